Background: an optimization exercise with open tools, aiming at small area. Do not read the settings as production practice.
RTL that was checked went through simulation tests only; none was proved equivalent to the original.
Runs are listed by start time; runs that overlapped did not see each other's results, and the first one shown may already differ from the original design.
Not every run is shown, and edits may drop behaviour that the tests do not exercise.
Only the layout flow was run in run 3; the RTL was not checked for function there.
Power is estimated from default activity; no workload was simulated.

==> flow/design.v <==
module mtmc16_alu (
    input  wire [1:0]  mode,
    input  wire [16:0] x,
    input  wire [16:0] y,
    input  wire        cin,
    output reg  [16:0] r
);
    always @(*) begin
        case (mode)
            2'd0:    r = x + y + {16'd0, cin};
            2'd1:    r = x & y;
            2'd2:    r = x | y;
            default: r = x ^ y;
        endcase
    end
endmodule
module mtmc16_core (
    input  wire        clk,
    input  wire        rst,
    input  wire [15:0] bp_init,
    output wire        mem_req,
    output wire        mem_we,
    output wire        mem_word,
    output wire [11:0] mem_addr,
    output wire [15:0] mem_wdata,
    input  wire        mem_gnt,
    input  wire        mem_rvalid,
    input  wire [15:0] mem_rdata,
    output wire [1:0]  status,
    output wire [2:0]  fault_cause,
    output wire [16:0] fault_info,
    input  wire [4:0]  dbg_sel,
    output wire [15:0] dbg_data
);
    localparam [5:0]
        S_F0   = 6'd0,    
        S_F1   = 6'd1,    
        S_F2   = 6'd2,    
        S_EX   = 6'd3,    
        S_ILL  = 6'd4,    
        S_DZ   = 6'd5,    
        S_SE1  = 6'd6,    
        S_SE2  = 6'd7,    
        S_SE3  = 6'd8,    
        S_SE4  = 6'd9,    
        S_A1   = 6'd10,   
        S_AL   = 6'd11,   
        S_NA   = 6'd12,   
        S_NB   = 6'd13,   
        S_CLR  = 6'd14,   
        S_LOOP = 6'd15,   
        S_POST = 6'd16,   
        S_MV   = 6'd17,   
        S_FIN  = 6'd18,   
        S_WB   = 6'd19,   
        S_MW   = 6'd20,   
        S_RD1  = 6'd21,   
        S_SP2  = 6'd22,   
        S_SP3  = 6'd23,   
        S_SP4  = 6'd24,   
        S_X1   = 6'd25,   
        S_X2   = 6'd26,   
        S_X3   = 6'd27,   
        S_T1   = 6'd28,   
        S_M1   = 6'd29,   
        S_M2   = 6'd30,   
        S_MR   = 6'd31,   
        S_M3   = 6'd32,   
        S_PU   = 6'd33,   
        S_PO2  = 6'd34,   
        S_SW1  = 6'd35,   
        S_SW2  = 6'd36,   
        S_SW3  = 6'd37,   
        S_SW4  = 6'd38,   
        S_R1   = 6'd39,   
        S_R2   = 6'd40,   
        S_R3   = 6'd41,   
        S_R4   = 6'd42,   
        S_R5   = 6'd43,   
        S_R6   = 6'd44,   
        S_R10  = 6'd45,   
        S_JAL  = 6'd46,   
        S_HALT = 6'd47;
    localparam [1:0] X_0 = 2'd0, X_RP = 2'd1, X_A = 2'd2, X_C = 2'd3;
    localparam [1:0] Y_0 = 2'd0, Y_B = 2'd1, Y_IMM = 2'd2, Y_K = 2'd3;
    localparam [1:0] L_ADD = 2'd0, L_AND = 2'd1, L_OR = 2'd2, L_XOR = 2'd3;
    reg [15:0] x [0:15];
    reg        tflag;
    reg [15:0] ir;
    reg [15:0] A, B;
    reg [16:0] C;
    reg [5:0]  state;
    reg        wresp;                
    reg [3:0]  cnt;
    reg        fneg;
    reg [2:0]  cause;
    wire       halted = (state == S_HALT);
    wire [3:0] ty = ir[15:12];
    wire [3:0] op = ir[11:8];
    wire [3:0] f1 = ir[7:4];
    wire [3:0] f0 = ir[3:0];
    wire c_misc = (ty == 4'h0);
    wire c_alu  = (ty == 4'h1);
    wire c_stk  = (ty == 4'h2);
    wire c_memr = (ty[3:2] == 2'b01);
    wire c_load = (ty == 4'h8);
    wire c_sop  = c_stk && (op == 4'h7);
    wire [3:0] aop = c_alu ? ((op == 4'hF) ? f0 : op) : f1;
    wire a_mul   = (aop == 4'h2);
    wire a_div   = (aop == 4'h3);
    wire a_mod   = (aop == 4'h4);
    wire a_dm    = a_div | a_mod;
    wire a_shl   = (aop == 4'h8);
    wire a_shr   = (aop == 4'h9);
    wire a_sh    = a_shl | a_shr;
    wire a_mm    = (aop[3:1] == 3'b101);             
    wire a_lnot  = (aop == 4'hD);
    wire a_unary = (aop[3:2] == 2'b11);              
    wire ls_store = c_memr ? ty[1] : op[2];
    wire ls_byte  = c_memr ? ty[0] : op[1];
    wire [3:0] ls_v = c_memr ? f0 : f1;
    reg  [3:0] rsel;
    reg  [1:0] xsel, ysel, lmode;
    reg        xinv, yinv, ysgn, cin, xsh;
    reg  [2:0] kval;
    reg  [1:0] imask;                
    reg        ldA, shA, ldB, ldC, wen, ldT, tval;
    reg  [3:0] wsel;
    reg        mem_st, m_we, m_word;  
    reg  [5:0] nxt;
    reg        ldcnt, deccnt, ldneg, negval, ldIR;
    reg  [3:0] cntval;
    reg        do_halt;
    reg  [2:0] hcause;
    wire [15:0] RP = x[halted ? dbg_sel[3:0] : rsel];
    wire [16:0] R;
    wire        Rz = (R[15:0] == 16'd0);
    wire fneg_a = A[15] & a_dm;
    wire sat  = (B[15:4] != 12'd0);
    wire dw   = (mem_rdata[15:12] == 4'h1 && mem_rdata[11:8] == 4'hF) ||
                (mem_rdata[15:12] == 4'h2 && mem_rdata[11:8] == 4'hF) ||
                (mem_rdata[15:12] == 4'h8 && mem_rdata[11:8] <= 4'h9);
    wire inr  = (C[16:12] == 5'd0) && !(m_word && C[11:0] == 12'hFFF);
    reg cmp;
    always @(*) begin
        case (op[2:0])
            3'd0: cmp = Rz;
            3'd1: cmp = !Rz;
            3'd2: cmp = !R[16] && !Rz;
            3'd3: cmp = !R[16];
            3'd4: cmp = R[16];
            default: cmp = R[16] || Rz;
        endcase
    end
    always @(*) begin
        rsel = f1; xsel = X_0; ysel = Y_0; lmode = L_ADD;
        xinv = 1'b0; yinv = 1'b0; ysgn = 1'b1; cin = 1'b0; xsh = 1'b0;
        kval = 3'd2; imask = 2'd0;
        ldA = 1'b0; shA = 1'b0; ldB = 1'b0; ldC = 1'b0; wen = 1'b0; ldT = 1'b0; tval = 1'b0;
        wsel = f1;
        mem_st = 1'b0; m_we = 1'b0; m_word = 1'b1;
        nxt = state;
        ldcnt = 1'b0; deccnt = 1'b0; cntval = 4'd0; ldneg = 1'b0; negval = 1'b0; ldIR = 1'b0;
        do_halt = 1'b0; hcause = 3'd0;
        case (state)
        S_F0: begin
            rsel = 4'd15; xsel = X_RP; ldC = 1'b1; nxt = S_F1;
        end
        S_F1: begin
            mem_st = 1'b1;
            xsel = X_C; ysel = Y_K;                      
            if (wresp && mem_rvalid) begin
                ldIR = 1'b1;
                if (dw) begin ldC = 1'b1; nxt = S_F2; end
                else begin wen = 1'b1; wsel = 4'd15; nxt = S_EX; end
            end
        end
        S_F2: begin
            mem_st = 1'b1;
            xsel = X_C; ysel = Y_K;
            if (wresp && mem_rvalid) begin
                ldB = 1'b1; wen = 1'b1; wsel = 4'd15; nxt = S_EX;
            end
        end
        S_EX: begin
            case (ty)
            4'h0: case (op)
                4'h0: begin rsel = f0; xsel = X_RP; wen = 1'b1; nxt = S_F0; end
                4'h2: begin xsel = X_RP; ysel = Y_IMM; wen = 1'b1; nxt = S_F0; end
                4'h3: begin xsel = X_RP; ysel = Y_IMM; yinv = 1'b1; cin = 1'b1;
                            wen = 1'b1; nxt = S_F0; end
                4'h4: begin ysel = Y_IMM; wen = 1'b1; nxt = S_F0; end
                4'hF: nxt = S_F0;
                4'h1: begin
                    if (ir[7:0] == 8'h00) begin
                        ldC = 1'b1; do_halt = 1'b1; hcause = 3'd0;    
                    end else if (ir[7:0] == 8'hFF) begin
                        rsel = 4'd6; xsel = X_RP; ldC = 1'b1; nxt = S_SE1;
                    end else nxt = S_ILL;
                end
                default: nxt = S_ILL;
            endcase
            4'h1: begin
                if (op == 4'hF && f0[3:2] == 2'b11) nxt = S_ILL;
                else begin
                    if (op == 4'hF) ysel = Y_B;
                    else begin rsel = f0; xsel = X_RP; end
                    ldB = 1'b1; nxt = S_A1;
                end
            end
            4'h2: begin
                rsel = f0; xsel = X_RP;
                case (op)
                4'h0: begin rsel = f1; ldB = 1'b1; nxt = S_PU; end           
                4'hF: nxt = S_PU;                                            
                4'h1, 4'h2, 4'h3, 4'h6: begin ldC = 1'b1; nxt = S_RD1; end   
                4'h5: begin ysel = Y_K; ldC = 1'b1; nxt = S_RD1; end          
                4'h4: begin ysel = Y_K; wen = 1'b1; wsel = f0; nxt = S_F0; end   
                4'h7: begin
                    if (f1 == 4'hF) nxt = S_ILL;
                    else begin ldC = 1'b1; nxt = S_RD1; end
                end
                default: nxt = S_ILL;
                endcase
            end
            4'h3: begin
                if (op[2:1] == 2'b11) nxt = S_ILL;
                else begin
                    if (op[3]) ysel = Y_IMM;
                    else begin rsel = f0; xsel = X_RP; end
                    ldB = 1'b1; nxt = S_T1;
                end
            end
            4'h4, 4'h5, 4'h6, 4'h7: begin
                xsel = X_RP; ldB = 1'b1; nxt = S_M1;                         
            end
            4'h8: begin
                if (op >= 4'hA) nxt = S_ILL;
                else if (op[3]) begin ysel = Y_B; wen = 1'b1; nxt = S_F0; end    
                else begin
                    rsel = f0; if (op[0]) xsel = X_RP;
                    ysel = Y_B; ldC = 1'b1; nxt = S_M2;
                end
            end
            4'h9: begin rsel = f0; xsel = X_RP; wen = 1'b1; wsel = 4'd15; nxt = S_F0; end
            4'hC, 4'hD, 4'hE: begin
                ysel = Y_IMM; imask = 2'd1; wsel = 4'd15; nxt = S_F0;
                wen = (ty == 4'hC) || (ty == 4'hD && !tflag) || (ty == 4'hE && tflag);
            end
            4'hF: begin
                rsel = 4'd15; xsel = X_RP; wen = 1'b1; wsel = 4'd11; nxt = S_JAL;
            end
            default: nxt = S_ILL;
            endcase
        end
        S_JAL: begin
            ysel = Y_IMM; imask = 2'd1; wen = 1'b1; wsel = 4'd15; nxt = S_F0;
        end
        S_ILL: begin
            ysel = Y_IMM; imask = 2'd2; ldC = 1'b1; do_halt = 1'b1; hcause = 3'd3;
        end
        S_DZ: begin
            ysel = Y_IMM; imask = 2'd2; ldC = 1'b1; do_halt = 1'b1; hcause = 3'd4;
        end
        S_SE1: begin
            mem_st = 1'b1; m_word = 1'b0;
            if (wresp && mem_rvalid) begin ldB = 1'b1; nxt = S_SE2; end
        end
        S_SE2: begin
            ysel = Y_B; nxt = Rz ? S_SE4 : S_SE3;
        end
        S_SE3: begin
            xsel = X_C; ysel = Y_K; kval = 3'd1; ldC = 1'b1; nxt = S_SE1;
        end
        S_SE4: begin
            rsel = 4'd6; xsel = X_RP; ldC = 1'b1; do_halt = 1'b1; hcause = 3'd2;
        end
        S_A1: begin
            xsel = X_RP; ldA = 1'b1; nxt = S_AL;                     
        end
        S_AL: begin
            xsel = X_A; ysel = Y_B;
            case (aop)
            4'h0: ;
            4'h1: begin yinv = 1'b1; cin = 1'b1; end
            4'h5: lmode = L_AND;
            4'h6: lmode = L_OR;
            4'h7: lmode = L_XOR;
            4'hC: begin xinv = 1'b1; ysel = Y_0; end
            4'hE: begin xinv = 1'b1; ysel = Y_0; cin = 1'b1; end
            default: ;
            endcase
            if (a_mul) begin
                ldcnt = 1'b1; cntval = 4'd0; nxt = S_CLR;
            end else if (a_dm) begin
                xsel = X_0;                                           
                ldneg = 1'b1; negval = a_div ? (A[15] ^ B[15]) : A[15];
                nxt = Rz ? S_DZ : S_NA;
            end else if (a_sh) begin
                ldneg = 1'b1; negval = a_shr & A[15] & sat; nxt = S_NA;
            end else if (a_mm) begin
                yinv = 1'b1; cin = 1'b1;                              
                ldT = 1'b1; tval = aop[0] ? !R[16] : (R[16] || Rz);
                nxt = S_FIN;
            end else if (a_lnot) begin
                ysel = Y_0; ldT = 1'b1; tval = Rz; nxt = S_FIN;
            end else begin
                ldB = 1'b1; ldT = 1'b1; tval = !Rz; nxt = S_WB;
            end
        end
        S_NA: begin                                                  
            xsel = X_A; xinv = fneg_a; cin = fneg_a; ldA = 1'b1;
            nxt = a_dm ? S_NB : S_CLR;
        end
        S_NB: begin                                                  
            ysel = Y_B; yinv = B[15]; cin = B[15]; ldB = 1'b1; nxt = S_CLR;
        end
        S_CLR: begin
            ldC = 1'b1; ldcnt = 1'b1;
            cntval = a_shl ? (sat ? 4'd0 : B[3:0]) : a_shr ? (4'd0 - B[3:0]) : 4'd0;
            nxt = (a_shl ? (!sat && B[3:0] == 4'd0) : (a_shr && sat)) ? S_POST : S_LOOP;
        end
        S_LOOP: begin
            xsel = X_C; xsh = 1'b1; ldC = 1'b1; shA = 1'b1; deccnt = 1'b1;
            if (a_mul) ysel = A[15] ? Y_B : Y_0;
            else if (a_dm) begin ysel = Y_B; ysgn = 1'b0; yinv = !C[16]; cin = !C[16]; end
            if (cnt == 4'd1) nxt = S_POST;
        end
        S_POST: begin
            xsel = X_C; ysel = (a_dm && C[16]) ? Y_B : Y_0; ysgn = 1'b0; ldC = a_dm;
            nxt = (a_mod || a_shr) ? S_MV : S_FIN;
        end
        S_MV: begin
            xsel = X_C; ldA = 1'b1; nxt = S_FIN;
        end
        S_FIN: begin
            ldB = 1'b1; ldT = 1'b1; tval = !Rz; nxt = S_WB;
            if (a_lnot) cin = tflag;
            else if (a_mm) begin
                if (tflag) xsel = X_A; else ysel = Y_B;
            end else if (a_mul) xsel = X_C;
            else begin
                xsel = X_A; xinv = fneg; cin = fneg & a_dm;
            end
        end
        S_WB: begin
            if (c_alu) begin ysel = Y_B; wen = 1'b1; nxt = S_F0; end
            else if (a_unary) nxt = S_MW;
            else begin
                rsel = f0; xsel = X_RP; ysel = Y_K; ldC = 1'b1; wen = 1'b1; wsel = f0; nxt = S_MW;
            end
        end
        S_MW: begin
            mem_st = 1'b1; m_we = 1'b1; m_word = !((c_memr || c_load) && ls_byte);
            nxt = S_F0;
        end
        S_RD1: begin
            mem_st = 1'b1;
            if (wresp && mem_rvalid) begin
                ldB = 1'b1;
                nxt = (op == 4'h1) ? S_PO2 : (op == 4'h2 || op == 4'h5) ? S_PU : S_SP2;
            end
        end
        S_PO2: begin
            xsel = X_C; ysel = Y_K; wen = 1'b1; wsel = f0; nxt = S_M3;
        end
        S_PU: begin
            rsel = f0; xsel = X_RP; ysel = Y_K; yinv = 1'b1; cin = 1'b1;
            ldC = 1'b1; wen = 1'b1; wsel = f0; nxt = S_MW;
        end
        S_SP2: begin
            ysel = Y_B; ldA = 1'b1;
            nxt = (c_sop && a_unary) ? S_AL : S_SP3;
        end
        S_SP3: begin
            xsel = X_C; ysel = Y_K; ldC = 1'b1; nxt = S_SP4;
        end
        S_SP4: begin
            mem_st = 1'b1;
            if (wresp && mem_rvalid) begin
                ldB = 1'b1;
                nxt = (op == 4'h3) ? S_SW1 : (op == 4'h6) ? S_R1 : S_X1;
            end
        end
        S_X1: begin xsel = X_A; ysel = Y_B; lmode = L_XOR; ldA = 1'b1; nxt = S_X2; end
        S_X2: begin xsel = X_A; ysel = Y_B; lmode = L_XOR; ldB = 1'b1; nxt = S_X3; end
        S_X3: begin
            xsel = X_A; ysel = Y_B; lmode = L_XOR; ldA = 1'b1;
            nxt = c_sop ? S_AL : S_R10;
        end
        S_SW1: begin
            xsel = X_C; ysel = Y_K; yinv = 1'b1; cin = 1'b1; ldC = 1'b1; nxt = S_SW2;
        end
        S_SW2: begin
            mem_st = 1'b1; m_we = 1'b1; nxt = S_SW3;
        end
        S_SW3: begin
            xsel = X_C; ysel = Y_K; ldC = 1'b1; nxt = S_SW4;
        end
        S_SW4: begin
            xsel = X_A; ldB = 1'b1; nxt = S_MW;
        end
        S_R1: begin
            xsel = X_C; ysel = Y_K; ldC = 1'b1; nxt = S_R2;
        end
        S_R2: begin
            mem_st = 1'b1;
            if (wresp && mem_rvalid) begin ldB = 1'b1; nxt = S_R3; end
        end
        S_R3: begin
            xsel = X_C; ysel = Y_K; kval = 3'd4; yinv = 1'b1; cin = 1'b1; ldC = 1'b1; nxt = S_R4;
        end
        S_R4: begin
            mem_st = 1'b1; m_we = 1'b1; nxt = S_R5;
        end
        S_R5: begin
            xsel = X_C; ysel = Y_K; ldC = 1'b1; nxt = S_R6;
        end
        S_R6: begin
            mem_st = 1'b1;
            if (wresp && mem_rvalid) begin ldB = 1'b1; nxt = S_X1; end
        end
        S_R10: begin
            mem_st = 1'b1; m_we = 1'b1; nxt = S_SW3;
        end
        S_T1: begin
            xsel = X_RP; ysel = Y_B; yinv = 1'b1; cin = 1'b1;
            ldT = 1'b1; tval = cmp; nxt = S_F0;
        end
        S_M1: begin
            rsel = op; xsel = X_RP; ysel = Y_B; ldC = 1'b1; nxt = S_M2;
        end
        S_M2: begin
            rsel = ls_v; xsel = X_RP; ldB = ls_store;
            nxt = ls_store ? S_MW : S_MR;
        end
        S_MR: begin
            mem_st = 1'b1; m_word = !ls_byte;
            if (wresp && mem_rvalid) begin ldB = 1'b1; nxt = S_M3; end
        end
        S_M3: begin
            ysel = Y_B; wen = 1'b1; wsel = (c_memr) ? f0 : f1; nxt = S_F0;
        end
        default: begin
            nxt = S_HALT;
        end
        endcase
        if (mem_st && !wresp) begin
            if (!inr) begin
                do_halt = 1'b1; hcause = 3'd1;
            end else if (!(mem_gnt && m_we)) nxt = state;
        end
        if (do_halt) nxt = S_HALT;
        if (rst) begin
            xsel = X_0; ysel = Y_0; lmode = L_ADD; xinv = 1'b0; yinv = 1'b0; cin = 1'b0;
        end
    end
    reg [16:0] X, Y;
    reg [15:0] imm;
    always @(*) begin
        case (xsel)
            X_0:  X = 17'd0;
            X_RP: X = {RP[15], RP};
            X_A:  X = {A[15], A};
            default: X = xsh ? {C[15:0], A[15] & !a_mul} : C;
        endcase
        X = X ^ {17{xinv}};
        case (imask)
            2'd0:    imm = {12'd0, ir[3:0]};
            2'd1:    imm = {4'd0, ir[11:0]};
            default: imm = ir;
        endcase
        case (ysel)
            Y_0:   Y = 17'd0;
            Y_B:   Y = {B[15] & ysgn, B};
            Y_IMM: Y = {1'b0, imm};
            default: Y = {14'd0, kval};
        endcase
        Y = Y ^ {17{yinv}};
    end
    mtmc16_alu u_alu (.mode(lmode), .x(X), .y(Y), .cin(cin), .r(R));
    assign mem_req     = mem_st && !wresp && inr && !halted;
    assign mem_we      = m_we;
    assign mem_word    = m_word;
    assign mem_addr    = C[11:0];
    assign mem_wdata   = B;
    assign status      = !halted ? 2'd0 : (cause == 3'd0) ? 2'd1 : (cause == 3'd3) ? 2'd3 : 2'd2;
    assign fault_cause = cause;
    assign fault_info  = C & {17{halted}};
    assign dbg_data    = dbg_sel[4] ? {15'd0, tflag & (dbg_sel[3:0] == 4'd0)} : RP;
    wire [15:0] WD = R[15:0];
    genvar gi;
    generate
        for (gi = 0; gi < 16; gi = gi + 1) begin : g_x
            wire we = rst | (wen && wsel == gi);
            wire [15:0] d = (gi == 14) ? (rst ? bp_init : WD) :
                            (gi == 13) ? {WD[15:13], WD[12] | rst, WD[11:0]} : WD;
            always @(posedge clk)
                if (we) x[gi] <= d;
        end
    endgenerate
    always @(posedge clk) begin
        if (rst) begin
            state  <= S_F0;
            wresp  <= 1'b0;
            tflag  <= 1'b0;
            cause  <= 3'd0;
        end else begin
            state <= nxt;
            if (mem_st && !wresp && inr && mem_gnt && !m_we) wresp <= 1'b1;
            if (wresp && mem_rvalid) wresp <= 1'b0;
            if (ldT) tflag <= tval;
            if (do_halt) cause <= hcause;
        end
    end
    always @(posedge clk) begin
        begin
            if (ldIR) ir <= mem_rdata;
            if (ldA) A <= R[15:0];
            else if (shA) A <= {A[14:0], a_dm & !R[16]};
            if (ldB) B <= (mem_st) ? {mem_rdata[15:8] | {8{!m_word & mem_rdata[7]}}, mem_rdata[7:0]}
                                   : R[15:0];
            if (ldC) C <= R;
            if (ldcnt) cnt <= cntval;
            else if (deccnt) cnt <= cnt - 4'd1;
            if (ldneg) fneg <= negval;
        end
    end
endmodule
==> flow/run.sh <==
#!/bin/bash
# synth_recipe.tcl (not shown) runs the flow's synth.tcl, then flattens the netlist and writes it again
# the make line also repeats each setting of config.mk as NAME=value (left out here)
make -C /OpenROAD-flow-scripts/flow DESIGN_CONFIG=/design/flow/config.mk WORK_HOME=/design/flow/orfs CLKGATE_MAP_FILE= SYNTH_SCRIPT=/design/flow/synth_recipe.tcl finish
==> flow/config.mk <==
export PLATFORM = sky130hd
export DESIGN_NAME = mtmc16_core
export DESIGN_NICKNAME = mtmc16_core
export VERILOG_FILES = /design/flow/design.v
export SDC_FILE = /design/flow/constraint.sdc
export NUM_CORES = 4
export LEC_CHECK = 0
export CAP_MARGIN = 20
export CORE_MARGIN = 2
export CORE_UTILIZATION = 40
export SLEW_MARGIN = 20
==> flow/constraint.sdc <==
create_clock -name core_clock -period 45.0 [get_ports {clk}]
set_input_delay 9.0000 -clock core_clock [delete_from_list [all_inputs] [get_ports {clk}]]
set_output_delay 9.0000 -clock core_clock [all_outputs]
set_load 0.01 [all_outputs]
==> results of run 1 <==
## through the flow
stage	setup WS, ns	util [%]	instance area (um^2)
final	22.66	46.45	23930
after global routing	22.50	46.45	23930
after CTS	22.80	46.38	23890
after detailed placement	22.83	43.88	22600
after global placement	22.79	43.88	22600
after floorplan	25.05	-	20880
## path summary, 6_finish.rpt
check                  start     endpoint  slack [ns]
setup / recovery  dbg_sel[0]  dbg_data[8]       22.66
hold / removal      cause[2]     cause[2]        0.58
setup reg to reg      ir[13]        tflag       34.20
hold reg to reg     cause[2]     cause[2]        0.58
## Yosys cell counts (10+ instances only)
cell type / number
buf_2: 32
a21oi_1: 131
o31ai_1: 18
nor4_1: 24
nand4_1: 30
mux2_2: 28
buf_1: 20
and3_1: 12
or2_2: 13
nand2_1: 198
clkbuf_1: 89
or3_1: 11
a21o_1: 22
a211oi_1: 14
o32ai_1: 10
and2_1: 31
a221oi_1: 20
o22ai_1: 14
o21a_1: 22
nor4_4: 10
nand3_1: 54
inv_1: 33
nand2b_1: 17
nor3_1: 67
ha_1: 37
xnor2_1: 36
a22oi_1: 84
a22o_1: 21
and4_1: 13
mux2i_1: 12
buf_4: 21
o211ai_1: 24
o21ai_0: 100
nor2b_1: 25
nor2_1: 167
o221ai_1: 11
dfxtp_1: 11
xor2_1: 35
edfxtp_1: 326
a31oi_1: 24
## cell usage in the layout (no fill, tap or decap), drive strengths merged, types with 22 or more instances in the layout
cell type | netlist | routed
a21o | 22 | 22
edfxtp | 326 | 326
nor4 | 40 | 40
clkdlybuf4s50 | 0 | 108
nand4 | 30 | 30
nor2 | 168 | 168
inv | 33 | 37
o211ai | 24 | 24
xor2 | 35 | 35
ha | 37 | 37
a21oi | 140 | 140
nand3 | 54 | 54
buf | 78 | 62
nor2b | 25 | 25
a22oi | 84 | 84
o21ai | 106 | 106
mux2 | 28 | 28
a31oi | 25 | 25
o21a | 22 | 22
nand2 | 198 | 198
nor3 | 68 | 68
xnor2 | 36 | 36
clkbuf | 89 | 46
and2 | 31 | 31
## critical path, stage by stage
cell             delay (ns)
clkdlybuf4s50_1        0.50
nor2_1                 0.06
a21oi_1                0.28
o31a_1                 0.81
nor2_1                 0.13
nand3_1                0.80
nand3_1                0.15
o31ai_1                0.95
nor2_1                 0.10
clkdlybuf4s50_1        0.53
## power groups by stage
stage	combinational [uW]	clock, uW	sequential, uW
floorplan	662	0	633
global placement	1090	0	653
detailed placement	1100	0	653
CTS	1100	328	649
global route	1190	339	662
finish	1130	326	651
## kinds of logic (layout without fill, tap and decap cells)
kind of cell / count (synthesis) / after routing
fa+ha+maj: 40 / 40
simple gates: 718 / 718
compound gates: 652 / 652
buf+inv: 200 / 274
mux: 40 / 40
xor+xnor: 71 / 71
flops: 337 / 337
## layout make-up
class | instances | area (um^2)
fill | 4843 | 27580
timing repair buffer | 170 | 1555
multi-input combinational | 1521 | 10100
clock buffer | 46 | 1002
tap | 680 | 850.8
clock inverter | 25 | 287.8
inverter | 33 | 123.9
sequential | 337 | 10010
## sequential cells by signal, indices dropped and copies added (netlist names)
register and count:
state 6, cnt 4, wresp 1, B 16, A 16, C 17
fneg 1, x 256, ir 16, tflag 1, cause 3
## routing by layer
layer	GRT usage, %	wire length, um	up-vias
met3	6.973	9513	199
li1	-	-	8040
met1	42.65	34660	9238
met5	0	0	-
met2	45.63	36060	1239
met4	12.12	3680	0
==> flow_summary.toml, run 1 <==
[die]
row_count = 83
core-area_um2 = 51510
dieArea_um2 = 54040
initial_utilization_pct = 40.54
pin_count = 110
die_h_um = 232.5
fp.dieW_um = 232.5

[synth]
synth_top_area_share_pct = 46.88
async_reset_ff_share_pct = 0
synthCells = 2058
synthAdderAreaFrac_pct = 2.457
syn-num-nets = 2138
synthTopCellsByArea = "edfxtp_1, nand2_1, a21oi_1"
syn-cell-area_um2 = 20880
yosysSeqAreaShare_pct = 47.94
yosysTopAreaCell = "edfxtp_1"
yosys.cell_types.count = 100
avgSynthCellArea_um2 = 10.15
synth-xor-area-share_pct = 2.978
synthMuxAreaShare_pct = 2.085
synthFlopType = "edfxtp_1"
synthSimpleGateAreaFrac_pct = 17.94
synth_comb_area_leader = "compound AO/OA/AOI/OAI gates"
synth_compound_area_share_pct = 22.26
synth_seq_cells = 337
ys_warn_count = 3
synth_edf_count = 326

[place]
place_inst = 2739
place_congestion = 0.9926
io_buffers = 109
dp_hpwl_mm = 57.66

[clocking]
cts.path.max_buffers = 3
clkTransAtPathRegs_ns = 0.06
holdBufCountCts = 0
h-tree-depth = 2
cts_tree = "built"
cts_resized = 0
cts_buffers = 39
post_cts_buffers = 0
cts_sinks = 337
clk_latency_ns = 0.59
cts_root_buffer = "clkbuf_16"

[finish]
fin_cells = 2812
final_nets = 2182
diodes = 0
drive_above_1_share_pct = 10.83
area_delta_synth_final_pct = 14.59

[power]
p_clk_share_pct = 15.5
switching_power_uw = 975.4
p_seq_share_pct = 30.9
pwr_density_cell_nw_per_um2 = 87.98
p_leak_uw = 0.008144
totalPowerFinal_uw = 2105
switching_share_pct = 46.34
p_comb_share_pct = 53.6
ir_drop_v = 0.00007622
p_int_uw = 1130

[detailed_routing]
wirelength_mm = 83.92
viasPerCell = 6.656
wire_per_inst_um = 29.84
vias = 18716
detail_route.iter0.violations = 2728
drt-pass1-iter-count = 10
ant_nets = 0
drcViolationCount = 0

[flow_run]
maxCapViolations = 0

[worst_hold_path]
min_path_cells = 2
min_path_type = "reg -> reg"

[grt]
antenna_found_initial = 0
overflow = 0
grt_max_degree = 58
grt_pass1_wl_mm = 120.5
grt.total_usage_pct = 30.49
grt_pass1_vias = 17491

[sta]
rsz0062_at_grt = "no"
hold_viol_final = 0
min_period_ns = 22.34
setup_tns_ns = 0
clock_skew_ns = 0.02900
slew_violations = 0
maxSlewHeadroom_pct = 21.13
hold_ws_ns = 0.5766
min_period_over_period_pct = 49.65
worst_pin_slew_ns = 1.174
max_freq_mhz = 44.76
setup_viol = 0

[worst_setup_path]
critical_path.max_fanout = 20
cp.required_ns = 36.00
worstSetupStartpointType = "input pin"
path_class = "in -> out"
reg2reg_depth = 25
cp-end-kind = "output pin"
worstPathArrival_ns = 13.34

[status]
status = "no timing/DRC/antenna violations"
==> inputs of run 2 (changes only) <==
--- a/flow/design.v
+++ b/flow/design.v
@@ -47,3 +47,2 @@
         S_AL   = 6'd11,   
-        S_NA   = 6'd12,   
         S_NB   = 6'd13,   
@@ -52,3 +51,3 @@
         S_POST = 6'd16,   
-        S_MV   = 6'd17,   
+        S_INIT = 6'd17,   
         S_FIN  = 6'd18,   
@@ -86,3 +85,5 @@
     localparam [1:0] L_ADD = 2'd0, L_AND = 2'd1, L_OR = 2'd2, L_XOR = 2'd3;
-    reg [15:0] x [0:15];
+    reg [15:0] rg [0:14];            
+    reg [3:0]  off;
+    reg [15:0] pc;
     reg        tflag;
@@ -134,6 +135,15 @@
     reg  [2:0] hcause;
-    wire [15:0] RP = x[halted ? dbg_sel[3:0] : rsel];
+    wire [3:0] rs   = halted ? dbg_sel[3:0] : rsel;
+    wire       rdis = halted & dbg_sel[4];
+    wire [4:0] rdif = {1'b0, rs} - {1'b0, off};
+    wire [3:0] phys = rdif[4] ? rdif[3:0] + 4'd15 : rdif[3:0];
+    reg  [15:0] RP;
+    integer k;
+    always @(*) begin
+        RP = (rs == 4'd15 && !rdis) ? pc : 16'd0;
+        for (k = 0; k < 15; k = k + 1)
+            RP = RP | (rg[k] & {16{phys == k && rs != 4'd15 && !rdis}});
+    end
     wire [16:0] R;
     wire        Rz = (R[15:0] == 16'd0);
-    wire fneg_a = A[15] & a_dm;
     wire sat  = (B[15:4] != 12'd0);
@@ -292,10 +302,11 @@
             endcase
-            if (a_mul) begin
-                ldcnt = 1'b1; cntval = 4'd0; nxt = S_CLR;
-            end else if (a_dm) begin
-                xsel = X_0;                                           
+            if (a_mul || a_sh) begin                                  
+                xsel = X_0; ysel = Y_0; ldC = 1'b1; ldcnt = 1'b1;
+                cntval = a_shl ? (sat ? 4'd0 : B[3:0]) : a_shr ? (4'd0 - B[3:0]) : 4'd0;
+                ldneg = 1'b1; negval = a_shr & A[15] & sat;
+                nxt = (a_shl ? (!sat && B[3:0] == 4'd0) : (a_shr && sat)) ? S_FIN : S_LOOP;
+            end else if (a_dm) begin                                  
+                ysel = Y_0; xinv = A[15]; cin = A[15]; ldA = 1'b1;
                 ldneg = 1'b1; negval = a_div ? (A[15] ^ B[15]) : A[15];
-                nxt = Rz ? S_DZ : S_NA;
-            end else if (a_sh) begin
-                ldneg = 1'b1; negval = a_shr & A[15] & sat; nxt = S_NA;
+                nxt = S_NB;
             end else if (a_mm) begin
@@ -310,13 +321,8 @@
         end
-        S_NA: begin                                                  
-            xsel = X_A; xinv = fneg_a; cin = fneg_a; ldA = 1'b1;
-            nxt = a_dm ? S_NB : S_CLR;
-        end
         S_NB: begin                                                  
-            ysel = Y_B; yinv = B[15]; cin = B[15]; ldB = 1'b1; nxt = S_CLR;
+            ysel = Y_B; yinv = B[15]; cin = B[15]; ldB = 1'b1;
+            nxt = Rz ? S_DZ : S_CLR;
         end
         S_CLR: begin
-            ldC = 1'b1; ldcnt = 1'b1;
-            cntval = a_shl ? (sat ? 4'd0 : B[3:0]) : a_shr ? (4'd0 - B[3:0]) : 4'd0;
-            nxt = (a_shl ? (!sat && B[3:0] == 4'd0) : (a_shr && sat)) ? S_POST : S_LOOP;
+            ldC = 1'b1; ldcnt = 1'b1; cntval = 4'd0; nxt = S_LOOP;
         end
@@ -326,10 +332,6 @@
             else if (a_dm) begin ysel = Y_B; ysgn = 1'b0; yinv = !C[16]; cin = !C[16]; end
-            if (cnt == 4'd1) nxt = S_POST;
+            if (cnt == 4'd1) nxt = a_dm ? S_POST : S_FIN;
         end
         S_POST: begin
-            xsel = X_C; ysel = (a_dm && C[16]) ? Y_B : Y_0; ysgn = 1'b0; ldC = a_dm;
-            nxt = (a_mod || a_shr) ? S_MV : S_FIN;
-        end
-        S_MV: begin
-            xsel = X_C; ldA = 1'b1; nxt = S_FIN;
+            xsel = X_C; ysel = C[16] ? Y_B : Y_0; ysgn = 1'b0; ldC = 1'b1; nxt = S_FIN;
         end
@@ -340,5 +342,5 @@
                 if (tflag) xsel = X_A; else ysel = Y_B;
-            end else if (a_mul) xsel = X_C;
-            else begin
-                xsel = X_A; xinv = fneg; cin = fneg & a_dm;
+            end else begin
+                xsel = (a_mul || a_mod || a_shr) ? X_C : X_A;
+                xinv = fneg & (a_dm | a_sh); cin = fneg & a_dm;
             end
@@ -443,2 +445,6 @@
         end
+        S_INIT: begin
+            ysel = Y_K; kval = 3'd0; wen = 1'b1; wsel = off; ldT = 1'b1;
+            if (off == 4'd14) nxt = S_F0;
+        end
         default: begin
@@ -447,2 +453,3 @@
         endcase
+        if (wen && wsel != 4'd15 && wsel != off) nxt = state;
         if (mem_st && !wresp) begin
@@ -455,2 +462,3 @@
             xsel = X_0; ysel = Y_0; lmode = L_ADD; xinv = 1'b0; yinv = 1'b0; cin = 1'b0;
+            wen = 1'b1; wsel = 4'd15;
         end
@@ -476,3 +484,4 @@
             Y_IMM: Y = {1'b0, imm};
-            default: Y = {14'd0, kval};
+            default: Y = (state == S_INIT) ? ((off == 4'd14) ? {1'b0, bp_init} :
+                                              {4'd0, off == 4'd13, 12'd0}) : {14'd0, kval};
         endcase
@@ -491,17 +500,14 @@
     wire [15:0] WD = R[15:0];
-    genvar gi;
-    generate
-        for (gi = 0; gi < 16; gi = gi + 1) begin : g_x
-            wire we = rst | (wen && wsel == gi);
-            wire [15:0] d = (gi == 14) ? (rst ? bp_init : WD) :
-                            (gi == 13) ? {WD[15:13], WD[12] | rst, WD[11:0]} : WD;
-            always @(posedge clk)
-                if (we) x[gi] <= d;
-        end
-    endgenerate
+    integer gi;
+    always @(posedge clk) begin
+        for (gi = 0; gi < 14; gi = gi + 1)
+            rg[gi] <= rg[gi + 1];
+        rg[14] <= (wen && wsel == off) ? WD : rg[0];
+        off <= (rst || off == 4'd14) ? 4'd0 : off + 4'd1;
+        if (wen && wsel == 4'd15) pc <= WD;
+    end
     always @(posedge clk) begin
         if (rst) begin
-            state  <= S_F0;
+            state  <= S_INIT;
             wresp  <= 1'b0;
-            tflag  <= 1'b0;
             cause  <= 3'd0;
==> flow_summary.toml, run 2 <==
[finish]
n_fill_cell = 4481
diodes = 0
largest_reg_flops = 240
final_nets = 2225
fin_area_um2 = 21550
area_delta_synth_final_pct = 15.25
final_cell_mix = "dfxtp_1, nand2_1, a21oi_1"
max_flop_register = "rg"
drive_above_1_share_pct = 9.797
top_regs = "rg (240), C (17)"
final_common_cell = "dfxtp_1"
fin_util_pct = 46.49

[worst_setup_path]
reg2reg_slack_ns = 33.76
cp.required_ns = 36.00
worstReg2RegEnd = "tflag"
worstSetupStartpointType = "input pin"
path_class = "in -> out"
reg2reg_depth = 36
rr_startpoint = "ir[15]"
cp-end-kind = "output pin"
worstPathArrival_ns = 14.08
critical_path.max_fanout = 12

[worst_hold_path]
hold_start = "rg[11][6]"
min_path_type = "reg -> reg"
min_path_cells = 0
hold-path-endpoint = "rg[10][6]"

[sta]
min_period_over_period_pct = 51.28
setup_tns_ns = 0
worst_slack_ns = 21.92
maxSlewHeadroom_pct = 22.86
worst_pin_slew_ns = 1.147
slew_violations = 0
hold_viol_final = 0
setup_viol = 0
rsz0062_at_grt = "no"
clock_skew_ns = 0.03109
min_period_ns = 23.08
max_freq_mhz = 43.34

[power]
p_leak_uw = 0.007851
pwr_density_cell_nw_per_um2 = 64.74
totalPowerFinal_uw = 1395
ir_drop_v = 0.00005443

[synth]
ys_warn_count = 3
synthCells = 2086
synth_seq_cells = 341
yosysSeqAreaShare_pct = 41.16
synth_most_common_cell = "dfxtp_1"
synth_edf_count = 87
synthTopCellsByArea = "dfxtp_1, edfxtp_1, a21oi_1"
synthFlopType = "dfxtp_1"
syn-num-nets = 2175
synth_top_area_share_pct = 27.19
yosysTopAreaCell = "dfxtp_1"
yosys-top-cells-count = "dfxtp_1, nand2_1, a21oi_1"
async_reset_ff_share_pct = 0
yosys.cell_types.count = 105
syn-cell-area_um2 = 18700
avgSynthCellArea_um2 = 8.964

[detailed_routing]
wirelength_mm = 76.73
wire_per_inst_um = 27.69
vias = 17975
drt-pass1-iter-count = 6
viasPerCell = 6.487
ant_nets = 0
drcViolationCount = 0
detail_route.iter0.violations = 2358

[grt]
grt.total_usage_pct = 31.09
grt_pass1_wl_mm = 113.0
antenna_found_initial = 0
grt_max_degree = 56
overflow = 0
grt_pass1_vias = 17098

[flow_run]
maxCapViolations = 0

[place]
place_congestion = 1.010
dpl_cell_area_um2 = 20320
io_buffers = 109
pre_cts_slack_ns = 22.03
dp_hpwl_mm = 55.78

[clocking]
cts_tree = "built"
cts_root_buffer = "clkbuf_16"
h-tree-depth = 2
clkTransAtPathRegs_ns = 0.06
cts_resized = 0
post_cts_buffers = 0
holdBufCountCts = 0
cts.path.max_buffers = 3
cts_sinks = 341
cts_buffers = 37
clk_latency_ns = 0.55

[die]
row_count = 79
die_h_um = 220.2
core-area_um2 = 46360
pin_count = 110
initial_utilization_pct = 40.34
fp.dieW_um = 220.2
dieArea_um2 = 48490

[status]
status = "no timing/DRC/antenna violations"
-- run 2: changes by cell type in the layout (fill, tap and decap cells not counted), moves of 10 or more --
| cell | before | now |
|---|---|---|
| nor2_1 | 166 | 146 |
| a21oi_1 | 130 | 155 |
| edfxtp_1 | 326 | 87 |
| a21o_1 | 22 | 35 |
| dfxtp_1 | 11 | 254 |
| a221oi_1 | 20 | 30 |
| a222oi_1 | 6 | 40 |
| nor4_4 | 14 | 1 |
| o21ai_0 | 98 | 115 |
| inv_1 | 33 | 51 |
| nor3_1 | 65 | 52 |
| o31ai_1 | 17 | 4 |
| a22oi_1 | 84 | 36 |
-- run 2: power breakdown --
part	switching, uW	internal (uW)
Clock	129	177
Combinational	471	214
Sequential	31.9	372
Total	632	763
-- run 2: worst max-delay path by stage --
stage	from	to	slack, ns	cells after the start
4_1_cts	dbg_sel[0]	dbg_data[0]	21.98	14
5_1_grt	dbg_sel[0]	dbg_data[0]	21.70	14
2_1_floorplan	dbg_sel[0]	dbg_data[1]	23.73	14
3_5_place_dp	dbg_sel[0]	dbg_data[0]	22.03	14
3_3_place_gp	dbg_sel[0]	dbg_data[15]	22.15	17
6_report	dbg_sel[0]	dbg_data[0]	21.92	14
-- run 2: area by class of cell --
cell class | instances | area (um^2) | share of cell area [%]
well taps | 607 | 759.5 | 3.524
repair buffers | 159 | 1466 | 6.804
multi-input cells | 1543 | 10190 | 47.30
clock buffers | 53 | 1087 | 5.045
inverters | 54 | 202.7 | 0.9405
clock inverters | 14 | 143.9 | 0.6677
flip-flops and latches | 341 | 7697 | 35.72
-- run 2: routing by layer --
layer	vias up	global-route usage [%]	share of wire, %
met4	0	12.51	4.3
met5	-	0	0
met2	1006	48.27	44
li1	7986	-	-
met3	169	4.756	8.6
met1	8814	43.28	43
-- run 2: worst max-delay path, stage by stage --
cell and delay, ns:
clkdlybuf4s50_1 0.53, a21oi_1 0.10, ha_1 0.24, fa_1 0.56
ha_1 0.35, nor3_1 0.24, mux2i_1 0.20, nor2_1 0.47
and2_1 0.68, a22oi_1 0.19, and4_1 0.24, a41o_1 0.23
o21ai_0 0.41, clkdlybuf4s50_1 0.64
-- run 2: logic make-up after synthesis --
family	count (synthesis)	share of synthesized area, %
AO/OA/AOI/OAI	697	26.48
AND/OR/NAND/NOR	690	18.66
flip-flops	341	41.16
buffers and inverters	202	4.757
XOR/XNOR	67	3.138
adder cells (fa/ha/maj)	48	3.332
multiplexers	41	2.469
-- run 2: stage by stage --
step                      hold WS, ns  instances
after floorplan                0.3235       2086
after global placement         0.3299       2704
after detailed placement       0.3363       2704
after CTS                      0.3231       2771
after global routing           0.3467       2771
final                          0.3330       2771
==> inputs of run 3 (changes only) <==
==> flow/design.v (replaced) <==
module mtmc16_alu (
    input  wire [1:0]  mode,
    input  wire [16:0] x,
    input  wire [16:0] y,
    input  wire        cin,
    output reg  [16:0] r
);
    wire [16:0] p = x ^ y;
    wire [16:0] g = x & y;
    wire [17:0] c;
    assign c[0] = cin;
    genvar i;
    generate
        for (i = 0; i < 17; i = i + 1) begin : g_c
            assign c[i + 1] = g[i] | (p[i] & c[i]);
        end
    endgenerate
    always @(*) begin
        case (mode)
            2'd0:    r = p ^ c[16:0];
            2'd1:    r = g;
            2'd2:    r = p | g;
            default: r = p;
        endcase
    end
endmodule
module mtmc16_core (
    input  wire        clk,
    input  wire        rst,
    input  wire [15:0] bp_init,
    output wire        mem_req,
    output wire        mem_we,
    output wire        mem_word,
    output wire [11:0] mem_addr,
    output wire [15:0] mem_wdata,
    input  wire        mem_gnt,
    input  wire        mem_rvalid,
    input  wire [15:0] mem_rdata,
    output wire [1:0]  status,
    output wire [2:0]  fault_cause,
    output wire [16:0] fault_info,
    input  wire [4:0]  dbg_sel,
    output wire [15:0] dbg_data
);
    localparam [5:0]
        S_F0   = 6'd0,    
        S_F1   = 6'd1,    
        S_F2   = 6'd2,    
        S_EX   = 6'd3,    
        S_A1   = 6'd4,    
        S_AL   = 6'd5,    
        S_NB   = 6'd6,    
        S_CLR  = 6'd7,    
        S_LOOP = 6'd8,    
        S_POST = 6'd9,    
        S_FIN  = 6'd10,   
        S_WB   = 6'd11,   
        S_MW   = 6'd12,   
        S_M1   = 6'd13,   
        S_M2   = 6'd14,   
        S_MR   = 6'd15,   
        S_M3   = 6'd16,   
        S_PO2  = 6'd17,   
        S_PU   = 6'd18,   
        S_RD1  = 6'd19,   
        S_SP2  = 6'd20,   
        S_SP3  = 6'd21,   
        S_SP4  = 6'd22,   
        S_SW1  = 6'd23,   
        S_SW2  = 6'd24,   
        S_SW3  = 6'd25,   
        S_SW4  = 6'd26,   
        S_R1   = 6'd27,   
        S_R2   = 6'd28,   
        S_R3   = 6'd29,   
        S_R4   = 6'd30,   
        S_R5   = 6'd31,   
        S_R6   = 6'd32,   
        S_X1   = 6'd33,   
        S_X2   = 6'd34,   
        S_X3   = 6'd35,   
        S_R10  = 6'd36,   
        S_SE1  = 6'd37,   
        S_SE2  = 6'd38,   
        S_SE3  = 6'd39,   
        S_SE4  = 6'd40,   
        S_T1   = 6'd41,   
        S_JAL  = 6'd42,   
        S_ILL  = 6'd43,   
        S_DZ   = 6'd44,   
        S_INIT = 6'd45,   
        S_HALT = 6'd46;
    localparam [1:0] X_0 = 2'd0, X_RP = 2'd1, X_A = 2'd2, X_C = 2'd3;
    localparam [1:0] Y_0 = 2'd0, Y_B = 2'd1, Y_IMM = 2'd2, Y_K = 2'd3;
    localparam [1:0] L_ADD = 2'd0, L_AND = 2'd1, L_OR = 2'd2, L_XOR = 2'd3;
    reg [15:0] rg [0:14];            
    reg [3:0]  off;
    reg [15:0] pc;
    reg        tflag;
    reg [15:0] ir;
    reg [15:0] A, B;
    reg [16:0] C;
    reg [5:0]  state;
    reg        wresp;                
    reg [3:0]  cnt;
    reg        fneg;
    reg [2:0]  cause;
    wire       halted = (state == S_HALT);
    wire [3:0] ty = ir[15:12];
    wire [3:0] op = ir[11:8];
    wire [3:0] f1 = ir[7:4];
    wire [3:0] f0 = ir[3:0];
    wire c_alu  = (ty == 4'h1);
    wire c_memr = (ty[3:2] == 2'b01);
    wire c_sop  = (ty == 4'h2) && (op == 4'h7);
    wire [3:0] aop = c_alu ? ((op == 4'hF) ? f0 : op) : f1;
    wire a_mul   = (aop == 4'h2);
    wire a_div   = (aop == 4'h3);
    wire a_mod   = (aop == 4'h4);
    wire a_dm    = a_div | a_mod;
    wire a_shl   = (aop == 4'h8);
    wire a_shr   = (aop == 4'h9);
    wire a_sh    = a_shl | a_shr;
    wire a_mm    = (aop[3:1] == 3'b101);             
    wire a_lnot  = (aop == 4'hD);
    wire a_unary = (aop[3:2] == 2'b11);              
    wire ls_store = c_memr ? ty[1] : op[2];
    wire ls_byte  = c_memr ? ty[0] : op[1];
    reg  [3:0] rsel;
    reg  [1:0] xsel, ysel, lmode;
    reg        xinv, yinv, ysgn, cin, xsh;
    reg  [2:0] kval;
    reg  [1:0] imask;                
    reg        ldA, shA, ldB, ldC, wen, ldT, tval;
    reg  [3:0] wsel;
    reg        mem_st, m_we, m_word;  
    reg        jmp, hold;
    reg  [5:0] jtgt;
    reg        ldcnt, ldneg, negval, ldIR;
    reg  [3:0] cntval;
    reg        do_halt;
    reg  [2:0] hcause;
    wire [3:0] rs   = halted ? dbg_sel[3:0] : rsel;
    wire       rdis = halted & dbg_sel[4];
    wire [4:0] rdif = {1'b0, rs} - {1'b0, off};
    wire [3:0] phys = rdif[4] ? rdif[3:0] + 4'd15 : rdif[3:0];
    reg  [15:0] RP;
    integer k;
    always @(*) begin
        RP = (rs == 4'd15 && !rdis) ? pc : 16'd0;
        for (k = 0; k < 15; k = k + 1)
            RP = RP | (rg[k] & {16{phys == k && rs != 4'd15 && !rdis}});
    end
    wire [16:0] R;
    wire        Rz = (R[15:0] == 16'd0);
    wire sat  = (B[15:4] != 12'd0);
    wire dw   = (mem_rdata[15:12] == 4'h1 && mem_rdata[11:8] == 4'hF) ||
                (mem_rdata[15:12] == 4'h2 && mem_rdata[11:8] == 4'hF) ||
                (mem_rdata[15:12] == 4'h8 && mem_rdata[11:8] <= 4'h9);
    wire inr  = (C[16:12] == 5'd0) && !(m_word && C[11:0] == 12'hFFF);
    wire rdy  = wresp && mem_rvalid;                 
    reg cmp;
    always @(*) begin
        case (op[2:0])
            3'd0: cmp = Rz;
            3'd1: cmp = !Rz;
            3'd2: cmp = !R[16] && !Rz;
            3'd3: cmp = !R[16];
            3'd4: cmp = R[16];
            default: cmp = R[16] || Rz;
        endcase
    end
    always @(*) begin
        rsel = f1; xsel = X_0; ysel = Y_0; lmode = L_ADD;
        xinv = 1'b0; yinv = 1'b0; ysgn = 1'b1; cin = 1'b0; xsh = 1'b0;
        kval = 3'd2; imask = 2'd0;
        ldA = 1'b0; shA = 1'b0; ldB = 1'b0; ldC = 1'b0; wen = 1'b0; ldT = 1'b0; tval = 1'b0;
        wsel = f1;
        mem_st = 1'b0; m_we = 1'b0; m_word = 1'b1;
        jmp = 1'b0; jtgt = S_F0; hold = 1'b0;
        ldcnt = 1'b0; cntval = 4'd0; ldneg = 1'b0; negval = 1'b0; ldIR = 1'b0;
        do_halt = 1'b0; hcause = 3'd0;
        case (state)
        S_F0: begin
            rsel = 4'd15; xsel = X_RP; ldC = 1'b1;
        end
        S_F1: begin
            mem_st = 1'b1;
            xsel = X_C; ysel = Y_K;                      
            ldIR = rdy;
            if (rdy && dw) ldC = 1'b1;
            else if (rdy) begin wen = 1'b1; wsel = 4'd15; jmp = 1'b1; jtgt = S_EX; end
        end
        S_F2: begin
            mem_st = 1'b1;
            xsel = X_C; ysel = Y_K;
            ldB = rdy; wen = rdy; wsel = 4'd15;
        end
        S_EX: begin
            jmp = 1'b1;
            case (ty)
            4'h0: case (op)
                4'h0: begin rsel = f0; xsel = X_RP; wen = 1'b1; end              
                4'h2: begin xsel = X_RP; ysel = Y_IMM; wen = 1'b1; end           
                4'h3: begin xsel = X_RP; ysel = Y_IMM; yinv = 1'b1; cin = 1'b1;
                            wen = 1'b1; end                                     
                4'h4: begin ysel = Y_IMM; wen = 1'b1; end                        
                4'hF: ;                                                          
                4'h1: begin
                    if (ir[7:0] == 8'h00) begin
                        ldC = 1'b1; do_halt = 1'b1; hcause = 3'd0;              
                    end else if (ir[7:0] == 8'hFF) begin
                        rsel = 4'd6; xsel = X_RP; ldC = 1'b1; jtgt = S_SE1;
                    end else jtgt = S_ILL;
                end
                default: jtgt = S_ILL;
            endcase
            4'h1: begin
                if (op == 4'hF && f0[3:2] == 2'b11) jtgt = S_ILL;
                else begin
                    if (op == 4'hF) ysel = Y_B;
                    else begin rsel = f0; xsel = X_RP; end
                    ldB = 1'b1; jtgt = S_A1;
                end
            end
            4'h2: begin
                rsel = f0; xsel = X_RP;
                case (op)
                4'h0: begin rsel = f1; ldB = 1'b1; jtgt = S_PU; end           
                4'hF: jtgt = S_PU;                                            
                4'h1, 4'h2, 4'h3, 4'h6: begin ldC = 1'b1; jtgt = S_RD1; end   
                4'h5: begin ysel = Y_K; ldC = 1'b1; jtgt = S_RD1; end          
                4'h4: begin ysel = Y_K; wen = 1'b1; wsel = f0; end            
                4'h7: begin
                    if (f1 == 4'hF) jtgt = S_ILL;
                    else begin ldC = 1'b1; jtgt = S_RD1; end
                end
                default: jtgt = S_ILL;
                endcase
            end
            4'h3: begin
                if (op[2:1] == 2'b11) jtgt = S_ILL;
                else begin
                    if (op[3]) ysel = Y_IMM;
                    else begin rsel = f0; xsel = X_RP; end
                    ldB = 1'b1; jtgt = S_T1;
                end
            end
            4'h4, 4'h5, 4'h6, 4'h7: begin
                xsel = X_RP; ldB = 1'b1; jtgt = S_M1;                         
            end
            4'h8: begin
                if (op >= 4'hA) jtgt = S_ILL;
                else if (op[3]) begin ysel = Y_B; wen = 1'b1; end              
                else begin
                    rsel = f0; if (op[0]) xsel = X_RP;
                    ysel = Y_B; ldC = 1'b1; jtgt = S_M2;
                end
            end
            4'h9: begin rsel = f0; xsel = X_RP; wen = 1'b1; wsel = 4'd15; end   
            4'hC, 4'hD, 4'hE: begin
                ysel = Y_IMM; imask = 2'd1; wsel = 4'd15;
                wen = (ty == 4'hC) || (ty == 4'hD && !tflag) || (ty == 4'hE && tflag);
            end
            4'hF: begin
                rsel = 4'd15; xsel = X_RP; wen = 1'b1; wsel = 4'd11; jtgt = S_JAL;
            end
            default: jtgt = S_ILL;
            endcase
        end
        S_JAL: begin
            ysel = Y_IMM; imask = 2'd1; wen = 1'b1; wsel = 4'd15; jmp = 1'b1;
        end
        S_ILL: begin
            ysel = Y_IMM; imask = 2'd2; ldC = 1'b1; do_halt = 1'b1; hcause = 3'd3;
        end
        S_DZ: begin
            ysel = Y_IMM; imask = 2'd2; ldC = 1'b1; do_halt = 1'b1; hcause = 3'd4;
        end
        S_SE1: begin
            mem_st = 1'b1; m_word = 1'b0; ldB = rdy;
        end
        S_SE2: begin
            ysel = Y_B; jmp = Rz; jtgt = S_SE4;
        end
        S_SE3: begin
            xsel = X_C; ysel = Y_K; kval = 3'd1; ldC = 1'b1; jmp = 1'b1; jtgt = S_SE1;
        end
        S_SE4: begin
            rsel = 4'd6; xsel = X_RP; ldC = 1'b1; do_halt = 1'b1; hcause = 3'd2;
        end
        S_A1: begin
            xsel = X_RP; ldA = 1'b1;                                 
        end
        S_AL: begin
            xsel = X_A; ysel = Y_B; jmp = 1'b1;
            case (aop)
            4'h1: begin yinv = 1'b1; cin = 1'b1; end
            4'h5: lmode = L_AND;
            4'h6: lmode = L_OR;
            4'h7: lmode = L_XOR;
            4'hC: begin xinv = 1'b1; ysel = Y_0; end
            4'hE: begin xinv = 1'b1; ysel = Y_0; cin = 1'b1; end
            default: ;
            endcase
            if (a_mul || a_sh) begin                                 
                xsel = X_0; ysel = Y_0; ldC = 1'b1; ldcnt = 1'b1;
                cntval = a_shl ? (sat ? 4'd0 : B[3:0]) : a_shr ? (4'd0 - B[3:0]) : 4'd0;
                ldneg = 1'b1; negval = a_shr & A[15] & sat;
                jtgt = (a_shl ? (!sat && B[3:0] == 4'd0) : (a_shr && sat)) ? S_FIN : S_LOOP;
            end else if (a_dm) begin                                 
                ysel = Y_0; xinv = A[15]; cin = A[15]; ldA = 1'b1;
                ldneg = 1'b1; negval = a_div ? (A[15] ^ B[15]) : A[15];
                jmp = 1'b0;
            end else if (a_mm) begin
                yinv = 1'b1; cin = 1'b1;                             
                ldT = 1'b1; tval = aop[0] ? !R[16] : (R[16] || Rz);
                jtgt = S_FIN;
            end else if (a_lnot) begin
                ysel = Y_0; ldT = 1'b1; tval = Rz; jtgt = S_FIN;
            end else begin
                ldB = 1'b1; ldT = 1'b1; tval = !Rz; jtgt = S_WB;
            end
        end
        S_NB: begin                                                  
            ysel = Y_B; yinv = B[15]; cin = B[15]; ldB = 1'b1;
            jmp = Rz; jtgt = S_DZ;
        end
        S_CLR: begin
            ldC = 1'b1; ldcnt = 1'b1; cntval = 4'd0;
        end
        S_LOOP: begin
            xsel = X_C; xsh = 1'b1; ldC = 1'b1; shA = 1'b1;
            if (a_mul) ysel = A[15] ? Y_B : Y_0;
            else if (a_dm) begin ysel = Y_B; ysgn = 1'b0; yinv = !C[16]; cin = !C[16]; end
            hold = (cnt != 4'd1);
            jmp = !a_dm; jtgt = S_FIN;
        end
        S_POST: begin
            xsel = X_C; ysel = C[16] ? Y_B : Y_0; ysgn = 1'b0; ldC = 1'b1;
        end
        S_FIN: begin
            ldB = 1'b1; ldT = 1'b1; tval = !Rz;
            if (a_lnot) cin = tflag;
            else if (a_mm) begin
                if (tflag) xsel = X_A; else ysel = Y_B;
            end else begin
                xsel = (a_mul || a_mod || a_shr) ? X_C : X_A;
                xinv = fneg & (a_dm | a_sh); cin = fneg & a_dm;
            end
        end
        S_WB: begin
            if (c_alu) begin ysel = Y_B; wen = 1'b1; jmp = 1'b1; end
            else if (!a_unary) begin
                rsel = f0; xsel = X_RP; ysel = Y_K; ldC = 1'b1; wen = 1'b1; wsel = f0;
            end
        end
        S_MW: begin
            mem_st = 1'b1; m_we = 1'b1; m_word = !((c_memr || ty == 4'h8) && ls_byte);
            jmp = 1'b1;
        end
        S_M1: begin
            rsel = op; xsel = X_RP; ysel = Y_B; ldC = 1'b1;
        end
        S_M2: begin
            rsel = c_memr ? f0 : f1; xsel = X_RP; ldB = ls_store;
            jmp = ls_store; jtgt = S_MW;
        end
        S_MR: begin
            mem_st = 1'b1; m_word = !ls_byte; ldB = rdy;
        end
        S_M3: begin
            ysel = Y_B; wen = 1'b1; wsel = c_memr ? f0 : f1; jmp = 1'b1;
        end
        S_PO2: begin
            xsel = X_C; ysel = Y_K; wen = 1'b1; wsel = f0; jmp = 1'b1; jtgt = S_M3;
        end
        S_PU: begin
            rsel = f0; xsel = X_RP; ysel = Y_K; yinv = 1'b1; cin = 1'b1;
            ldC = 1'b1; wen = 1'b1; wsel = f0; jmp = 1'b1; jtgt = S_MW;
        end
        S_RD1: begin
            mem_st = 1'b1; ldB = rdy;
            jmp = (op == 4'h1) || (op == 4'h2) || (op == 4'h5);
            jtgt = (op == 4'h1) ? S_PO2 : S_PU;
        end
        S_SP2: begin
            ysel = Y_B; ldA = 1'b1;
            jmp = c_sop && a_unary; jtgt = S_AL;
        end
        S_SP3: begin
            xsel = X_C; ysel = Y_K; ldC = 1'b1;
        end
        S_SP4: begin
            mem_st = 1'b1; ldB = rdy;
            jmp = (op != 4'h3); jtgt = (op == 4'h6) ? S_R1 : S_X1;
        end
        S_SW1: begin
            xsel = X_C; ysel = Y_K; yinv = 1'b1; cin = 1'b1; ldC = 1'b1;
        end
        S_SW2: begin
            mem_st = 1'b1; m_we = 1'b1;
        end
        S_SW3: begin
            xsel = X_C; ysel = Y_K; ldC = 1'b1;
        end
        S_SW4: begin
            xsel = X_A; ldB = 1'b1; jmp = 1'b1; jtgt = S_MW;
        end
        S_R1: begin
            xsel = X_C; ysel = Y_K; ldC = 1'b1;
        end
        S_R2: begin
            mem_st = 1'b1; ldB = rdy;
        end
        S_R3: begin
            xsel = X_C; ysel = Y_K; kval = 3'd4; yinv = 1'b1; cin = 1'b1; ldC = 1'b1;
        end
        S_R4: begin
            mem_st = 1'b1; m_we = 1'b1;
        end
        S_R5: begin
            xsel = X_C; ysel = Y_K; ldC = 1'b1;
        end
        S_R6: begin
            mem_st = 1'b1; ldB = rdy;
        end
        S_X1: begin xsel = X_A; ysel = Y_B; lmode = L_XOR; ldA = 1'b1; end
        S_X2: begin xsel = X_A; ysel = Y_B; lmode = L_XOR; ldB = 1'b1; end
        S_X3: begin
            xsel = X_A; ysel = Y_B; lmode = L_XOR; ldA = 1'b1;
            jmp = c_sop; jtgt = S_AL;
        end
        S_R10: begin
            mem_st = 1'b1; m_we = 1'b1; jmp = 1'b1; jtgt = S_SW3;
        end
        S_T1: begin
            xsel = X_RP; ysel = Y_B; yinv = 1'b1; cin = 1'b1;
            ldT = 1'b1; tval = cmp; jmp = 1'b1;
        end
        S_INIT: begin
            ysel = Y_K; kval = 3'd0; wen = 1'b1; wsel = off; ldT = 1'b1;
            hold = (off != 4'd14); jmp = 1'b1;
        end
        default: begin
            hold = 1'b1;
        end
        endcase
        if (mem_st) begin
            if (!wresp) begin
                if (!inr) begin
                    do_halt = 1'b1; hcause = 3'd1;
                end else if (!(mem_gnt && m_we)) hold = 1'b1;
            end else if (!mem_rvalid) hold = 1'b1;
        end
        if (wen && wsel != 4'd15 && wsel != off) hold = 1'b1;
        if (rst) begin
            xsel = X_0; ysel = Y_0; lmode = L_ADD; xinv = 1'b0; yinv = 1'b0; cin = 1'b0;
            wen = 1'b1; wsel = 4'd15;
        end
    end
    wire [5:0] nxt = do_halt ? S_HALT : jmp ? jtgt : state + 6'd1;
    reg [16:0] X, Y;
    reg [15:0] imm;
    always @(*) begin
        case (xsel)
            X_0:  X = 17'd0;
            X_RP: X = {RP[15], RP};
            X_A:  X = {A[15], A};
            default: X = xsh ? {C[15:0], A[15] & !a_mul} : C;
        endcase
        X = X ^ {17{xinv}};
        case (imask)
            2'd0:    imm = {12'd0, ir[3:0]};
            2'd1:    imm = {4'd0, ir[11:0]};
            default: imm = ir;
        endcase
        case (ysel)
            Y_0:   Y = 17'd0;
            Y_B:   Y = {B[15] & ysgn, B};
            Y_IMM: Y = {1'b0, imm};
            default: Y = (state == S_INIT) ? ((off == 4'd14) ? {1'b0, bp_init} :
                                              {4'd0, off == 4'd13, 12'd0}) : {14'd0, kval};
        endcase
        Y = Y ^ {17{yinv}};
    end
    mtmc16_alu u_alu (.mode(lmode), .x(X), .y(Y), .cin(cin), .r(R));
    assign mem_req     = mem_st && !wresp && inr;
    assign mem_we      = m_we;
    assign mem_word    = m_word;
    assign mem_addr    = C[11:0];
    assign mem_wdata   = B;
    assign status      = !halted ? 2'd0 : (cause == 3'd0) ? 2'd1 : (cause == 3'd3) ? 2'd3 : 2'd2;
    assign fault_cause = cause;
    assign fault_info  = C & {17{halted}};
    assign dbg_data    = {RP[15:1], RP[0] | (tflag & halted & dbg_sel == 5'd16)};
    wire [15:0] WD = R[15:0];
    integer gi;
    always @(posedge clk) begin
        for (gi = 0; gi < 14; gi = gi + 1)
            rg[gi] <= rg[gi + 1];
        rg[14] <= (wen && wsel == off) ? WD : rg[0];
        off <= (rst || off == 4'd14) ? 4'd0 : off + 4'd1;
        if (wen && wsel == 4'd15) pc <= WD;
    end
    always @(posedge clk) begin
        if (rst) begin
            state  <= S_INIT;
            wresp  <= 1'b0;
            cause  <= 3'd0;
        end else begin
            if (do_halt || !hold) state <= nxt;
            if (mem_st && !wresp && inr && mem_gnt && !m_we) wresp <= 1'b1;
            if (rdy) wresp <= 1'b0;
            if (ldT) tflag <= tval;
            if (do_halt) cause <= hcause;
        end
    end
    always @(posedge clk) begin
        if (ldIR) ir <= mem_rdata;
        if (ldA) A <= R[15:0];
        else if (shA) A <= {A[14:0], a_dm & !R[16]};
        if (ldB) B <= (mem_st) ? {mem_rdata[15:8] | {8{!m_word & mem_rdata[7]}}, mem_rdata[7:0]}
                               : R[15:0];
        if (ldC) C <= R;
        if (ldcnt) cnt <= cntval;
        else if (shA) cnt <= cnt - 4'd1;
        if (ldneg) fneg <= negval;
    end
endmodule
==> flow/flow/run.sh (new file) <==
#!/bin/bash
# Layout flow: the standard ORFS flow (standard.sh), changed in three ways:
#  - synthesis maps the logic with an area-oriented ABC script (flow/abc_area.script)
#    instead of ORFS's delay-oriented one, and does not extract half/full adder
#    cells first (ADDER_MAP_FILE empty); everything else in synthesis is ORFS's
#    and the standard flow's own script (synth_recipe.tcl), so the registers are the standard ones;
#  - the port buffers are unit-size buffers;
#  - clock tree synthesis uses smaller clock buffers and no dummy loads.
# Each tool's output goes to a log file in this folder.
set -euo pipefail
HERE=$(pwd)
S=$FLOW_HOME/scripts
sed "s|\$::env(SCRIPTS_DIR)/abc_speed.script|$HERE/flow/abc_area.script|" \
    $S/synth_preamble.tcl > $HERE/my_synth_preamble.tcl
sed "s|\$::env(SCRIPTS_DIR)/synth_preamble.tcl|$HERE/my_synth_preamble.tcl|" \
    $S/synth.tcl > $HERE/my_synth.tcl
sed "s|\$::env(SCRIPTS_DIR)/synth.tcl|$HERE/my_synth.tcl|" synth_recipe.tcl > $HERE/my_synth_recipe.tcl
grep -q "$HERE/flow/abc_area.script" my_synth_preamble.tcl
grep -q "$HERE/my_synth_preamble.tcl" my_synth.tcl
grep -q "$HERE/my_synth.tcl" my_synth_recipe.tcl
sed "s|SYNTH_SCRIPT=[^ ]*|SYNTH_SCRIPT=$HERE/my_synth_recipe.tcl|" standard.sh > $HERE/my_standard.sh
grep -q "SYNTH_SCRIPT=$HERE/my_synth_recipe.tcl" my_standard.sh
bash my_standard.sh \
    "ADDER_MAP_FILE=" \
    "BUFFER_PORTS_ARGS=-buffer_cell sky130_fd_sc_hd__buf_1" \
    "CTS_ARGS=-sink_clustering_enable -repair_clock_nets -dont_use_dummy_load -buf_list {sky130_fd_sc_hd__clkbuf_4 sky130_fd_sc_hd__clkbuf_8}" \
    finish > $HERE/flow_make.log 2>&1
==> flow/flow/abc_area.script (new file) <==
strash
&get -n
&fraig -x
&put
dc2
strash
dch -f
amap
strash
dch -f
amap
==> flow/standard.sh (new file) <==
#!/bin/bash
# synth_recipe.tcl (not shown) runs the flow's synth.tcl, then flattens the netlist and writes it again
# the make line also repeats each setting of config.mk as NAME=value (left out here)
make -C /OpenROAD-flow-scripts/flow DESIGN_CONFIG=/design/flow/config.mk WORK_HOME=/design/flow/orfs CLKGATE_MAP_FILE= SYNTH_SCRIPT=/design/flow/synth_recipe.tcl "${@:-finish}"
removed: flow/run.sh
==> flow_summary.toml, run 3 <==
[place]
place_inst = 2347
io_buffers = 109
place_congestion = 1.027
dp_hpwl_mm = 46.43
dpl_cell_area_um2 = 16250

[synth]
synth_seq_cells = 341
synthCells = 1737
syn-num-nets = 1778
syn-cell-area_um2 = 14920
synth_most_common_cell = "nor2_1"
synth_edf_count = 87
synthFlopType = "dfxtp_1"
yosys.cell_types.count = 48
yosys-top-cells-count = "nor2_1, dfxtp_1, clkinv_1"
yosysTopAreaCell = "dfxtp_1"
ys_warn_count = 3
synth_top_area_share_pct = 34.07
yosysSeqAreaShare_pct = 51.58
avgSynthCellArea_um2 = 8.591
synthTopCellsByArea = "dfxtp_1, edfxtp_1, nor2_1"
async_reset_ff_share_pct = 0

[clocking]
cts.path.max_buffers = 3
h-tree-depth = 2
cts_root_buffer = "clkbuf_8"
holdBufCountCts = 0
cts_resized = 0
clk_latency_ns = 0.66
post_cts_buffers = 0
clkTransAtPathRegs_ns = 0.06
cts_sinks = 341
cts_tree = "built"
cts_buffers = 56

[worst_setup_path]
endpoint = "dbg_data[5]"
slowest_delay_ns = 0.99
critical_path.max_fanout = 16
cp_cell_sequence = "buf_1 -> o21ai_0 -> nand2_1 -> o21ai_0 -> o22ai_1 -> nand2_1 -> o21ai_0 -> clkinv_1 -> nand2_1 -> nor2_1 -> nor2_1 -> a21oi_1 -> nor3_2 -> buf_4 -> a22o_1 -> a221oi_1 -> o211ai_1 -> a2111oi_0 -> buf_4 -> clkinv_1 -> buf_1"
cp-end-kind = "output pin"
crit_family = "compound AO/OA/AOI/OAI gates"
critPathLaunch = "dbg_sel[0]"
cp.required_ns = 36.00
reg2reg_slack_ns = 29.69
reg2reg_depth = 69
crit_cells = 21
rr_startpoint = "ir[9]"
worstReg2RegEnd = "state[4]"
worstSetupStartpointType = "input pin"
cpMaxStageDelayCell = "a2111oi_0"
crit_buf_inv = 6
path_class = "in -> out"
worstPathArrival_ns = 13.44

[die]
pin_count = 110
dieArea_um2 = 38870
row_count = 70
core-area_um2 = 36700
fp.dieW_um = 197.2
die_h_um = 197.2
initial_utilization_pct = 40.66

[sta]
worst_pin_slew_ns = 1.166
setup_viol = 0
hold_viol_final = 0
min_period_over_period_pct = 49.86
max_freq_mhz = 44.57
maxSlewHeadroom_pct = 20.28
min_period_ns = 22.44
setup_tns_ns = 0
slew_violations = 0
clock_skew_ns = 0.1040
rsz0062_at_grt = "no"
hold_ws_ns = 0.2908

[detailed_routing]
drt-pass1-iter-count = 7
viasPerCell = 6.452
vias = 15518
ant_nets = 0
detail_route.iter0.violations = 2085
wirelength_mm = 62.40
wire_per_inst_um = 25.95
drcViolationCount = 0

[grt]
antenna_found_initial = 3
grt_pass1_vias = 14243
overflow = 0
grt_max_degree = 35
grt.total_usage_pct = 31.60
grt_pass1_wl_mm = 91.15

[status]
status = "no timing/DRC/antenna violations"

[finish]
fin_cells = 2405
top_regs = "rg (240), C (17)"
max_flop_register = "rg"
drive_above_1_share_pct = 6.043
fin_area_um2 = 17040
final_nets = 1979
final_common_cell = "nor2_1"
largest_reg_flops = 240
final_cell_mix = "nor2_1, dfxtp_1, clkinv_1"
area_delta_synth_final_pct = 14.15

[worst_hold_path]
min_path_type = "reg -> reg"

[flow_run]
maxCapViolations = 0

[power]
p_leak_uw = 0.005949
ir_drop_v = 0.00002703
pwr_density_cell_nw_per_um2 = 77.20
[run 3: cell types whose count changed after synthesis, sizes merged, moves of 36 or more]
cell,change
nand2,-55
nor2,+155
clkbuf,-95
o21ai,+39
nand3,-36
and2,-38
ha,-45
a21oi,-41
a21o,-36
inv,-51
clkinv,+180
buf,-41
o22ai,+56
[run 3: kinds of logic after synthesis]
kind of cell,count (synthesis),synth area share (%)
compound gates,562,24.39
simple gates,639,18.82
flops,341,51.58
buf+inv,195,5.207
[run 3: area by class of cell]
class / count / area, um^2
Tap cell: 468 / 585.6
Sequential cell: 341 / 7697
Fill cell: 3628 / 19660
Clock buffer: 56 / 770.7
Inverter: 183 / 686.9
Antenna cell: 1 / 2.502
Timing Repair Buffer: 155 / 762.0
Multi-Input combinational cell: 1201 / 6530
[run 3: metal layers]
layer,track usage [%],vias up,part of all wire (%)
met5,0,-,0.045
met4,10.67,4,3.3
met3,7.837,165,13
met2,47.43,1097,42
met1,44.41,7393,42
li1,-,6859,-
[run 3: worst min path at each step]
stage / from / endpoint / slack (ns) / cells past startpoint
after floorplan: rg[2][11] / rg[1][11] / 0.32 / 0
after global placement: rg[12][5] / rg[11][5] / 0.33 / 0
after detailed placement: rg[12][5] / rg[11][5] / 0.33 / 0
after CTS: rg[8][14] / rg[7][14] / 0.28 / 0
after global routing: rg[8][14] / rg[7][14] / 0.29 / 0
final: rg[8][14] / rg[7][14] / 0.29 / 0
[run 3: per-stage QoR]
step	utilization, %	worst slack, ns	power [uW]
finish	46.42	22.56	1315
CTS	46.37	22.67	1296
detailed placement	44.27	22.68	1073
global placement	44.25	22.84	1067
global route	46.41	22.19	1378
floorplan	-	23.91	818.6
[run 3: power by group]
group / internal, uW / switching [uW] / total [uW]
Sequential: 447 / 67.0 / 514
Combinational: 175 / 406 / 580
Clock: 109 / 112 / 221
Total: 730 / 585 / 1320
[run 3: worst reg2reg max path: cells and delay by family (launching register included)]
family	cells	cell delay (ns)
buf+inv	7	1.51
compound gates	32	6.95
simple gates	30	6.17
flops	1	0.54
==> inputs of run 4 (changes only) <==
--- a/flow/design.v
+++ b/flow/design.v
@@ -52,42 +52,40 @@
         S_NB   = 6'd6,    
-        S_CLR  = 6'd7,    
-        S_LOOP = 6'd8,    
-        S_POST = 6'd9,    
-        S_FIN  = 6'd10,   
-        S_WB   = 6'd11,   
-        S_MW   = 6'd12,   
-        S_M1   = 6'd13,   
-        S_M2   = 6'd14,   
-        S_MR   = 6'd15,   
-        S_M3   = 6'd16,   
-        S_PO2  = 6'd17,   
-        S_PU   = 6'd18,   
-        S_RD1  = 6'd19,   
-        S_SP2  = 6'd20,   
-        S_SP3  = 6'd21,   
-        S_SP4  = 6'd22,   
-        S_SW1  = 6'd23,   
-        S_SW2  = 6'd24,   
-        S_SW3  = 6'd25,   
-        S_SW4  = 6'd26,   
-        S_R1   = 6'd27,   
-        S_R2   = 6'd28,   
-        S_R3   = 6'd29,   
-        S_R4   = 6'd30,   
-        S_R5   = 6'd31,   
-        S_R6   = 6'd32,   
-        S_X1   = 6'd33,   
-        S_X2   = 6'd34,   
-        S_X3   = 6'd35,   
-        S_R10  = 6'd36,   
-        S_SE1  = 6'd37,   
-        S_SE2  = 6'd38,   
-        S_SE3  = 6'd39,   
-        S_SE4  = 6'd40,   
-        S_T1   = 6'd41,   
-        S_JAL  = 6'd42,   
-        S_ILL  = 6'd43,   
-        S_DZ   = 6'd44,   
-        S_INIT = 6'd45,   
-        S_HALT = 6'd46;
+        S_LOOP = 6'd7,    
+        S_POST = 6'd8,    
+        S_FIN  = 6'd9,    
+        S_WB   = 6'd10,   
+        S_MW   = 6'd11,   
+        S_M1   = 6'd12,   
+        S_M2   = 6'd13,   
+        S_MR   = 6'd14,   
+        S_M3   = 6'd15,   
+        S_PO2  = 6'd16,   
+        S_PU   = 6'd17,   
+        S_RD1  = 6'd18,   
+        S_SP3  = 6'd19,   
+        S_SP4  = 6'd20,   
+        S_SW1  = 6'd21,   
+        S_SW2  = 6'd22,   
+        S_SW3  = 6'd23,   
+        S_SW4  = 6'd24,   
+        S_R1   = 6'd25,   
+        S_R2   = 6'd26,   
+        S_R3   = 6'd27,   
+        S_R4   = 6'd28,   
+        S_R5   = 6'd29,   
+        S_R6   = 6'd30,   
+        S_X1   = 6'd31,   
+        S_X2   = 6'd32,   
+        S_X3   = 6'd33,   
+        S_R10  = 6'd34,   
+        S_SE1  = 6'd35,   
+        S_SE2  = 6'd36,   
+        S_SE3  = 6'd37,   
+        S_SE4  = 6'd38,   
+        S_T1   = 6'd39,   
+        S_JAL  = 6'd40,   
+        S_ILL  = 6'd41,   
+        S_DZ   = 6'd42,   
+        S_INIT = 6'd43,   
+        S_HALT = 6'd44;
     localparam [1:0] X_0 = 2'd0, X_RP = 2'd1, X_A = 2'd2, X_C = 2'd3;
@@ -133,3 +131,3 @@
     reg  [1:0] imask;                
-    reg        ldA, shA, ldB, ldC, wen, ldT, tval;
+    reg        ldA, shA, ldB, ldC, wen, ldT, tval, memA;
     reg  [3:0] wsel;
@@ -176,3 +174,3 @@
         kval = 3'd2; imask = 2'd0;
-        ldA = 1'b0; shA = 1'b0; ldB = 1'b0; ldC = 1'b0; wen = 1'b0; ldT = 1'b0; tval = 1'b0;
+        ldA = 1'b0; shA = 1'b0; memA = 1'b0; ldB = 1'b0; ldC = 1'b0; wen = 1'b0; ldT = 1'b0; tval = 1'b0;
         wsel = f1;
@@ -313,3 +311,3 @@
                 ldneg = 1'b1; negval = a_div ? (A[15] ^ B[15]) : A[15];
-                jmp = 1'b0;
+                ldcnt = 1'b1; cntval = 4'd0; jmp = 1'b0;
             end else if (a_mm) begin
@@ -328,5 +326,2 @@
         end
-        S_CLR: begin
-            ldC = 1'b1; ldcnt = 1'b1; cntval = 4'd0;
-        end
         S_LOOP: begin
@@ -336,3 +331,3 @@
             hold = (cnt != 4'd1);
-            jmp = !a_dm; jtgt = S_FIN;
+            jmp = !a_mod; jtgt = S_FIN;
         end
@@ -382,9 +377,7 @@
         S_RD1: begin
-            mem_st = 1'b1; ldB = rdy;
-            jmp = (op == 4'h1) || (op == 4'h2) || (op == 4'h5);
-            jtgt = (op == 4'h1) ? S_PO2 : S_PU;
-        end
-        S_SP2: begin
-            ysel = Y_B; ldA = 1'b1;
-            jmp = c_sop && a_unary; jtgt = S_AL;
+            mem_st = 1'b1;
+            if ((op == 4'h3) || (op == 4'h6) || (c_sop && a_unary)) memA = rdy;
+            else ldB = rdy;
+            jmp = (op == 4'h1) || (op == 4'h2) || (op == 4'h5) || (c_sop && a_unary);
+            jtgt = (op == 4'h1) ? S_PO2 : c_sop ? S_AL : S_PU;
         end
@@ -394,4 +387,5 @@
         S_SP4: begin
-            mem_st = 1'b1; ldB = rdy;
-            jmp = (op != 4'h3); jtgt = (op == 4'h6) ? S_R1 : S_X1;
+            mem_st = 1'b1;
+            if (c_sop) memA = rdy; else ldB = rdy;
+            jmp = (op != 4'h3); jtgt = c_sop ? S_AL : S_R1;
         end
@@ -431,3 +425,2 @@
             xsel = X_A; ysel = Y_B; lmode = L_XOR; ldA = 1'b1;
-            jmp = c_sop; jtgt = S_AL;
         end
@@ -469,3 +462,3 @@
             X_A:  X = {A[15], A};
-            default: X = xsh ? {C[15:0], A[15] & !a_mul} : C;
+            default: X = xsh ? {C[15:0] & {16{cnt != 4'd0}}, A[15] & !a_mul} : C;
         endcase
@@ -520,3 +513,4 @@
         if (ldIR) ir <= mem_rdata;
-        if (ldA) A <= R[15:0];
+        if (memA) A <= mem_rdata;
+        else if (ldA) A <= R[15:0];
         else if (shA) A <= {A[14:0], a_dm & !R[16]};
--- a/flow/flow/run.sh
+++ b/flow/flow/run.sh
@@ -7,3 +7,4 @@
 #  - the port buffers are unit-size buffers;
-#  - clock tree synthesis uses smaller clock buffers and no dummy loads.
+#  - clock tree synthesis clusters up to 20 flip-flops per clock buffer and adds
+#    no dummy loads.
 # Each tool's output goes to a log file in this folder.
@@ -25,3 +26,3 @@
     "BUFFER_PORTS_ARGS=-buffer_cell sky130_fd_sc_hd__buf_1" \
-    "CTS_ARGS=-sink_clustering_enable -repair_clock_nets -dont_use_dummy_load -buf_list {sky130_fd_sc_hd__clkbuf_4 sky130_fd_sc_hd__clkbuf_8}" \
+    "CTS_ARGS=-sink_clustering_enable -repair_clock_nets -dont_use_dummy_load -sink_clustering_size 20 -sink_clustering_max_diameter 100 -buf_list {sky130_fd_sc_hd__clkbuf_8 sky130_fd_sc_hd__clkbuf_16}" \
     finish > $HERE/flow_make.log 2>&1
==> flow_summary.toml, run 4 <==
[finish]
final_cell_mix = "nor2_1, dfxtp_1, clkinv_1"
largest_reg_flops = 240
drive_above_1_share_pct = 4.680
seqCellArea_um2 = 7697
fin_area_um2 = 17130
area_delta_synth_final_pct = 13.21
final_nets = 1966
max_flop_register = "rg"
n_fill_cell = 3771
fin_util_pct = 45.70
top_regs = "rg (240), C (17)"
final_common_cell = "nor2_1"
multi_input_area_um2 = 6766

[worst_setup_path]
critical_path.max_fanout = 16
cp-end-kind = "output pin"
worstPathArrival_ns = 13.31
critPathLaunch = "dbg_sel[0]"
endpoint = "dbg_data[2]"
worstSetupStartpointType = "input pin"
path_class = "in -> out"
reg2reg_depth = 72
cpMaxStageDelayCell = "or3_1"
reg2reg_slack_ns = 28.22
cp_cell_sequence = "buf_1 -> a22oi_1 -> nand2_1 -> o21ai_0 -> o22ai_1 -> nand2_1 -> o21ai_0 -> a21oi_1 -> nor2_1 -> a21oi_1 -> clkinv_1 -> nand2_1 -> or3_1 -> o21ai_0 -> a211oi_1 -> nand3_1 -> a2111oi_0 -> clkinv_1 -> buf_1"
rr_startpoint = "ir[10]"
slowest_delay_ns = 0.79
cp.required_ns = 36.00
worstReg2RegEnd = "state[5]"

[synth]
synthCells = 1754
synthTopCellsByArea = "dfxtp_1, edfxtp_1, nor2_1"
yosys.cell_types.count = 49
yosys-top-cells-count = "nor2_1, dfxtp_1, clkinv_1"
async_reset_ff_share_pct = 0
yosysTopAreaCell = "dfxtp_1"
syn-cell-area_um2 = 15130
yosysSeqAreaShare_pct = 50.86
syn-num-nets = 1795
synth_edf_count = 87
avgSynthCellArea_um2 = 8.628
synth_top_area_share_pct = 33.60
synth_seq_cells = 341
synth_most_common_cell = "nor2_1"
synthFlopType = "dfxtp_1"
ys_warn_count = 3

[sta]
worst_slack_ns = 22.69
setup_viol = 0
slew_violations = 0
clock_skew_ns = 0.08014
hold_ws_ns = 0.3089
min_period_over_period_pct = 49.58
setup_tns_ns = 0
maxSlewHeadroom_pct = 25.03
max_freq_mhz = 44.82
min_period_ns = 22.31
hold_viol_final = 0
worst_pin_slew_ns = 1.096
rsz0062_at_grt = "no"

[clocking]
cts_sinks = 341
clk_latency_ns = 0.57
h-tree-depth = 1
cts_tree = "built"
cts_root_buffer = "clkbuf_16"
cts.path.max_buffers = 3
cts_resized = 0
holdBufCountCts = 0
cts_buffers = 22
clkTransAtPathRegs_ns = 0.08
post_cts_buffers = 0

[detailed_routing]
drcViolationCount = 0
drt-pass1-iter-count = 6
detail_route.iter0.violations = 2278
wire_per_inst_um = 26.84
vias = 15490
ant_nets = 0
wirelength_mm = 65.37
viasPerCell = 6.361

[place]
dpl_cell_area_um2 = 16570
dp_hpwl_mm = 47.92
pre_cts_slack_ns = 22.74
io_buffers = 109
place_congestion = 0.9948

[worst_hold_path]
min_path_type = "reg -> reg"
hold_start = "rg[10][15]"

[power]
pwr_density_cell_nw_per_um2 = 69.79
switching_share_pct = 42.93
p_clk_share_pct = 15.6
switching_power_uw = 513.3
ir_drop_v = 0.00003344
p_int_uw = 682.4
p_comb_share_pct = 42.3
p_seq_share_pct = 42.1
p_leak_uw = 0.005863

[grt]
antenna_found_initial = 3
overflow = 0
grt.total_usage_pct = 32.61
grt_max_degree = 35
grt_pass1_vias = 14243
grt_pass1_wl_mm = 94.49

[die]
fp.dieW_um = 198.5
dieArea_um2 = 39400
initial_utilization_pct = 40.37
die_h_um = 198.5
pin_count = 110
row_count = 71
core-area_um2 = 37490

[status]
status = "no timing/DRC/antenna violations"

[flow_run]
maxCapViolations = 0
[run 4: cell count changes after synthesis, moves of 8 or more]
cell / previous run / this run
a21oi_1: 117 / 99
a22oi_1: 23 / 45
nand3_1: 22 / 37
nor2_1: 304 / 322
nor3_1: 58 / 48
o2111ai_1: 3 / 11
o21ai_0: 167 / 144
o221ai_1: 7 / 34
o22ai_1: 74 / 46
[run 4: cell families (layout without fill, tap and decap cells)]
group	after synthesis	in the layout	share of synthesized area, %
AOI/OAI and AO/OA	554	554	24.73
xor gates and xnor gates	1	1	0.05789
buffers and inverters	191	360	5.035
DFF	341	341	50.86
other	0	1	0
and+or+nand+nor	667	667	19.31
[run 4: stage by stage]
step / total power, uW / std cells
2_1_floorplan: 779.6 / 1754
3_3_place_gp: 989.1 / 2410
3_5_place_dp: 995.6 / 2412
4_1_cts: 1184 / 2434
5_1_grt: 1255 / 2435
6_report: 1196 / 2435
[run 4: worst min path at each step]
stage | end | slack [ns] | cells after the start
2_1_floorplan | rg[12][3] | 0.32 | 0
3_3_place_gp | rg[11][2] | 0.33 | 0
3_5_place_dp | rg[11][2] | 0.33 | 0
4_1_cts | rg[9][15] | 0.30 | 0
5_1_grt | rg[13][15] | 0.32 | 0
6_report | rg[9][15] | 0.31 | 0
[run 4: worst max-delay path: cells and delay by family]
family	cells	cell delay (ns)
AOI/OAI and AO/OA	9	2.41
buffers and inverters	4	0.55
and+or+nand+nor	6	1.35
[run 4: layer usage]
metal / GRT usage [%] / vias up / routed length, um
met5: 0 / - / 22
met4: 12.05 / 4 / 2537
met3: 6.189 / 157 / 7553
met2: 47.67 / 1037 / 27220
met1: 47.65 / 7393 / 28040
li1: - / 6899 / -
[run 4: final cells by class]
class | count | area share [%]
Timing Repair Buffer | 159 | 4.696
Sequential cell | 341 | 44.93
Antenna cell | 1 | 0.01461
Multi-Input combinational cell | 1222 | 39.49
Clock buffer | 22 | 3.213
Tap cell | 511 | 3.732
Inverter | 179 | 3.922
[run 4: power groups by stage]
stage                     logic [uW]  registers [uW]  clock network [uW]
after floorplan                  296             484                   0
after global placement           485             504                   0
after detailed placement         490             505                   0
after CTS                        493             500                 190
after global routing             542             513                 200
final                            506             503                 187
==> inputs of run 5 (changes only) <==
--- a/flow/design.v
+++ b/flow/design.v
@@ -51,41 +51,44 @@
         S_AL   = 6'd5,    
-        S_NB   = 6'd6,    
-        S_LOOP = 6'd7,    
-        S_POST = 6'd8,    
-        S_FIN  = 6'd9,    
-        S_WB   = 6'd10,   
-        S_MW   = 6'd11,   
-        S_M1   = 6'd12,   
-        S_M2   = 6'd13,   
-        S_MR   = 6'd14,   
-        S_M3   = 6'd15,   
-        S_PO2  = 6'd16,   
-        S_PU   = 6'd17,   
-        S_RD1  = 6'd18,   
-        S_SP3  = 6'd19,   
-        S_SP4  = 6'd20,   
-        S_SW1  = 6'd21,   
-        S_SW2  = 6'd22,   
-        S_SW3  = 6'd23,   
-        S_SW4  = 6'd24,   
-        S_R1   = 6'd25,   
-        S_R2   = 6'd26,   
-        S_R3   = 6'd27,   
-        S_R4   = 6'd28,   
-        S_R5   = 6'd29,   
-        S_R6   = 6'd30,   
-        S_X1   = 6'd31,   
-        S_X2   = 6'd32,   
-        S_X3   = 6'd33,   
-        S_R10  = 6'd34,   
-        S_SE1  = 6'd35,   
-        S_SE2  = 6'd36,   
-        S_SE3  = 6'd37,   
-        S_SE4  = 6'd38,   
-        S_T1   = 6'd39,   
-        S_JAL  = 6'd40,   
-        S_ILL  = 6'd41,   
-        S_DZ   = 6'd42,   
-        S_INIT = 6'd43,   
-        S_HALT = 6'd44;
+        S_NA2  = 6'd6,    
+        S_NB   = 6'd7,    
+        S_LOOP = 6'd8,    
+        S_POST = 6'd9,    
+        S_FIN1 = 6'd10,   
+        S_FIN  = 6'd11,   
+        S_WB   = 6'd12,   
+        S_MW   = 6'd13,   
+        S_M1   = 6'd14,   
+        S_M2   = 6'd15,   
+        S_MR   = 6'd16,   
+        S_M3   = 6'd17,   
+        S_PO2  = 6'd18,   
+        S_PU   = 6'd19,   
+        S_RD1  = 6'd20,   
+        S_SP3  = 6'd21,   
+        S_SP4  = 6'd22,   
+        S_SW1  = 6'd23,   
+        S_SW2  = 6'd24,   
+        S_SW3  = 6'd25,   
+        S_SW4  = 6'd26,   
+        S_R1   = 6'd27,   
+        S_R2   = 6'd28,   
+        S_R3   = 6'd29,   
+        S_R3B  = 6'd30,   
+        S_R4   = 6'd31,   
+        S_R5   = 6'd32,   
+        S_R6   = 6'd33,   
+        S_X1   = 6'd34,   
+        S_X2   = 6'd35,   
+        S_X3   = 6'd36,   
+        S_R10  = 6'd37,   
+        S_SE1  = 6'd38,   
+        S_SE2  = 6'd39,   
+        S_SE3  = 6'd40,   
+        S_SE4  = 6'd41,   
+        S_T1   = 6'd42,   
+        S_JAL  = 6'd43,   
+        S_ILL  = 6'd44,   
+        S_DZ   = 6'd45,   
+        S_INIT = 6'd46,   
+        S_HF   = 6'd56;   
     localparam [1:0] X_0 = 2'd0, X_RP = 2'd1, X_A = 2'd2, X_C = 2'd3;
@@ -104,4 +107,3 @@
     reg        fneg;
-    reg [2:0]  cause;
-    wire       halted = (state == S_HALT);
+    wire       halted = (state[5:3] == 3'b111);    
     wire [3:0] ty = ir[15:12];
@@ -126,9 +128,8 @@
     wire ls_byte  = c_memr ? ty[0] : op[1];
-    reg  [3:0] rsel;
+    reg  [3:0] ri;                   
     reg  [1:0] xsel, ysel, lmode;
-    reg        xinv, yinv, ysgn, cin, xsh;
-    reg  [2:0] kval;
+    reg        yinv, ysgn, cin, xsh;
     reg  [1:0] imask;                
-    reg        ldA, shA, ldB, ldC, wen, ldT, tval, memA;
-    reg  [3:0] wsel;
+    reg        ldA, shA, ldB, ldC, wen, ldT, tval, yrd;
+    reg        wpc;                  
     reg        mem_st, m_we, m_word;  
@@ -140,3 +141,3 @@
     reg  [2:0] hcause;
-    wire [3:0] rs   = halted ? dbg_sel[3:0] : rsel;
+    wire [3:0] rs   = halted ? dbg_sel[3:0] : ri;
     wire       rdis = halted & dbg_sel[4];
@@ -171,7 +172,7 @@
     always @(*) begin
-        rsel = f1; xsel = X_0; ysel = Y_0; lmode = L_ADD;
-        xinv = 1'b0; yinv = 1'b0; ysgn = 1'b1; cin = 1'b0; xsh = 1'b0;
-        kval = 3'd2; imask = 2'd0;
-        ldA = 1'b0; shA = 1'b0; memA = 1'b0; ldB = 1'b0; ldC = 1'b0; wen = 1'b0; ldT = 1'b0; tval = 1'b0;
-        wsel = f1;
+        ri = f1; xsel = X_0; ysel = Y_0; lmode = L_ADD;
+        yinv = 1'b0; ysgn = 1'b1; cin = 1'b0; xsh = 1'b0;
+        imask = 2'd0;
+        ldA = 1'b0; shA = 1'b0; yrd = 1'b0; ldB = 1'b0; ldC = 1'b0; wen = 1'b0; ldT = 1'b0; tval = 1'b0;
+        wpc = 1'b0;
         mem_st = 1'b0; m_we = 1'b0; m_word = 1'b1;
@@ -182,3 +183,3 @@
         S_F0: begin
-            rsel = 4'd15; xsel = X_RP; ldC = 1'b1;
+            ri = 4'd15; xsel = X_RP; ldC = 1'b1;
         end
@@ -189,3 +190,3 @@
             if (rdy && dw) ldC = 1'b1;
-            else if (rdy) begin wen = 1'b1; wsel = 4'd15; jmp = 1'b1; jtgt = S_EX; end
+            else if (rdy) begin wpc = 1'b1; jmp = 1'b1; jtgt = S_EX; end
         end
@@ -194,3 +195,3 @@
             xsel = X_C; ysel = Y_K;
-            ldB = rdy; wen = rdy; wsel = 4'd15;
+            ldB = rdy; wpc = !wresp && inr && mem_gnt;    
         end
@@ -200,3 +201,3 @@
             4'h0: case (op)
-                4'h0: begin rsel = f0; xsel = X_RP; wen = 1'b1; end              
+                4'h0: begin ri = f0; xsel = X_RP; ldB = 1'b1; jtgt = S_M3; end  
                 4'h2: begin xsel = X_RP; ysel = Y_IMM; wen = 1'b1; end           
@@ -210,3 +211,3 @@
                     end else if (ir[7:0] == 8'hFF) begin
-                        rsel = 4'd6; xsel = X_RP; ldC = 1'b1; jtgt = S_SE1;
+                        ri = 4'd6; xsel = X_RP; ldC = 1'b1; jtgt = S_SE1;
                     end else jtgt = S_ILL;
@@ -219,3 +220,3 @@
                     if (op == 4'hF) ysel = Y_B;
-                    else begin rsel = f0; xsel = X_RP; end
+                    else begin ri = f0; xsel = X_RP; end
                     ldB = 1'b1; jtgt = S_A1;
@@ -224,5 +225,5 @@
             4'h2: begin
-                rsel = f0; xsel = X_RP;
+                ri = f0; xsel = X_RP;
                 case (op)
-                4'h0: begin rsel = f1; ldB = 1'b1; jtgt = S_PU; end           
+                4'h0: begin ri = f1; ldB = 1'b1; jtgt = S_PU; end             
                 4'hF: jtgt = S_PU;                                            
@@ -230,3 +231,3 @@
                 4'h5: begin ysel = Y_K; ldC = 1'b1; jtgt = S_RD1; end          
-                4'h4: begin ysel = Y_K; wen = 1'b1; wsel = f0; end            
+                4'h4: begin ysel = Y_K; wen = 1'b1; end                       
                 4'h7: begin
@@ -242,3 +243,3 @@
                     if (op[3]) ysel = Y_IMM;
-                    else begin rsel = f0; xsel = X_RP; end
+                    else begin ri = f0; xsel = X_RP; end
                     ldB = 1'b1; jtgt = S_T1;
@@ -253,3 +254,3 @@
                 else begin
-                    rsel = f0; if (op[0]) xsel = X_RP;
+                    ri = f0; if (op[0]) xsel = X_RP;
                     ysel = Y_B; ldC = 1'b1; jtgt = S_M2;
@@ -257,9 +258,9 @@
             end
-            4'h9: begin rsel = f0; xsel = X_RP; wen = 1'b1; wsel = 4'd15; end   
+            4'h9: begin ri = f0; xsel = X_RP; wpc = 1'b1; end                 
             4'hC, 4'hD, 4'hE: begin
-                ysel = Y_IMM; imask = 2'd1; wsel = 4'd15;
-                wen = (ty == 4'hC) || (ty == 4'hD && !tflag) || (ty == 4'hE && tflag);
+                ysel = Y_IMM; imask = 2'd1;
+                wpc = (ty == 4'hC) || (ty == 4'hD && !tflag) || (ty == 4'hE && tflag);
             end
             4'hF: begin
-                rsel = 4'd15; xsel = X_RP; wen = 1'b1; wsel = 4'd11; jtgt = S_JAL;
+                ri = 4'd11; xsel = X_C; ysel = Y_K; wen = 1'b1; jtgt = S_JAL;   
             end
@@ -269,3 +270,3 @@
         S_JAL: begin
-            ysel = Y_IMM; imask = 2'd1; wen = 1'b1; wsel = 4'd15; jmp = 1'b1;
+            ysel = Y_IMM; imask = 2'd1; wpc = 1'b1; jmp = 1'b1;
         end
@@ -284,6 +285,6 @@
         S_SE3: begin
-            xsel = X_C; ysel = Y_K; kval = 3'd1; ldC = 1'b1; jmp = 1'b1; jtgt = S_SE1;
+            xsel = X_C; cin = 1'b1; ldC = 1'b1; jmp = 1'b1; jtgt = S_SE1;
         end
         S_SE4: begin
-            rsel = 4'd6; xsel = X_RP; ldC = 1'b1; do_halt = 1'b1; hcause = 3'd2;
+            ri = 4'd6; xsel = X_RP; ldC = 1'b1; do_halt = 1'b1; hcause = 3'd2;
         end
@@ -299,4 +300,3 @@
             4'h7: lmode = L_XOR;
-            4'hC: begin xinv = 1'b1; ysel = Y_0; end
-            4'hE: begin xinv = 1'b1; ysel = Y_0; cin = 1'b1; end
+            4'hC, 4'hE: begin lmode = L_XOR; ysel = Y_0; yinv = 1'b1; end   
             default: ;
@@ -307,5 +307,6 @@
                 ldneg = 1'b1; negval = a_shr & A[15] & sat;
-                jtgt = (a_shl ? (!sat && B[3:0] == 4'd0) : (a_shr && sat)) ? S_FIN : S_LOOP;
+                jtgt = a_shl ? ((!sat && B[3:0] == 4'd0) ? S_FIN : S_LOOP) :
+                               ((a_shr && sat) ? S_FIN1 : S_LOOP);
             end else if (a_dm) begin                                 
-                ysel = Y_0; xinv = A[15]; cin = A[15]; ldA = 1'b1;
+                lmode = L_XOR; ysel = Y_0; yinv = A[15]; ldA = 1'b1;
                 ldneg = 1'b1; negval = a_div ? (A[15] ^ B[15]) : A[15];
@@ -318,2 +319,4 @@
                 ysel = Y_0; ldT = 1'b1; tval = Rz; jtgt = S_FIN;
+            end else if (aop == 4'hE) begin                          
+                ldA = 1'b1; jtgt = S_FIN;
             end else begin
@@ -322,2 +325,5 @@
         end
+        S_NA2: begin                                                 
+            xsel = X_A; cin = fneg ^ (a_div & B[15]); ldA = 1'b1;
+        end
         S_NB: begin                                                  
@@ -331,3 +337,3 @@
             hold = (cnt != 4'd1);
-            jmp = !a_mod; jtgt = S_FIN;
+            jmp = !a_mod; jtgt = S_FIN1;
         end
@@ -336,2 +342,6 @@
         end
+        S_FIN1: begin
+            lmode = L_XOR; xsel = (a_mul || a_mod || a_shr) ? X_C : X_A;
+            yinv = fneg & (a_dm | a_sh); ldA = 1'b1;
+        end
         S_FIN: begin
@@ -342,4 +352,3 @@
             end else begin
-                xsel = (a_mul || a_mod || a_shr) ? X_C : X_A;
-                xinv = fneg & (a_dm | a_sh); cin = fneg & a_dm;
+                xsel = X_A; cin = (fneg & a_dm) | (aop == 4'hE);
             end
@@ -349,3 +358,3 @@
             else if (!a_unary) begin
-                rsel = f0; xsel = X_RP; ysel = Y_K; ldC = 1'b1; wen = 1'b1; wsel = f0;
+                ri = f0; xsel = X_RP; ysel = Y_K; ldC = 1'b1; wen = 1'b1;
             end
@@ -357,6 +366,6 @@
         S_M1: begin
-            rsel = op; xsel = X_RP; ysel = Y_B; ldC = 1'b1;
+            ri = op; xsel = X_RP; ysel = Y_B; ldC = 1'b1;
         end
         S_M2: begin
-            rsel = c_memr ? f0 : f1; xsel = X_RP; ldB = ls_store;
+            ri = c_memr ? f0 : f1; xsel = X_RP; ldB = ls_store;
             jmp = ls_store; jtgt = S_MW;
@@ -367,10 +376,10 @@
         S_M3: begin
-            ysel = Y_B; wen = 1'b1; wsel = c_memr ? f0 : f1; jmp = 1'b1;
+            ri = c_memr ? f0 : f1; ysel = Y_B; wen = 1'b1; jmp = 1'b1;
         end
         S_PO2: begin
-            xsel = X_C; ysel = Y_K; wen = 1'b1; wsel = f0; jmp = 1'b1; jtgt = S_M3;
+            ri = f0; xsel = X_C; ysel = Y_K; wen = 1'b1; jmp = 1'b1; jtgt = S_M3;
         end
         S_PU: begin
-            rsel = f0; xsel = X_RP; ysel = Y_K; yinv = 1'b1; cin = 1'b1;
-            ldC = 1'b1; wen = 1'b1; wsel = f0; jmp = 1'b1; jtgt = S_MW;
+            ri = f0; xsel = X_RP; ysel = Y_K; yinv = 1'b1; cin = 1'b1;
+            ldC = 1'b1; wen = 1'b1; jmp = 1'b1; jtgt = S_MW;
         end
@@ -378,3 +387,3 @@
             mem_st = 1'b1;
-            if ((op == 4'h3) || (op == 4'h6) || (c_sop && a_unary)) memA = rdy;
+            if ((op == 4'h3) || (op == 4'h6) || (c_sop && a_unary)) ldA = rdy;
             else ldB = rdy;
@@ -388,3 +397,3 @@
             mem_st = 1'b1;
-            if (c_sop) memA = rdy; else ldB = rdy;
+            if (c_sop) ldA = rdy; else ldB = rdy;
             jmp = (op != 4'h3); jtgt = c_sop ? S_AL : S_R1;
@@ -409,4 +418,4 @@
         end
-        S_R3: begin
-            xsel = X_C; ysel = Y_K; kval = 3'd4; yinv = 1'b1; cin = 1'b1; ldC = 1'b1;
+        S_R3, S_R3B: begin
+            xsel = X_C; ysel = Y_K; yinv = 1'b1; cin = 1'b1; ldC = 1'b1;
         end
@@ -434,3 +443,3 @@
         S_INIT: begin
-            ysel = Y_K; kval = 3'd0; wen = 1'b1; wsel = off; ldT = 1'b1;
+            ysel = Y_K; ldT = 1'b1;                          
             hold = (off != 4'd14); jmp = 1'b1;
@@ -448,9 +457,12 @@
         end
-        if (wen && wsel != 4'd15 && wsel != off) hold = 1'b1;
+        if (mem_st && rdy && state != S_F1) begin
+            xsel = X_0; yrd = 1'b1; lmode = L_ADD; yinv = 1'b0; cin = 1'b0;
+        end
+        if (wen && ri != 4'd15 && phys != 4'd0) hold = 1'b1;
         if (rst) begin
-            xsel = X_0; ysel = Y_0; lmode = L_ADD; xinv = 1'b0; yinv = 1'b0; cin = 1'b0;
-            wen = 1'b1; wsel = 4'd15;
+            xsel = X_0; ysel = Y_0; lmode = L_ADD; yinv = 1'b0; cin = 1'b0;
+            wpc = 1'b1;
         end
     end
-    wire [5:0] nxt = do_halt ? S_HALT : jmp ? jtgt : state + 6'd1;
+    wire [5:0] nxt = do_halt ? S_HF + {3'd0, hcause} : jmp ? jtgt : state + 6'd1;
     reg [16:0] X, Y;
@@ -464,3 +476,2 @@
         endcase
-        X = X ^ {17{xinv}};
         case (imask)
@@ -475,4 +486,5 @@
             default: Y = (state == S_INIT) ? ((off == 4'd14) ? {1'b0, bp_init} :
-                                              {4'd0, off == 4'd13, 12'd0}) : {14'd0, kval};
+                                              {4'd0, off == 4'd13, 12'd0}) : 17'd2;
         endcase
+        if (yrd) Y = {1'b0, mem_rdata[15:8] | {8{!m_word & mem_rdata[7]}}, mem_rdata[7:0]};
         Y = Y ^ {17{yinv}};
@@ -485,4 +497,5 @@
     assign mem_wdata   = B;
-    assign status      = !halted ? 2'd0 : (cause == 3'd0) ? 2'd1 : (cause == 3'd3) ? 2'd3 : 2'd2;
-    assign fault_cause = cause;
+    assign status      = !halted ? 2'd0 : (state[2:0] == 3'd0) ? 2'd1 :
+                         (state[2:0] == 3'd3) ? 2'd3 : 2'd2;
+    assign fault_cause = state[2:0] & {3{halted}};
     assign fault_info  = C & {17{halted}};
@@ -494,5 +507,5 @@
             rg[gi] <= rg[gi + 1];
-        rg[14] <= (wen && wsel == off) ? WD : rg[0];
+        rg[14] <= ((wen && phys == 4'd0) || state == S_INIT) ? WD : rg[0];
         off <= (rst || off == 4'd14) ? 4'd0 : off + 4'd1;
-        if (wen && wsel == 4'd15) pc <= WD;
+        if (wpc || (wen && ri == 4'd15)) pc <= WD;
     end
@@ -502,3 +515,2 @@
             wresp  <= 1'b0;
-            cause  <= 3'd0;
         end else begin
@@ -508,3 +520,2 @@
             if (ldT) tflag <= tval;
-            if (do_halt) cause <= hcause;
         end
@@ -513,7 +524,5 @@
         if (ldIR) ir <= mem_rdata;
-        if (memA) A <= mem_rdata;
-        else if (ldA) A <= R[15:0];
+        if (ldA) A <= R[15:0];
         else if (shA) A <= {A[14:0], a_dm & !R[16]};
-        if (ldB) B <= (mem_st) ? {mem_rdata[15:8] | {8{!m_word & mem_rdata[7]}}, mem_rdata[7:0]}
-                               : R[15:0];
+        if (ldB) B <= R[15:0];
         if (ldC) C <= R;
==> flow_summary.toml, run 5 <==
[worst_hold_path]
min_path_cells = 0
min_path_type = "reg -> reg"

[detailed_routing]
detail_route.iter0.violations = 1667
viasPerCell = 6.201
wire_per_inst_um = 24.62
drcViolationCount = 0
vias = 14243
wirelength_mm = 56.55
ant_nets = 0
drt-pass1-iter-count = 6

[power]
switching_share_pct = 44.47
pwr_density_cell_nw_per_um2 = 82.77
p_comb_share_pct = 45.9
switching_power_uw = 605.3
ir_drop_v = 0.00003092
p_clk_share_pct = 13.6
totalPowerFinal_uw = 1361
p_int_uw = 755.7
p_leak_uw = 0.005651
p_seq_share_pct = 40.5

[sta]
clock_skew_ns = 0.09181
max_freq_mhz = 44.48
slew_violations = 0
min_period_ns = 22.48
min_period_over_period_pct = 49.96
setup_viol = 0
hold_viol_final = 0
worst_pin_slew_ns = 1.158
maxSlewHeadroom_pct = 22.07
rsz0062_at_grt = "no"
setup_tns_ns = 0

[finish]
diodes = 0
n_fill_cell = 3643
final_common_cell = "nor2_1"
max_flop_register = "rg"
drive_above_1_share_pct = 3.991
final_nets = 1872
top_regs = "rg (240), C (17)"
final_cell_mix = "nor2_1, dfxtp_1, clkinv_1"
largest_reg_flops = 240
fin_area_um2 = 16440
area_delta_synth_final_pct = 12.49

[synth]
synthAdderAreaFrac_pct = 0
synthCells = 1664
ys_warn_count = 3
yosys.cell_types.count = 48
avgSynthCellArea_um2 = 8.785
synth_comb_area_leader = "compound AO/OA/AOI/OAI gates"
synthTopCellsByArea = "dfxtp_1, edfxtp_1, nor2_1"
synth_seq_cells = 338
synth_compound_area_share_pct = 23.65
yosys-top-cells-count = "nor2_1, dfxtp_1, clkinv_1"
synth_top_area_share_pct = 34.37
synth-xor-area-share_pct = 0
yosysSeqAreaShare_pct = 52.24
synth_edf_count = 87
synthMuxAreaShare_pct = 0
synthFlopType = "dfxtp_1"
async_reset_ff_share_pct = 0
syn-num-nets = 1705
syn-cell-area_um2 = 14620
yosysTopAreaCell = "dfxtp_1"
synthSimpleGateAreaFrac_pct = 18.74
synth_most_common_cell = "nor2_1"

[worst_setup_path]
cpMaxStageDelayCell = "a2111oi_0"
critical_path.max_fanout = 15
path_class = "in -> out"
reg2reg_depth = 79
reg2reg_slack_ns = 28.65
cp.required_ns = 36.00
crit_family = "compound AO/OA/AOI/OAI gates"
worstPathArrival_ns = 13.48
cp-end-kind = "output pin"
slowest_delay_ns = 0.63
crit_cells = 27
crit_buf_inv = 7
worstSetupStartpointType = "input pin"

[grt]
grt.total_usage_pct = 29.16
grt_max_degree = 35
overflow = 0
grt_pass1_wl_mm = 85.04
grt_pass1_vias = 13780
antenna_found_initial = 0

[die]
core-area_um2 = 36260
row_count = 70
die_h_um = 195.2
fp.dieW_um = 195.2
pin_count = 110
initial_utilization_pct = 40.32
dieArea_um2 = 38090

[flow_run]
maxCapViolations = 0

[clocking]
clkTransAtPathRegs_ns = 0.08
clk_latency_ns = 0.56
cts_sinks = 338
h-tree-depth = 1
holdBufCountCts = 0
cts_buffers = 22
post_cts_buffers = 0
cts.path.max_buffers = 3
cts_resized = 0
cts_root_buffer = "clkbuf_16"
cts_tree = "built"

[place]
dpl_cell_area_um2 = 15890
dp_hpwl_mm = 42.36
place_congestion = 1.009
io_buffers = 109

[status]
status = "no timing/DRC/antenna violations"
-- run 5: metrics by stage --
stage | hold slack [ns] | utilization [%] | std cells | worst slack (ns)
after floorplan | 0.3235 | - | 1664 | 23.48
final | 0.3011 | 45.35 | 2297 | 22.52
after global routing | 0.3191 | 45.35 | 2297 | 21.90
after detailed placement | 0.3326 | 43.83 | 2275 | 22.63
after global placement | 0.3284 | 43.83 | 2275 | 22.80
after CTS | 0.3078 | 45.35 | 2297 | 22.62
-- run 5: final cells by class --
type	instances	area, um^2	share of cell area (%)
flip-flops and latches	338	7637	46.44
multi-input cells	1129	6222	37.84
repair buffers	155	754.5	4.588
inverters	185	694.4	4.223
well taps	468	585.6	3.561
clock buffers	22	550.5	3.348
-- run 5: power groups by stage --
stage               combinational, uW  sequential (uW)  clock, uW
detailed placement                613              553          0
global route                      676              564        198
floorplan                         374              523          0
CTS                               616              549        186
finish                            625              551        185
global placement                  606              553          0
-- run 5: per-layer routing --
layer  up-vias  global-route usage, %  part of all wire [%]
met5         -                      0                     0
met4         0                  12.27                   4.6
met3       160                  3.851                   7.4
met2       754                  48.80                    46
met1      6799                  38.05                    42
li1       6530                      -                     -
-- run 5: worst paths after layout --
| path | startpoint | end |
|---|---|---|
| worst max-delay path | dbg_sel[1] | dbg_data[12] |
| worst min-delay path | rg[5][11] | rg[4][11] |
| worst max register to register | ir[9] | state[1] |
| worst min register to register | rg[5][11] | rg[4][11] |
-- run 5: logic make-up after synthesis --
logic type | after synthesis
compound gates | 513
buf+inv | 197
flops | 338
simple gates | 616
-- run 5: worst reg2reg max path, delay by kind of cell, from the launching register on --
family                 cells  cell delay, ns
AOI/OAI and AO/OA         36            7.69
DFF                        1            0.64
buffers and inverters     11            2.82
and+or+nand+nor           32            4.97
==> inputs of run 6 (changes only) <==
--- a/flow/flow/run.sh
+++ b/flow/flow/run.sh
@@ -7,3 +7,4 @@
 #  - the port buffers are unit-size buffers;
-#  - clock tree synthesis clusters up to 20 flip-flops per clock buffer and adds
+#  - clock tree synthesis clusters up to 16 flip-flops within 60 um per clock
+#    buffer (clkbuf_8) and adds
 #    no dummy loads.
@@ -26,3 +27,3 @@
     "BUFFER_PORTS_ARGS=-buffer_cell sky130_fd_sc_hd__buf_1" \
-    "CTS_ARGS=-sink_clustering_enable -repair_clock_nets -dont_use_dummy_load -sink_clustering_size 20 -sink_clustering_max_diameter 100 -buf_list {sky130_fd_sc_hd__clkbuf_8 sky130_fd_sc_hd__clkbuf_16}" \
+    "CTS_ARGS=-sink_clustering_enable -repair_clock_nets -dont_use_dummy_load -sink_clustering_size 16 -sink_clustering_max_diameter 60 -buf_list {sky130_fd_sc_hd__clkbuf_8}" \
     finish > $HERE/flow_make.log 2>&1
==> flow/flow/abc_area.script (replaced) <==
strash
&get -n
&fraig -x
&put
dc2
strash
&get -n
&deepsyn -T 40
&put
dch -f
amap
strash
dch -f
amap
==> flow_summary.toml, run 6 <==
[status]
status = "no timing/DRC/antenna violations"

[sta]
hold_ws_ns = 0.3208
rsz0062_at_grt = "no"
min_period_ns = 21.80
clock_skew_ns = 0.06709
setup_tns_ns = 0
hold_viol_final = 0
maxSlewHeadroom_pct = 19.05
slew_violations = 0
max_freq_mhz = 45.87
setup_viol = 0
worst_pin_slew_ns = 1.211
min_period_over_period_pct = 48.45

[die]
core-area_um2 = 35310
row_count = 69
pin_count = 110
dieArea_um2 = 37120
initial_utilization_pct = 40.32
die_h_um = 192.7
fp.dieW_um = 192.7

[detailed_routing]
drcViolationCount = 0
viasPerCell = 6.241
detail_route.iter0.violations = 1294
vias = 13700
wire_per_inst_um = 25.57
ant_nets = 0
wirelength_mm = 56.12
drt-pass1-iter-count = 7

[finish]
final_cell_mix = "nor2_1, dfxtp_1, nand2_1"
largest_reg_flops = 240
top_regs = "rg (240), C (17)"
fin_cells = 2195
diodes = 0
final_nets = 1777
n_fill_cell = 3494
final_common_cell = "nor2_1"
area_delta_synth_final_pct = 11.32
max_flop_register = "rg"
drive_above_1_share_pct = 4.268

[worst_setup_path]
critPathLaunch = "dbg_sel[0]"
cp.required_ns = 36.00
worstReg2RegEnd = "state[1]"
path_class = "in -> out"
worstSetupStartpointType = "input pin"
endpoint = "dbg_data[9]"
cp-end-kind = "output pin"
rr_startpoint = "ir[13]"
worstPathArrival_ns = 12.80
reg2reg_depth = 70
reg2reg_slack_ns = 27.07
critical_path.max_fanout = 16

[clocking]
cts_resized = 0
cts.path.max_buffers = 3
clkTransAtPathRegs_ns = 0.09
clk_latency_ns = 0.60
cts_root_buffer = "clkbuf_8"
cts_tree = "built"
holdBufCountCts = 0
cts_buffers = 28
cts_sinks = 338
post_cts_buffers = 0
h-tree-depth = 1

[place]
dp_hpwl_mm = 40.92
place_inst = 2167
io_buffers = 109
place_congestion = 0.9861

[power]
pwr_density_cell_nw_per_um2 = 83.34
p_leak_uw = 0.005541
totalPowerFinal_uw = 1321
ir_drop_v = 0.00004127

[grt]
overflow = 0
grt.total_usage_pct = 29.68
grt_max_degree = 28
grt_pass1_wl_mm = 82.02
antenna_found_initial = 0
grt_pass1_vias = 13160

[synth]
syn-num-nets = 1616
ys_warn_count = 3
synthTopCellsByArea = "dfxtp_1, edfxtp_1, nor2_1"
synth_top_area_share_pct = 35.29
synth_most_common_cell = "nor2_1"
yosysTopAreaCell = "dfxtp_1"
avgSynthCellArea_um2 = 9.040
synthFlopType = "dfxtp_1"
yosys.cell_types.count = 52
synthCells = 1575
yosysSeqAreaShare_pct = 53.64
yosys-top-cells-count = "nor2_1, dfxtp_1, nand2_1"
syn-cell-area_um2 = 14240
synth_seq_cells = 338
async_reset_ff_share_pct = 0
synth_edf_count = 87

[flow_run]
maxCapViolations = 0

[worst_hold_path]
min_path_type = "reg -> reg"
run 6: cell types whose count changed after synthesis, moves of 12 or more:
| cell | change |
|---|---|
| clkinv_1 | -54 |
| a21oi_1 | -12 |
| nor2b_1 | +14 |
| o22ai_1 | -55 |
| a22o_1 | +13 |
| nand2_1 | +20 |
| o21ai_0 | -18 |
| o22a_1 | +21 |
| nor4_1 | -14 |
| nor3_1 | +13 |
run 6: critical path, stage by stage:
cell,delay (ns)
buf_1,0.07
nor2_1,0.15
a21oi_1,0.08
nor2_1,0.20
clkinv_1,0.11
nand2_1,0.06
o21ai_0,0.10
nand2_1,0.10
o21ai_0,0.10
nand2_1,0.10
o21ai_0,0.12
nor3_1,0.26
nor2_1,0.07
a21oi_1,0.69
nor3_4,0.09
buf_4,0.27
a222oi_1,0.40
nand2_1,0.09
a2111oi_0,0.35
nand4_1,0.21
buf_1,0.17
run 6: area by class of cell:
cell class                 count  area [um^2]  area share [%]
clock buffer                  28        385.4           2.432
tap                          461        576.8           3.639
sequential                   338         7637           48.19
timing repair buffer         143        664.4           4.192
multi-input combinational   1094         6093           38.45
inverter                     131        491.7           3.103
run 6: per-layer routing:
| layer | share of wire [%] | wire length, um | global-route usage, % | vias to the layer above |
|---|---|---|---|---|
| met1 | 39 | 21770 | 36.58 | 6572 |
| li1 | - | - | - | 6166 |
| met3 | 8.8 | 4959 | 5.165 | 189 |
| met5 | 0 | 0 | 0 | - |
| met4 | 6.2 | 3480 | 16.88 | 0 |
| met2 | 46 | 25910 | 49.04 | 773 |
run 6: kinds of logic (layout without fill, tap and decap cells):
logic type	after synthesis	in the layout	share of synthesized area, %
DFF	338	338	53.64
AOI/OAI and AO/OA	465	465	22.67
buffers and inverters	143	302	4.086
and+or+nand+nor	629	629	19.60
run 6: how the worst min path moves through the flow:
stage	to	start	slack, ns	depth (start not counted)
floorplan	rg[4][15]	rg[5][15]	0.32	0
CTS	rg[2][4]	rg[3][4]	0.32	0
global placement	rg[7][5]	rg[8][5]	0.33	0
global route	rg[2][4]	rg[3][4]	0.32	0
detailed placement	rg[2][13]	rg[3][13]	0.34	0
finish	rg[0][2]	rg[1][2]	0.32	0
run 6: metrics by stage:
step / util [%] / area [um^2] / setup WS (ns)
4_1_cts: 44.89 / 15850 / 23.29
6_report: 44.89 / 15850 / 23.20
3_3_place_gp: 43.79 / 15460 / 23.41
3_5_place_dp: 43.79 / 15460 / 23.34
5_1_grt: 44.89 / 15850 / 22.28
2_1_floorplan: - / 14240 / 23.64
run 6: power breakdown:
part,switching (uW),internal (uW)
sequential,84.5,467
clock,92.8,55.2
combinational,436,186

afterwards: timing with drivers on the ports:
No port has a modelled driver above. Below, the same layouts with a new extraction and two added sets of constraints. Step 1 sets driving cells, clkbuf_16 on the clock port and buf_2 on the other inputs (assumed; they add their load-dependent delay and slew). Step 2 adds t to the input delays and takes it off the output delays; t is the mean of the earliest and latest rising clock arrival at the registers after step 1. Input paths then give back, and output paths get back, about the clock's delay inside the block. Slacks: ideal / step 1 / step 2; pairs: ideal / step 1.
run	t (ns)	setup slack, ns	hold slack, ns	latest minus earliest clock arrival (ns)	pins driven straight from the clock port
run 1	0.631	22.658 / 22.626 / 22.626	0.577 / 0.577 / 0.577	0.029 / 0.029	1
run 2	0.595	21.924 / 21.897 / 21.897	0.333 / 0.333 / 0.333	0.031 / 0.031	1
run 3	0.656	22.564 / 22.538 / 22.538	0.291 / 0.291 / 0.291	0.104 / 0.104	1
run 4	0.588	22.691 / 22.667 / 22.667	0.309 / 0.309 / 0.309	0.081 / 0.080	1
run 5	0.562	22.519 / 22.498 / 22.498	0.301 / 0.301 / 0.301	0.092 / 0.092	1
run 6	0.609	23.199 / 23.175 / 22.881	0.321 / 0.321 / 0.321	0.067 / 0.067	1
After both steps every run listed still meets setup and hold. The setup slack of run 6, which loses most, moves by -0.024 ns with the drivers and by -0.318 ns with both steps.
